Background: an optimization exercise with open tools, aiming at small area. Do not read the settings as production practice. Only simulation tests tie the RTL to the original design; equivalence was not proved. Runs are listed by start time; runs that overlapped did not see each other's results, and the first one shown may already differ from the original design. Not every run is shown, and edits may drop behaviour that the tests do not exercise. Power is estimated from default activity; no workload was simulated.

--- flow/config.mk ---
export PLATFORM = sky130hd
export DESIGN_NAME = mmu_hostport
export DESIGN_NICKNAME = mmu_hostport
export VERILOG_FILES = /design/flow/design.v
export SDC_FILE = /design/flow/constraint.sdc
export NUM_CORES = 4
export LEC_CHECK = 0
export CAP_MARGIN = 20
export CORE_MARGIN = 2
export CORE_UTILIZATION = 40
export SLEW_MARGIN = 20
--- flow/constraint.sdc ---
create_clock -name core_clock -period 10.0 [get_ports {clk}]
set_input_delay 2.0000 -clock core_clock [delete_from_list [all_inputs] [get_ports {clk}]]
set_output_delay 2.0000 -clock core_clock [all_outputs]
set_load 0.01 [all_outputs]
--- flow/design.v ---
module mmu_hostport (
    input  wire       clk,
    input  wire       rst,
    input  wire       in_valid,
    input  wire [7:0] in_data,
    output wire       in_ready,
    output wire       out_valid,
    output wire [7:0] out_data,
    input  wire       out_ready
);
    localparam [119:0] DEFAULT_COMPAT = 120'h00001020A020280202B02300A60218;
    localparam [7:0] OP_GET      = 8'h01;
    localparam [7:0] OP_SET      = 8'h02;
    localparam [7:0] OP_DECODE   = 8'h03;
    localparam [7:0] OP_ENCODE   = 8'h04;
    localparam [7:0] OP_DISPATCH = 8'h05;
    localparam [7:0] OP_BITSET   = 8'h10;
    localparam [7:0] OP_GETBITS  = 8'h11;
    localparam [7:0] OP_HEX      = 8'h12;
    localparam [7:0] OP_ZERO     = 8'h13;
    localparam [7:0] OP_DEFAULT  = 8'h14;
    localparam [7:0] OP_LSIND    = 8'h20;
    localparam [7:0] ST_OK      = 8'h00;
    localparam [7:0] ST_HEXREJ  = 8'h01;
    localparam [7:0] ST_REFUSED = 8'h02;
    localparam [7:0] ST_RUNT    = 8'h03;
    localparam [7:0] ST_SHORT   = 8'h04;
    localparam [7:0] ST_NOMATCH = 8'h05;
    localparam [2:0] RK_STAT  = 3'd0;   
    localparam [2:0] RK_BYTE  = 3'd1;   
    localparam [2:0] RK_BITS  = 3'd2;   
    localparam [2:0] RK_FRAME = 3'd3;   
    localparam [2:0] S_OP   = 3'd0;
    localparam [2:0] S_ARG  = 3'd1;
    localparam [2:0] S_DATA = 3'd2;
    localparam [2:0] S_EXEC = 3'd3;
    localparam [2:0] S_RESP = 3'd4;
    reg [119:0] compat;    
    reg [15:0]  grn;       
    reg [15:0]  yel;       
    reg [15:0]  red;       
    reg         flash;     
    reg [2:0]   state;
    reg [7:0]   op;
    reg [3:0]   argc;
    reg [7:0]   a0, a1, a2, a3, a4, a5;
    reg [119:0] shreg;      
    reg         hex_ok;
    reg         data_done;
    reg [15:0]  n;
    reg [15:0]  cnt;
    reg [7:0]   ftype;      
    reg [7:0]   status;
    reg [2:0]   rkind;
    reg [7:0]   rbyte;
    reg [4:0]   ridx;
    reg [3:0] nargs_in, nargs_op;
    always @(*) begin
        case (in_data)
            OP_GET:      nargs_in = 4'd4;
            OP_SET:      nargs_in = 4'd6;
            OP_DECODE:   nargs_in = 4'd3;
            OP_ENCODE:   nargs_in = 4'd1;
            OP_DISPATCH: nargs_in = 4'd2;
            OP_BITSET:   nargs_in = 4'd15;
            OP_HEX:      nargs_in = 4'd1;
            OP_LSIND:    nargs_in = 4'd1;
            default:     nargs_in = 4'd0;
        endcase
        case (op)
            OP_GET:      nargs_op = 4'd4;
            OP_SET:      nargs_op = 4'd6;
            OP_DECODE:   nargs_op = 4'd3;
            OP_ENCODE:   nargs_op = 4'd1;
            OP_DISPATCH: nargs_op = 4'd2;
            OP_BITSET:   nargs_op = 4'd15;
            OP_HEX:      nargs_op = 4'd1;
            OP_LSIND:    nargs_op = 4'd1;
            default:     nargs_op = 4'd0;
        endcase
    end
    wire       id_compat = (a0 == 8'd1) && (a1 == 8'd0) &&
                           (a3 >= 8'd1) && (a3 <= 8'd15) &&
                           (a2 > a3) && (a2 <= 8'd16);
    wire       id_flash  = (a0 == 8'd3) && (a1 == 8'd0) && (a3 == 8'd0) && (a2 == 8'd0);
    wire       id_ls     = (a0 == 8'd3) && (a1 == 8'd0) &&
                           (a3 >= 8'd1) && (a3 <= 8'd3) &&
                           (a2 >= 8'd1) && (a2 <= 8'd16);
    wire       id_ok     = id_compat || id_flash || id_ls;
    wire [7:0] lm1       = a3 - 8'd1;
    wire [7:0] tri_l     = (lm1 * a3) >> 1;
    wire [7:0] off_full  = (lm1 << 4) - tri_l + (a2 - a3 - 8'd1);
    wire [6:0] off       = off_full[6:0];
    wire [3:0] ch        = a2[3:0] - 4'd1;
    reg cell_val;
    always @(*) begin
        cell_val = 1'b0;
        if (id_compat)                       cell_val = compat[off];
        else if (id_flash)                   cell_val = flash;
        else if (id_ls && a3 == 8'd1)        cell_val = grn[ch];
        else if (id_ls && a3 == 8'd2)        cell_val = yel[ch];
        else if (id_ls && a3 == 8'd3)        cell_val = red[ch];
    end
    wire val_ok = (a5 == 8'd0) && (a4 <= 8'd1);
    wire [3:0] lch = a0[3:0] - 4'd1;
    wire       lch_ok = (a0 >= 8'd1) && (a0 <= 8'd16);
    reg  [7:0] ls_code;
    always @(*) begin
        case ({grn[lch], yel[lch], red[lch]})
            3'b100:  ls_code = 8'd1;    
            3'b010:  ls_code = 8'd2;    
            3'b001:  ls_code = 8'd3;    
            default: ls_code = 8'd0;    
        endcase
    end
    reg       is_hex;
    reg [3:0] nib;
    always @(*) begin
        is_hex = 1'b1;
        nib    = 4'd0;
        if (in_data >= "0" && in_data <= "9")      nib = in_data[3:0];
        else if (in_data >= "A" && in_data <= "F") nib = in_data[3:0] + 4'd9;
        else if (in_data >= "a" && in_data <= "f") nib = in_data[3:0] + 4'd9;
        else                                       is_hex = 1'b0;
    end
    wire        dec_known = (a0 == 8'd0) || (a0 == 8'd1) || (a0 == 8'd3);
    wire [15:0] dec_len   = (a0 == 8'd0) ? 16'd16 : 16'd3;
    wire [15:0] n_args    = (op == OP_DECODE) ? {a2, a1} : {a1, a0};
    reg [4:0] rlast;
    always @(*) begin
        case (rkind)
            RK_BYTE:  rlast = 5'd1;
            RK_BITS:  rlast = 5'd15;
            RK_FRAME: rlast = 5'd23;
            default:  rlast = 5'd0;
        endcase
    end
    reg [7:0] rdata;
    always @(*) begin
        rdata = 8'h00;
        if (ridx == 5'd0) begin
            rdata = status;
        end else begin
            case (rkind)
                RK_BYTE: rdata = rbyte;
                RK_BITS: rdata = compat[(ridx - 5'd1) * 8 +: 8];
                RK_FRAME: begin
                    if (ridx == 5'd1)                      rdata = 8'h10;
                    else if (ridx == 5'd2 || ridx == 5'd3) rdata = 8'h83;
                    else if (ridx <= 5'd18)                rdata = compat[(ridx - 5'd4) * 8 +: 8];
                    else                                   rdata = 8'h00;
                end
                default: rdata = 8'h00;
            endcase
        end
    end
    assign in_ready  = (state == S_OP) || (state == S_ARG) || (state == S_DATA);
    assign out_valid = (state == S_RESP);
    assign out_data  = rdata;
    integer m;
    always @(posedge clk) begin
        if (rst) begin
            state     <= S_OP;
            compat    <= 120'd0;
            grn       <= 16'd0;
            yel       <= 16'd0;
            red       <= 16'd0;
            flash     <= 1'b0;
            op        <= 8'd0;
            argc      <= 4'd0;
            data_done <= 1'b0;
            hex_ok    <= 1'b0;
            n         <= 16'd0;
            cnt       <= 16'd0;
            ftype     <= 8'd0;
            status    <= 8'd0;
            rkind     <= RK_STAT;
            rbyte     <= 8'd0;
            ridx      <= 5'd0;
        end else begin
            case (state)
                S_OP: if (in_valid) begin
                    op        <= in_data;
                    argc      <= 4'd0;
                    data_done <= 1'b0;
                    state     <= (nargs_in == 4'd0) ? S_EXEC : S_ARG;
                end
                S_ARG: if (in_valid) begin
                    case (argc)
                        4'd0: a0 <= in_data;
                        4'd1: a1 <= in_data;
                        4'd2: a2 <= in_data;
                        4'd3: a3 <= in_data;
                        4'd4: a4 <= in_data;
                        4'd5: a5 <= in_data;
                        default: ;
                    endcase
                    shreg <= {in_data, shreg[119:8]};
                    argc  <= argc + 4'd1;
                    if (argc == nargs_op - 4'd1)
                        state <= S_EXEC;
                end
                S_DATA: if (in_valid) begin
                    cnt <= cnt + 16'd1;
                    case (op)
                        OP_DECODE: if (status == ST_OK && a0 == 8'd0) begin
                            for (m = 0; m < 4; m = m + 1) begin
                                if (cnt >= 16'd3 && cnt <= 16'd6)
                                    grn[(cnt[3:0] - 4'd3) * 4 + m] <= in_data[2*m+1];
                                if (cnt >= 16'd7 && cnt <= 16'd10)
                                    yel[(cnt[3:0] - 4'd7) * 4 + m] <= in_data[2*m+1];
                                if (cnt >= 16'd11 && cnt <= 16'd14)
                                    red[(cnt[3:0] - 4'd11) * 4 + m] <= in_data[2*m+1];
                            end
                            if (cnt == 16'd15)
                                flash <= in_data[7];
                        end
                        OP_DISPATCH: if (cnt == 16'd2) ftype <= in_data;
                        OP_HEX: begin
                            shreg  <= {shreg[115:0], nib};
                            hex_ok <= hex_ok & is_hex;
                        end
                        default: ;
                    endcase
                    if (cnt == n - 16'd1) begin
                        data_done <= 1'b1;
                        state     <= S_EXEC;
                    end
                end
                S_EXEC: begin
                    state  <= S_RESP;
                    ridx   <= 5'd0;
                    rkind  <= RK_STAT;
                    status <= ST_OK;
                    case (op)
                        OP_GET: begin
                            if (id_ok) begin
                                rkind <= RK_BYTE;
                                rbyte <= {7'd0, cell_val};
                            end else begin
                                status <= ST_REFUSED;
                            end
                        end
                        OP_SET: begin
                            if (id_ok && val_ok) begin
                                if (id_compat)                compat[off] <= a4[0];
                                else if (id_flash)            flash       <= a4[0];
                                else if (a3 == 8'd1)          grn[ch]     <= a4[0];
                                else if (a3 == 8'd2)          yel[ch]     <= a4[0];
                                else                          red[ch]     <= a4[0];
                            end else begin
                                status <= ST_REFUSED;
                            end
                        end
                        OP_DECODE: begin
                            if (!data_done) begin
                                n   <= n_args;
                                cnt <= 16'd0;
                                if (!dec_known)             status <= ST_REFUSED;
                                else if (n_args < 16'd3)    status <= ST_RUNT;
                                else if (n_args < dec_len)  status <= ST_SHORT;
                                else                        status <= ST_OK;
                                if (n_args != 16'd0)
                                    state <= S_DATA;
                            end else begin
                                status <= status;
                            end
                        end
                        OP_ENCODE: begin
                            if (a0 == 8'h83) rkind  <= RK_FRAME;
                            else             status <= ST_REFUSED;
                        end
                        OP_DISPATCH: begin
                            if (!data_done) begin
                                n     <= n_args;
                                cnt   <= 16'd0;
                                ftype <= 8'd0;
                                if (n_args == 16'd0) status <= ST_RUNT;
                                else                 state  <= S_DATA;
                            end else if (n < 16'd3) begin
                                status <= ST_RUNT;
                            end else if (ftype == 8'h03) begin
                                rkind <= RK_FRAME;
                            end else begin
                                status <= ST_NOMATCH;
                            end
                        end
                        OP_BITSET:  compat <= shreg;
                        OP_GETBITS: rkind  <= RK_BITS;
                        OP_HEX: begin
                            if (!data_done) begin
                                n      <= {8'd0, a0};
                                cnt    <= 16'd0;
                                hex_ok <= 1'b1;
                                if (a0 == 8'd0) status <= ST_HEXREJ;
                                else            state  <= S_DATA;
                            end else if (n == 16'd30 && hex_ok) begin
                                compat <= shreg;
                            end else begin
                                status <= ST_HEXREJ;
                            end
                        end
                        OP_ZERO:    compat <= 120'd0;
                        OP_DEFAULT: compat <= DEFAULT_COMPAT;
                        OP_LSIND: begin
                            if (lch_ok) begin
                                rkind <= RK_BYTE;
                                rbyte <= ls_code;
                            end else begin
                                status <= ST_REFUSED;
                            end
                        end
                        default: status <= ST_REFUSED;
                    endcase
                end
                S_RESP: if (out_ready) begin
                    ridx <= ridx + 5'd1;
                    if (ridx == rlast)
                        state <= S_OP;
                end
                default: state <= S_OP;
            endcase
        end
    end
endmodule
--- flow/run.sh ---
#!/bin/bash
# synth_recipe.tcl (not shown) runs the flow's synth.tcl, then flattens the netlist and writes it again
# the make line also repeats each setting of config.mk as NAME=value (left out here)
make -C /OpenROAD-flow-scripts/flow DESIGN_CONFIG=/design/flow/config.mk WORK_HOME=/design/flow/orfs CLKGATE_MAP_FILE= SYNTH_SCRIPT=/design/flow/synth_recipe.tcl finish
==> reports/metrics.yaml, run 1 <==
die:
  start_util: 0.4027
  rows: 98
  die_y_um: 272.0
  ios: 22
  fp.coreArea_um2: 71360
  die_x_um: 272.0
  die_area_um2: 74000
synth:
  synth_edf_count: 168
  syn_area_um2: 28740
  synth_fp_nets: 3416
  avgSynthCellArea_um2: 8.724
  ys_seq_area_frac: 0.3413
  synthArstFlopShare: 0
  syn_inst: 3294
  synth_cell_types: 105
  synth-seq-cells: 406
  ys.flop_type: "dfxtp_1"
  ys_warn_count: 1
timing:
  post-route-min-period_ns: 8.871
  post-route-period-util: 0.8871
  tightest_slew_ns: 1.181
  clock.fmax_mhz: 112.7
  setup_violations: 0
  finalHoldViolCount: 0
  tns_ns: 0
  finalMaxSlewViolations: 0
  max_slew_margin: 0.2042
  rsz0062_at_grt: "no"
  fin_skew_ns: 0.02534
layout:
  syn_to_final_growth_pct: 9.178
  final_nets: 3300
  drive_above_1_share: 0.1112
  nFillCells: 7079
  post-route-util: 0.4397
  mostFrequentLayoutCell: "nand2_1"
  instances_no_fill: 4170
  final_cell_mix: "nand2_1, nor2_1, dfxtp_1, a21oi_1, edfxtp_1"
pwr:
  p_per_area_nw_per_um2: 171.0
  vdd_ir_drop_max_v: 0.0001696
  p_leak_nw: 11.37
hold_path:
  worstHoldPathCells: 2
  hold_class: "reg -> reg"
  min_from: "ftype[2]"
  min_to: "ftype[2]"
route:
  ant_nets: 0
  drtIter0Drc: 3716
  num_vias: 26601
  drc: 0
  top_layer: "met5"
  finalWirelength_um: 106300
  avgViaCountPerCell: 6.379
  dr.pass1.iters: 6
  routed-wl-met2_um: 46140
  met3_length_um: 10780
  drt-met1-wl_um: 45520
  wl_per_cell_um: 25.50
setup_path:
  cpMaxStageDelayCell: "xnor2_2"
  critPathMostFrequentCell: "inv_1"
  rr_worst_depth: 26
  max_stage_delay_ns: 0.83
  path_class: "reg -> reg"
  setup.worst_path.start_class: "flop"
  cp_max_fo: 18
  rr_startpoint: "a3[0]"
  crit_buf_inv: 8
  cp.arrival_ns: 9.35
  critical-path-top-delay-family: "adder cells"
  r2r_end: "compat[83]"
  required_ns: 10.48
  end_kind: "flop"
  r2r_slack_ns: 1.13
outcome:
  status: "finished clean"
grt:
  antenna_found_initial: 4
  grt_pass1_wl_um: 160600
  grt_use_total: 0.2817
  grt_overflow: 0
  grt_max_degree: 71
  first_global_vias: 24558
clock_network:
  cts_max_path_buffers: 3
  post-cts-setup-buffer-count: 0
  cts_hold_buffers: 0
  root_buffer: "clkbuf_16"
  cts.clk_slew.worst_paths_ns: 0.06
  cts_tree: "done"
  htreeDepth: 2
  cts_sinks: 406
  clk_latency_ns: 0.61
  cts_buffers: 49
  postCtsResizedCells: 0
place:
  place.gp.congestion: 1.014
  port_buffers: 21
  dp_cells: 4075
  dp_hpwl_um: 75360
job:
  cap_violations: 0
how the worst max path moves through the flow:
stage | from | endpoint | slack (ns) | depth (start not counted)
2_1_floorplan | rst | shreg[0] | 1.09 | 4
3_3_place_gp | a3[0] | compat[92] | 1.37 | 26
3_5_place_dp | a3[0] | compat[83] | 1.31 | 26
4_1_cts | a3[0] | compat[92] | 1.27 | 26
5_1_grt | a3[0] | compat[75] | 0.81 | 26
6_report | a3[0] | compat[83] | 1.13 | 26
registers in the layout (all words and copies together) (netlist names), 2 cells and up:
signal,count
n,16
op,8
ftype,8
status,3
yel,16
rbyte,2
a5,8
cnt,16
ridx,5
a1,8
red,16
a2,8
argc,4
compat,120
a4,8
state,3
rkind,2
a0,8
shreg,120
grn,16
a3,8
cell type report:
type,count,area (um2),area share
Clock buffer,69,1404,0.04474
Antenna cell,1,2.502,0.00007976
Timing Repair Buffer,90,759.5,0.02421
Inverter,90,337.8,0.01077
Multi-Input combinational cell,2541,17590,0.5608
Sequential cell,406,9814,0.3128
Clock inverter,23,274.0,0.008733
Tap cell,950,1189,0.03788
Yosys cell counts, types with 25 or more instances:
master / n / area [um2]
nand2_1: 657 / 2466
nor2_1: 262 / 983.4
dfxtp_1: 238 / 4765
a21oi_1: 220 / 1101
clkbuf_1: 194 / 728.2
edfxtp_1: 168 / 5045
mux4_2: 126 / 2838
nand3_1: 121 / 605.6
o21ai_0: 121 / 605.6
ha_1: 91 / 1139
inv_1: 88 / 330.3
nor3_1: 83 / 415.4
mux2i_1: 78 / 780.8
xnor2_1: 54 / 473.0
a311o_1: 46 / 460.4
nor4_1: 42 / 262.8
o211ai_1: 40 / 300.3
xor2_1: 39 / 341.6
a221oi_1: 34 / 297.8
a22oi_1: 32 / 240.2
o21ai_1: 31 / 155.2
nor2b_1: 26 / 162.7
o211a_1: 26 / 260.3
buf_2: 25 / 125.1
tightest hold or removal path: stages, from the launching register on:
cell and delay [ns]:
dfxtp_1 0.33, a21oi_1 0.07, nor2_1 0.07
report_power, final:
group | internal (mW) | switching [mW] | total (mW)
registers | 1.96 | 0.310 | 2.27
clock network | 1.11 | 0.762 | 1.87
logic | 0.452 | 0.766 | 1.22
total | 3.53 | 1.84 | 5.37
per-layer routing:
layer | global-route usage | up-vias
li1 | - | 11930
met1 | 0.4039 | 12951
met2 | 0.4231 | 1474
met3 | 0.05898 | 244
met4 | 0.09080 | 2
met5 | 0 | -
cells by family after synthesis:
group                      count (synthesis)  share of synthesized area
AOI/OAI and AO/OA                        777                     0.1873
adders and majority gates                110                    0.05286
DFF                                      406                     0.3413
buffers and inverters                    347                    0.04976
and+or+nand+nor                         1350                     0.2107
xor gates and xnor gates                  96                    0.03052
muxes                                    208                     0.1275
metrics by stage:
step                      hold slack, ns  setup WS, ns  cell area [um2]  power (mW)
after floorplan                   0.4320         1.086            28740       3.054
after global placement            0.4673         1.371            29630       3.475
after detailed placement          0.4848         1.312            29660       3.492
after CTS                         0.5041         1.270            31340       5.365
after global routing              0.5310        0.8136            31370       5.594
final                             0.5012         1.129            31380       5.365
==> run 2: changes to the inputs <==
==> flow/design.v (replaced) <==
module mmu_hostport (
    input  wire       clk,
    input  wire       rst,
    input  wire       in_valid,
    input  wire [7:0] in_data,
    output wire       in_ready,
    output wire       out_valid,
    output wire [7:0] out_data,
    input  wire       out_ready
);
    localparam [119:0] DEFAULT_COMPAT = 120'h00001020A020280202B02300A60218;
    localparam [3:0] S_CLR    = 4'd0;
    localparam [3:0] S_IDLE   = 4'd1;
    localparam [3:0] S_ID     = 4'd2;
    localparam [3:0] S_ACC    = 4'd3;
    localparam [3:0] S_GETV   = 4'd4;
    localparam [3:0] S_HDR    = 4'd5;
    localparam [3:0] S_FRAME  = 4'd6;
    localparam [3:0] S_DEND   = 4'd7;
    localparam [3:0] S_ENC    = 4'd8;
    localparam [3:0] S_BSET   = 4'd9;
    localparam [3:0] S_HEXL   = 4'd10;
    localparam [3:0] S_HEX    = 4'd11;
    localparam [3:0] S_COMMIT = 4'd12;
    localparam [3:0] S_LSI    = 4'd13;
    localparam [3:0] S_LSR    = 4'd14;
    localparam [3:0] S_STREAM = 4'd15;
    reg [3:0]   st;
    reg [1:0]   mode;
    reg [4:0]   idx;
    reg [15:0]  rem;
    reg [6:0]   addr;
    reg         bad, kc, vbit, arm;
    reg [7:0]   obuf;
    reg         ov;
    reg [3:0]   p, q;
    reg         flash;
    reg [119:0] cr;     
    reg [119:0] hb;     
    reg [47:0]  ls;     
    wire [3:0] q1 = q + 4'd1;
    wire [7:0] chead, hhead;
    wire [2:0] lhead;
    genvar g;
    generate
        for (g = 0; g < 8; g = g + 1) begin : heads
            assign chead[g] = cr[15*g];
            assign hhead[g] = hb[15*g];
        end
        for (g = 0; g < 3; g = g + 1) begin : lheads
            assign lhead[g] = ls[16*g];
        end
    endgenerate
    reg [6:0] base;
    always @(*) begin
        case (in_data[3:0])
            4'd1:    base = 7'd126;
            4'd2:    base = 7'd12;
            4'd3:    base = 7'd25;
            4'd4:    base = 7'd37;
            4'd5:    base = 7'd48;
            4'd6:    base = 7'd58;
            4'd7:    base = 7'd67;
            4'd8:    base = 7'd75;
            4'd9:    base = 7'd82;
            4'd10:   base = 7'd88;
            4'd11:   base = 7'd93;
            4'd12:   base = 7'd97;
            4'd13:   base = 7'd100;
            4'd14:   base = 7'd102;
            4'd15:   base = 7'd103;
            default: base = 7'd0;
        endcase
    end
    wire [6:0] off = {2'b00, addr[4:0]} + base;
    reg       is_hex;
    reg [3:0] nib;
    always @(*) begin
        is_hex = 1'b1;
        nib    = in_data[3:0];
        if (in_data >= "0" && in_data <= "9")      nib = in_data[3:0];
        else if (in_data >= "A" && in_data <= "F") nib = in_data[3:0] + 4'd9;
        else if (in_data >= "a" && in_data <= "f") nib = in_data[3:0] + 4'd9;
        else                                       is_hex = 1'b0;
    end
    wire       is_flash = !kc && addr[6:5] == 2'd0;
    wire       aligned  = kc ? (p == addr[6:3]) : (is_flash || q1 == addr[3:0]);
    reg        rdval;
    always @(*) begin
        if (kc)                     rdval = chead[addr[2:0]];
        else if (addr[6:5] == 2'd1) rdval = lhead[0];
        else if (addr[6:5] == 2'd2) rdval = lhead[1];
        else if (addr[6:5] == 2'd3) rdval = lhead[2];
        else                        rdval = flash;
    end
    wire set_now = (st == S_ACC) && !bad && mode[0] && aligned;
    reg [1:0] ls_code;
    always @(*) begin
        case (lhead)
            3'b001:  ls_code = 2'd1;
            3'b010:  ls_code = 2'd2;
            3'b100:  ls_code = 2'd3;
            default: ls_code = 2'd0;
        endcase
    end
    wire [3:0] ip1    = idx[3:0] + 4'd1;
    wire       lsbyte = (st == S_FRAME) && !mode[0] && kc && !idx[4] && ip1[3:2] != 2'd0;
    wire       win    = q[3:2] == ip1[1:0];
    wire       lsbit  = in_data[{q[1:0], 1'b1}];
    wire [15:0] dec = rem - 16'd1;
    wire [3:0] sk      = idx[3:0] - 4'd4;
    wire       s_bits  = idx >= 5'd4 && idx <= 5'd18;
    wire       s_ready = !s_bits || p == sk;
    reg  [7:0] s_byte;
    always @(*) begin
        if (s_bits)                                s_byte = chead;
        else if (idx == 5'd1)                      s_byte = 8'h10;
        else if ((idx == 5'd2 || idx == 5'd3) && mode[0]) s_byte = 8'h83;
        else                                       s_byte = 8'h00;
    end
    wire can_load = !ov || out_ready;
    reg rdy;
    always @(*) begin
        case (st)
            S_IDLE:  rdy = !ov;
            S_ID, S_HDR, S_ENC, S_HEXL, S_LSI: rdy = 1'b1;
            S_FRAME: rdy = !lsbyte || (win && q[1:0] == 2'd3 && arm);
            S_BSET:  rdy = p == idx[3:0];
            S_HEX:   rdy = bad || p == dec[4:1];
            default: rdy = 1'b0;
        endcase
    end
    assign in_ready  = rdy;
    assign out_valid = ov;
    assign out_data  = obuf;
    wire acc = in_valid && rdy;
    reg [7:0] cw, cd;
    integer j;
    always @(*) begin
        for (j = 0; j < 8; j = j + 1) begin
            cw[j] = 1'b0;
            cd[j] = 1'b0;
            case (st)
                S_CLR: cw[j] = 1'b1;
                S_COMMIT: begin
                    cw[j] = 1'b1;
                    if (mode == 2'd2)      cd[j] = hhead[j];
                    else if (mode == 2'd1) cd[j] = DEFAULT_COMPAT[{p, 3'b000} + j];
                end
                S_BSET: begin
                    cw[j] = acc;
                    cd[j] = in_data[j];
                end
                default: begin
                    cw[j] = set_now && kc && addr[2:0] == j;
                    cd[j] = vbit;
                end
            endcase
        end
    end
    reg [2:0] lw;
    reg       ld;
    always @(*) begin
        for (j = 0; j < 3; j = j + 1)
            lw[j] = (st == S_CLR) ||
                    (set_now && !kc && addr[6:5] == j + 1) ||
                    (lsbyte && win && in_valid && ip1[3:2] == j + 1);
        ld = (st == S_CLR) ? 1'b0 : (st == S_ACC) ? vbit : lsbit;
    end
    wire       hw    = (st == S_HEX) && acc;
    wire       upper = !rem[0];
    integer i;
    always @(posedge clk) begin
        for (j = 0; j < 8; j = j + 1) begin
            for (i = 0; i < 14; i = i + 1) begin
                cr[15*j + i] <= cr[15*j + i + 1];
                hb[15*j + i] <= hb[15*j + i + 1];
            end
            cr[15*j + 14] <= cw[j] ? cd[j] : chead[j];
            hb[15*j + 14] <= (hw && (j >= 4) == upper) ? nib[j % 4] : hhead[j];
        end
        for (j = 0; j < 3; j = j + 1) begin
            for (i = 0; i < 15; i = i + 1)
                ls[16*j + i] <= ls[16*j + i + 1];
            ls[16*j + 15] <= lw[j] ? ld : lhead[j];
        end
    end
    always @(posedge clk) begin
        if (rst) begin
            st    <= S_CLR;
            idx   <= 5'd0;
            ov    <= 1'b0;
            p     <= 4'd0;
            q     <= 4'd0;
            flash <= 1'b0;
        end else begin
            p <= (p == 4'd14) ? 4'd0 : p + 4'd1;
            q <= q1;
            if (q[1:0] == 2'd0)
                arm <= lsbyte && win && in_valid;
            if (ov && out_ready)
                ov <= 1'b0;
            case (st)
                S_CLR: begin
                    idx <= idx + 5'd1;
                    if (idx == 5'd15)
                        st <= S_IDLE;
                end
                S_IDLE: if (acc) begin
                    idx  <= 5'd0;
                    mode <= 2'd0;
                    case (in_data)
                        8'h01: st <= S_ID;
                        8'h02: begin st <= S_ID; mode <= 2'd1; end
                        8'h03: st <= S_HDR;
                        8'h05: begin st <= S_HDR; mode <= 2'd1; idx <= 5'd1; end
                        8'h04: st <= S_ENC;
                        8'h10: st <= S_BSET;
                        8'h11: begin st <= S_STREAM; mode <= 2'd0; idx <= 5'd3; end
                        8'h12: st <= S_HEXL;
                        8'h13: begin st <= S_COMMIT; mode <= 2'd0; end
                        8'h14: begin st <= S_COMMIT; mode <= 2'd1; end
                        8'h20: st <= S_LSI;
                        default: begin obuf <= 8'h02; ov <= 1'b1; end
                    endcase
                end
                S_ID: if (acc) begin
                    idx <= idx + 5'd1;
                    case (idx[2:0])
                        3'd0: begin
                            kc  <= in_data == 8'd1;
                            bad <= !(in_data == 8'd1 || in_data == 8'd3);
                        end
                        3'd1: bad <= bad || in_data != 8'd0;
                        3'd2: begin
                            addr[4:0] <= in_data[4:0];
                            bad <= bad || in_data > 8'd16;
                        end
                        3'd3: begin
                            if (kc) begin
                                addr <= off;
                                bad  <= bad || in_data[7:4] != 4'd0 || in_data == 8'd0 ||
                                        in_data[4:0] >= addr[4:0];
                            end else begin
                                addr[6:5] <= in_data[1:0];
                                bad <= bad || in_data > 8'd3 ||
                                       ((in_data == 8'd0) != (addr[4:0] == 5'd0));
                            end
                            if (!mode[0]) st <= S_ACC;
                        end
                        3'd4: begin
                            vbit <= in_data[0];
                            bad  <= bad || in_data > 8'd1;
                        end
                        default: begin
                            bad <= bad || in_data != 8'd0;
                            st  <= S_ACC;
                        end
                    endcase
                end
                S_ACC: begin
                    if (bad) begin
                        obuf <= 8'h02; ov <= 1'b1; st <= S_IDLE;
                    end else if (!mode[0]) begin
                        obuf <= 8'h00; ov <= 1'b1; st <= S_GETV;
                    end else if (aligned) begin
                        if (is_flash) flash <= vbit;
                        obuf <= 8'h00; ov <= 1'b1; st <= S_IDLE;
                    end
                end
                S_GETV: if (aligned && can_load) begin
                    obuf <= {7'd0, rdval}; ov <= 1'b1; st <= S_IDLE;
                end
                S_HDR: if (acc) begin
                    idx <= idx + 5'd1;
                    case (idx[1:0])
                        2'd0: begin
                            bad <= !(in_data == 8'd0 || in_data == 8'd1 || in_data == 8'd3);
                            kc  <= in_data == 8'd0;
                        end
                        2'd1: rem[7:0] <= in_data;
                        default: begin
                            rem[15:8] <= in_data;
                            idx  <= 5'd0;
                            vbit <= 1'b0;
                            kc   <= kc && !bad && (in_data != 8'd0 || rem[7:4] != 4'd0);
                            st   <= S_FRAME;
                            if (mode[0]) begin
                                if (in_data == 8'd0 && rem[7:0] == 8'd0) begin
                                    obuf <= 8'h03; ov <= 1'b1; st <= S_IDLE;
                                end
                            end else begin
                                if (bad)
                                    obuf <= 8'h02;
                                else if (in_data == 8'd0 && rem[7:0] < 8'd3)
                                    obuf <= 8'h03;
                                else if (kc && in_data == 8'd0 && rem[7:4] == 4'd0)
                                    obuf <= 8'h04;
                                else
                                    obuf <= 8'h00;
                                if (in_data == 8'd0 && rem[7:0] == 8'd0) begin
                                    ov <= 1'b1; st <= S_IDLE;
                                end
                            end
                        end
                    endcase
                end
                S_FRAME: if (acc) begin
                    rem <= dec;
                    if (!idx[4]) idx <= idx + 5'd1;
                    if (mode[0] && idx == 5'd2) vbit <= in_data == 8'h03;
                    if (!mode[0] && kc && idx == 5'd15) flash <= in_data[7];
                    if (rem == 16'd1) st <= S_DEND;
                end
                S_DEND: begin
                    st <= S_IDLE;
                    ov <= 1'b1;
                    if (mode[0]) begin
                        if (idx < 5'd3)  obuf <= 8'h03;
                        else if (vbit) begin
                            ov <= 1'b0; idx <= 5'd0; st <= S_STREAM;
                        end else         obuf <= 8'h05;
                    end
                end
                S_ENC: if (acc) begin
                    if (in_data == 8'h83) begin
                        idx <= 5'd0; mode <= 2'd1; st <= S_STREAM;
                    end else begin
                        obuf <= 8'h02; ov <= 1'b1; st <= S_IDLE;
                    end
                end
                S_BSET: if (acc) begin
                    idx <= idx + 5'd1;
                    if (idx == 5'd14) begin
                        obuf <= 8'h00; ov <= 1'b1; st <= S_IDLE;
                    end
                end
                S_HEXL: if (acc) begin
                    rem <= {8'd0, in_data};
                    bad <= in_data != 8'd30;
                    st  <= S_HEX;
                    if (in_data == 8'd0) begin
                        obuf <= 8'h01; ov <= 1'b1; st <= S_IDLE;
                    end
                end
                S_HEX: if (acc) begin
                    rem <= dec;
                    bad <= bad || !is_hex;
                    if (rem == 16'd1) begin
                        if (bad || !is_hex) begin
                            obuf <= 8'h01; ov <= 1'b1; st <= S_IDLE;
                        end else begin
                            idx <= 5'd0; mode <= 2'd2; st <= S_COMMIT;
                        end
                    end
                end
                S_COMMIT: begin
                    idx <= idx + 5'd1;
                    if (idx == 5'd14) begin
                        obuf <= 8'h00; ov <= 1'b1; st <= S_IDLE;
                    end
                end
                S_LSI: if (acc) begin
                    addr[3:0] <= in_data[3:0];
                    obuf <= 8'h00; ov <= 1'b1; st <= S_LSR;
                    if (in_data == 8'd0 || in_data > 8'd16) begin
                        obuf <= 8'h02; st <= S_IDLE;
                    end
                end
                S_LSR: if (can_load && q1 == addr[3:0]) begin
                    obuf <= {6'd0, ls_code}; ov <= 1'b1; st <= S_IDLE;
                end
                S_STREAM: if (can_load && s_ready) begin
                    obuf <= s_byte; ov <= 1'b1;
                    idx  <= idx + 5'd1;
                    if (idx == (mode[0] ? 5'd23 : 5'd18))
                        st <= S_IDLE;
                end
                default: st <= S_IDLE;
            endcase
        end
    end
endmodule
==> run 2 against run 1 <==
Still clean; area after synthesis down 58%; hold slack worse by 0.18 ns; non-clock buffer count down 55; cell area down 55%; largest power group unchanged.
==> reports/metrics.yaml, run 2 <==
layout:
  final_nets: 1175
  syn_to_final_growth_pct: 14.92
  num_antenna_cells: 0
  nFillCells: 2753
  final_cell_mix: "dfxtp_1, nor2_1, nand2_1, a21oi_1, o21ai_0"
  drive_above_1_share: 0.09991
  reg_top3: "cr (120), hb (120), ls (48)"
  mostFrequentLayoutCell: "dfxtp_1"
synth:
  synth-seq-cells: 344
  yosysMostFrequentCell: "dfxtp_1"
  yosysTopAreaCell: "dfxtp_1"
  yosys-top-cells-area: "dfxtp_1, edfxtp_1, ha_1"
  synth_cell_types: 81
  ys_warn_count: 1
  synth_top_cell_area_share: 0.5041
  syn_inst: 1114
  synth_edf_count: 37
  ys.flop_type: "dfxtp_1"
  ys_seq_area_frac: 0.5952
  ys_top_cells_by_count: "dfxtp_1, nor2_1, nand2_1"
  synth_fp_nets: 1164
  avgSynthCellArea_um2: 10.95
  synthArstFlopShare: 0
  syn_area_um2: 12190
setup_path:
  path_cells: "clkdlybuf4s50_1, inv_1, ha_1, or3b_2, nor4_1, nor2_1, a21oi_1, nand4_1, nor2_1"
  cpMaxStageDelayCell: "clkdlybuf4s50_1"
  rr_worst_depth: 9
  cp-endpoint: "obuf[7]"
  setup.worst_path.start_class: "input pin"
  rr_startpoint: "idx[1]"
  path_class: "in -> reg"
  critPathMostFrequentCell: "nor2_1"
  cp_max_fo: 14
  end_kind: "flop"
  cp.arrival_ns: 5.61
  max_stage_delay_ns: 0.72
  critical-path-top-delay-family: "simple AND/OR/NAND/NOR gates"
  crit_buf_inv: 2
  required_ns: 10.14
  crit_cells: 9
  r2r_end: "obuf[7]"
  startpoint: "in_data[1]"
  r2r_slack_ns: 5.52
clock_network:
  cts_buffers: 36
  post-cts-setup-buffer-count: 0
  root_buffer: "clkbuf_16"
  cts.clk_slew.worst_paths_ns: 0.06
  htreeDepth: 2
  cts_hold_buffers: 0
  cts_tree: "done"
  cts_max_path_buffers: 3
  clk_latency_ns: 0.53
  cts_sinks: 344
  postCtsResizedCells: 0
route:
  drc: 0
  routed-wl-met2_um: 13240
  ant_nets: 0
  avgViaCountPerCell: 5.485
  num_vias: 8452
  top_layer: "met5"
  drt-met1-wl_um: 13910
  drtIter0Drc: 828
  finalWirelength_um: 30220
  dr.pass1.iters: 6
  met3_length_um: 1953
  wl_per_cell_um: 19.61
die:
  die_y_um: 178.6
  rows: 63
  die_x_um: 178.6
  start_util: 0.4092
  fp.coreArea_um2: 29800
  ios: 22
  die_area_um2: 31890
timing:
  fin_skew_ns: 0.01962
  post-route-min-period_ns: 5.468
  finalHoldViolCount: 0
  max_slew_margin: 0.3035
  clock.fmax_mhz: 182.9
  post-route-period-util: 0.5468
  tightest_slew_ns: 1.045
  finalMaxSlewViolations: 0
  setup_violations: 0
  tns_ns: 0
  rsz0062_at_grt: "no"
pwr:
  clockPowerShare: 0.353
  p_per_area_nw_per_um2: 273.7
  p_seq_frac: 0.474
  vdd_ir_drop_max_v: 0.0001509
  p_leak_nw: 5.394
  internal_power_mw: 2.777
  switchingPower_mw: 1.059
  p_sw_frac: 0.2760
  combPwrFrac: 0.173
  power.total_mw: 3.835
grt:
  grt_use_total: 0.1932
  grt_pass1_wl_um: 46680
  grt_max_degree: 39
  first_global_vias: 7942
  grt_overflow: 0
  antenna_found_initial: 1
place:
  port_buffers: 21
  place.gp.congestion: 0.9427
  dp_hpwl_um: 21230
hold_path:
  worstHoldPathCells: 0
  hold_class: "reg -> reg"
job:
  cap_violations: 0
outcome:
  status: "finished clean"
==> run 2: power groups by stage <==
stage / registers, mW / logic, mW / clock network [mW]
floorplan: 1.80 / 0.455 / 0
global placement: 1.84 / 0.650 / 0
detailed placement: 1.85 / 0.647 / 0
CTS: 1.82 / 0.651 / 1.40
global route: 1.85 / 0.717 / 1.45
finish: 1.82 / 0.662 / 1.36
==> run 2: how the worst min path moves through the flow <==
stage | startpoint | to
2_1_floorplan | cr[1] | cr[0]
3_3_place_gp | hb[1] | hb[0]
3_5_place_dp | cr[33] | cr[32]
4_1_cts | hb[25] | hb[24]
5_1_grt | hb[39] | hb[38]
6_report | hb[25] | hb[24]
==> run 2: metal layers <==
layer,up-vias,GRT usage
met4,2,0.07690
li1,4013,-
met3,73,0.03431
met5,-,0
met2,266,0.2965
met1,4098,0.2700
==> run 2: area by class of cell <==
type | instances | area [um2] | area share
Multi-Input combinational cell | 670 | 4558 | 0.3253
Tap cell | 390 | 488.0 | 0.03482
Timing Repair Buffer | 35 | 315.3 | 0.02250
Clock buffer | 45 | 1006 | 0.07179
Sequential cell | 344 | 7257 | 0.5179
Clock inverter | 19 | 245.2 | 0.01750
Inverter | 38 | 142.6 | 0.01018
==> run 2: logic make-up (layout without fill, tap and decap cells) <==
family | Yosys count | count (layout) | share of synthesized area
buf+inv | 100 | 137 | 0.03140
simple gates | 305 | 305 | 0.1288
mux | 29 | 29 | 0.03007
xor+xnor | 52 | 52 | 0.03961
fa+ha+maj | 38 | 38 | 0.03961
flops | 344 | 344 | 0.5952
compound gates | 246 | 246 | 0.1354
==> run 2: through the flow <==
stage / hold slack (ns) / instances / setup slack, ns / area, um2 / util
2_1_floorplan: 0.3096 / 1114 / 5.272 / 12190 / -
3_3_place_gp: 0.3098 / 1477 / 4.260 / 12760 / 0.4283
3_5_place_dp: 0.3121 / 1477 / 4.056 / 12760 / 0.4283
4_1_cts: 0.3171 / 1541 / 4.586 / 14010 / 0.4703
5_1_grt: 0.3255 / 1541 / 4.341 / 14010 / 0.4703
6_report: 0.3188 / 1541 / 4.532 / 14010 / 0.4703
==> run 3: changes to the inputs <==
--- a/flow/design.v
+++ b/flow/design.v
@@ -11,26 +11,23 @@
     localparam [119:0] DEFAULT_COMPAT = 120'h00001020A020280202B02300A60218;
     localparam [3:0] S_CLR    = 4'd0;
     localparam [3:0] S_IDLE   = 4'd1;
-    localparam [3:0] S_ID     = 4'd2;
-    localparam [3:0] S_ACC    = 4'd3;
-    localparam [3:0] S_GETV   = 4'd4;
-    localparam [3:0] S_HDR    = 4'd5;
-    localparam [3:0] S_FRAME  = 4'd6;
-    localparam [3:0] S_DEND   = 4'd7;
-    localparam [3:0] S_ENC    = 4'd8;
-    localparam [3:0] S_BSET   = 4'd9;
-    localparam [3:0] S_HEXL   = 4'd10;
+    localparam [3:0] S_ID     = 4'd2;    
+    localparam [3:0] S_ACC    = 4'd3;    
+    localparam [3:0] S_WAIT   = 4'd4;    
+    localparam [3:0] S_HDR    = 4'd5;    
+    localparam [3:0] S_FRAME  = 4'd6;    
+    localparam [3:0] S_FDEC   = 4'd7;    
+    localparam [3:0] S_DEND   = 4'd8;
+    localparam [3:0] S_ARG1   = 4'd9;    
+    localparam [3:0] S_BSET   = 4'd10;
     localparam [3:0] S_HEX    = 4'd11;
     localparam [3:0] S_COMMIT = 4'd12;
-    localparam [3:0] S_LSI    = 4'd13;
-    localparam [3:0] S_LSR    = 4'd14;
-    localparam [3:0] S_STREAM = 4'd15;
+    localparam [3:0] S_STREAM = 4'd13;
     reg [3:0]   st;
     reg [1:0]   mode;
     reg [4:0]   idx;
-    reg [15:0]  rem;
     reg [6:0]   addr;
-    reg         bad, kc, vbit, arm;
+    reg         bad, kc, vbit, arm, nlo;
     reg [7:0]   obuf;
     reg         ov;
     reg [3:0]   p, q;
@@ -39,13 +36,19 @@
     reg [119:0] hb;     
     reg [47:0]  ls;     
     wire [3:0] q1 = q + 4'd1;
-    wire [7:0] chead, hhead;
+    wire [7:0] chead, hhead, htail;
+    wire [7:0] ctap [0:3];
     wire [2:0] lhead;
     genvar g;
     generate
         for (g = 0; g < 8; g = g + 1) begin : heads
-            assign chead[g] = cr[15*g];
-            assign hhead[g] = hb[15*g];
+            assign chead[g]   = cr[15*g];
+            assign ctap[0][g] = cr[15*g];
+            assign ctap[1][g] = cr[15*g + 4];
+            assign ctap[2][g] = cr[15*g + 8];
+            assign ctap[3][g] = cr[15*g + 12];
+            assign hhead[g]   = hb[15*g];
+            assign htail[g]   = hb[15*g + 14];
         end
         for (g = 0; g < 3; g = g + 1) begin : lheads
             assign lhead[g] = ls[16*g];
@@ -104,29 +107,36 @@
         endcase
     end
     wire [3:0] ip1    = idx[3:0] + 4'd1;
-    wire       lsbyte = (st == S_FRAME) && !mode[0] && kc && !idx[4] && ip1[3:2] != 2'd0;
+    wire       lsbyte = (st == S_FRAME) && mode == 2'd0 && kc && !idx[4] && ip1[3:2] != 2'd0;
     wire       win    = q[3:2] == ip1[1:0];
     wire       lsbit  = in_data[{q[1:0], 1'b1}];
-    wire [15:0] dec = rem - 16'd1;
+    wire       nbin  = (p == 4'd0) || (htail == 8'hff);
+    wire [7:0] ndec  = hhead - {7'd0, nbin};
+    wire       nzero = htail == 8'd0 && (ndec == 8'd0 || mode[1]);
+    wire [3:0] htgt = 4'd14 - idx[4:1];
     wire [3:0] sk      = idx[3:0] - 4'd4;
+    wire [4:0] sdiff   = {1'b0, sk} - {1'b0, p};
+    wire [3:0] sd      = sdiff[4] ? sdiff[3:0] - 4'd1 : sdiff[3:0];
     wire       s_bits  = idx >= 5'd4 && idx <= 5'd18;
-    wire       s_ready = !s_bits || p == sk;
+    wire       s_ready = !s_bits || sd[1:0] == 2'd0;
     reg  [7:0] s_byte;
     always @(*) begin
-        if (s_bits)                                s_byte = chead;
-        else if (idx == 5'd1)                      s_byte = 8'h10;
+        if (s_bits)                                       s_byte = ctap[sd[3:2]];
+        else if (idx == 5'd1)                             s_byte = 8'h10;
         else if ((idx == 5'd2 || idx == 5'd3) && mode[0]) s_byte = 8'h83;
-        else                                       s_byte = 8'h00;
+        else                                              s_byte = 8'h00;
     end
     wire can_load = !ov || out_ready;
     reg rdy;
     always @(*) begin
         case (st)
             S_IDLE:  rdy = !ov;
-            S_ID, S_HDR, S_ENC, S_HEXL, S_LSI: rdy = 1'b1;
+            S_ID:    rdy = 1'b1;
+            S_HDR:   rdy = idx[1:0] == 2'd0 || p == {3'd0, idx[1]};
+            S_ARG1:  rdy = !mode[1] || p == 4'd0;
             S_FRAME: rdy = !lsbyte || (win && q[1:0] == 2'd3 && arm);
             S_BSET:  rdy = p == idx[3:0];
-            S_HEX:   rdy = bad || p == dec[4:1];
+            S_HEX:   rdy = p == htgt;
             default: rdy = 1'b0;
         endcase
     end
@@ -134,7 +144,7 @@
     assign out_valid = ov;
     assign out_data  = obuf;
     wire acc = in_valid && rdy;
-    reg [7:0] cw, cd;
+    reg [7:0] cw, cd, hw, hd;
     integer j;
     always @(*) begin
         for (j = 0; j < 8; j = j + 1) begin
@@ -156,6 +166,20 @@
                     cd[j] = vbit;
                 end
             endcase
+            hw[j] = 1'b0;
+            hd[j] = in_data[j];
+            case (st)
+                S_HDR, S_ARG1: hw[j] = acc;
+                S_HEX: begin
+                    hw[j] = acc && (j >= 4) == !idx[0];
+                    hd[j] = nib[j % 4];
+                end
+                S_FDEC: begin
+                    hw[j] = p == 4'd0 || (p == 4'd1 && nlo);
+                    hd[j] = ndec[j];
+                end
+                default: ;
+            endcase
         end
     end
     reg [2:0] lw;
@@ -167,8 +191,6 @@
                     (lsbyte && win && in_valid && ip1[3:2] == j + 1);
         ld = (st == S_CLR) ? 1'b0 : (st == S_ACC) ? vbit : lsbit;
     end
-    wire       hw    = (st == S_HEX) && acc;
-    wire       upper = !rem[0];
     integer i;
     always @(posedge clk) begin
         for (j = 0; j < 8; j = j + 1) begin
@@ -177,7 +199,7 @@
                 hb[15*j + i] <= hb[15*j + i + 1];
             end
             cr[15*j + 14] <= cw[j] ? cd[j] : chead[j];
-            hb[15*j + 14] <= (hw && (j >= 4) == upper) ? nib[j % 4] : hhead[j];
+            hb[15*j + 14] <= hw[j] ? hd[j] : hhead[j];
         end
         for (j = 0; j < 3; j = j + 1) begin
             for (i = 0; i < 15; i = i + 1)
@@ -214,13 +236,13 @@
                         8'h02: begin st <= S_ID; mode <= 2'd1; end
                         8'h03: st <= S_HDR;
                         8'h05: begin st <= S_HDR; mode <= 2'd1; idx <= 5'd1; end
-                        8'h04: st <= S_ENC;
+                        8'h04: st <= S_ARG1;
+                        8'h20: begin st <= S_ARG1; mode <= 2'd1; end
+                        8'h12: begin st <= S_ARG1; mode <= 2'd2; end
                         8'h10: st <= S_BSET;
-                        8'h11: begin st <= S_STREAM; mode <= 2'd0; idx <= 5'd3; end
-                        8'h12: st <= S_HEXL;
-                        8'h13: begin st <= S_COMMIT; mode <= 2'd0; end
+                        8'h11: begin st <= S_STREAM; idx <= 5'd3; end
+                        8'h13: st <= S_COMMIT;
                         8'h14: begin st <= S_COMMIT; mode <= 2'd1; end
-                        8'h20: st <= S_LSI;
                         default: begin obuf <= 8'h02; ov <= 1'b1; end
                     endcase
                 end
@@ -262,14 +284,15 @@
                     if (bad) begin
                         obuf <= 8'h02; ov <= 1'b1; st <= S_IDLE;
                     end else if (!mode[0]) begin
-                        obuf <= 8'h00; ov <= 1'b1; st <= S_GETV;
+                        obuf <= 8'h00; ov <= 1'b1; st <= S_WAIT;
                     end else if (aligned) begin
                         if (is_flash) flash <= vbit;
                         obuf <= 8'h00; ov <= 1'b1; st <= S_IDLE;
                     end
                 end
-                S_GETV: if (aligned && can_load) begin
-                    obuf <= {7'd0, rdval}; ov <= 1'b1; st <= S_IDLE;
+                S_WAIT: if (aligned && can_load) begin
+                    obuf <= mode[0] ? {6'd0, ls_code} : {7'd0, rdval};
+                    ov <= 1'b1; st <= S_IDLE;
                 end
                 S_HDR: if (acc) begin
                     idx <= idx + 5'd1;
@@ -278,27 +301,26 @@
                             bad <= !(in_data == 8'd0 || in_data == 8'd1 || in_data == 8'd3);
                             kc  <= in_data == 8'd0;
                         end
-                        2'd1: rem[7:0] <= in_data;
+                        2'd1: ;
                         default: begin
-                            rem[15:8] <= in_data;
                             idx  <= 5'd0;
                             vbit <= 1'b0;
-                            kc   <= kc && !bad && (in_data != 8'd0 || rem[7:4] != 4'd0);
+                            kc   <= kc && !bad && (in_data != 8'd0 || htail[7:4] != 4'd0);
                             st   <= S_FRAME;
                             if (mode[0]) begin
-                                if (in_data == 8'd0 && rem[7:0] == 8'd0) begin
+                                if (in_data == 8'd0 && htail == 8'd0) begin
                                     obuf <= 8'h03; ov <= 1'b1; st <= S_IDLE;
                                 end
                             end else begin
                                 if (bad)
                                     obuf <= 8'h02;
-                                else if (in_data == 8'd0 && rem[7:0] < 8'd3)
+                                else if (in_data == 8'd0 && htail < 8'd3)
                                     obuf <= 8'h03;
-                                else if (kc && in_data == 8'd0 && rem[7:4] == 4'd0)
+                                else if (kc && in_data == 8'd0 && htail[7:4] == 4'd0)
                                     obuf <= 8'h04;
                                 else
                                     obuf <= 8'h00;
-                                if (in_data == 8'd0 && rem[7:0] == 8'd0) begin
+                                if (in_data == 8'd0 && htail == 8'd0) begin
                                     ov <= 1'b1; st <= S_IDLE;
                                 end
                             end
@@ -306,28 +328,53 @@
                     endcase
                 end
                 S_FRAME: if (acc) begin
-                    rem <= dec;
                     if (!idx[4]) idx <= idx + 5'd1;
                     if (mode[0] && idx == 5'd2) vbit <= in_data == 8'h03;
-                    if (!mode[0] && kc && idx == 5'd15) flash <= in_data[7];
-                    if (rem == 16'd1) st <= S_DEND;
+                    if (mode == 2'd0 && kc && idx == 5'd15) flash <= in_data[7];
+                    nlo <= 1'b0;
+                    st  <= S_FDEC;
+                end
+                S_FDEC: begin
+                    if (p == 4'd0) nlo <= 1'b1;
+                    if (p == 4'd1 && nlo) st <= nzero ? S_DEND : S_FRAME;
                 end
                 S_DEND: begin
                     st <= S_IDLE;
                     ov <= 1'b1;
-                    if (mode[0]) begin
+                    if (mode[1])     obuf <= 8'h01;
+                    else if (mode[0]) begin
                         if (idx < 5'd3)  obuf <= 8'h03;
                         else if (vbit) begin
                             ov <= 1'b0; idx <= 5'd0; st <= S_STREAM;
                         end else         obuf <= 8'h05;
                     end
                 end
-                S_ENC: if (acc) begin
-                    if (in_data == 8'h83) begin
-                        idx <= 5'd0; mode <= 2'd1; st <= S_STREAM;
-                    end else begin
-                        obuf <= 8'h02; ov <= 1'b1; st <= S_IDLE;
-                    end
+                S_ARG1: if (acc) begin
+                    case (mode)
+                        2'd0: begin      
+                            if (in_data == 8'h83) begin
+                                idx <= 5'd0; mode <= 2'd1; st <= S_STREAM;
+                            end else begin
+                                obuf <= 8'h02; ov <= 1'b1; st <= S_IDLE;
+                            end
+                        end
+                        2'd1: begin      
+                            addr[3:0] <= in_data[3:0];
+                            kc   <= 1'b0;
+                            addr[6:5] <= 2'd1;
+                            obuf <= 8'h00; ov <= 1'b1; st <= S_WAIT;
+                            if (in_data == 8'd0 || in_data > 8'd16) begin
+                                obuf <= 8'h02; st <= S_IDLE;
+                            end
+                        end
+                        default: begin   
+                            idx <= 5'd0;
+                            st  <= (in_data == 8'd30) ? S_HEX : S_FRAME;
+                            if (in_data == 8'd0) begin
+                                obuf <= 8'h01; ov <= 1'b1; st <= S_IDLE;
+                            end
+                        end
+                    endcase
                 end
                 S_BSET: if (acc) begin
                     idx <= idx + 5'd1;
@@ -335,22 +382,14 @@
                         obuf <= 8'h00; ov <= 1'b1; st <= S_IDLE;
                     end
                 end
-                S_HEXL: if (acc) begin
-                    rem <= {8'd0, in_data};
-                    bad <= in_data != 8'd30;
-                    st  <= S_HEX;
-                    if (in_data == 8'd0) begin
-                        obuf <= 8'h01; ov <= 1'b1; st <= S_IDLE;
-                    end
-                end
                 S_HEX: if (acc) begin
-                    rem <= dec;
-                    bad <= bad || !is_hex;
-                    if (rem == 16'd1) begin
+                    idx <= idx + 5'd1;
+                    bad <= (idx != 5'd0 && bad) || !is_hex;
+                    if (idx == 5'd29) begin
                         if (bad || !is_hex) begin
                             obuf <= 8'h01; ov <= 1'b1; st <= S_IDLE;
                         end else begin
-                            idx <= 5'd0; mode <= 2'd2; st <= S_COMMIT;
+                            idx <= 5'd0; st <= S_COMMIT;
                         end
                     end
                 end
@@ -360,16 +399,6 @@
                         obuf <= 8'h00; ov <= 1'b1; st <= S_IDLE;
                     end
                 end
-                S_LSI: if (acc) begin
-                    addr[3:0] <= in_data[3:0];
-                    obuf <= 8'h00; ov <= 1'b1; st <= S_LSR;
-                    if (in_data == 8'd0 || in_data > 8'd16) begin
-                        obuf <= 8'h02; st <= S_IDLE;
-                    end
-                end
-                S_LSR: if (can_load && q1 == addr[3:0]) begin
-                    obuf <= {6'd0, ls_code}; ov <= 1'b1; st <= S_IDLE;
-                end
                 S_STREAM: if (can_load && s_ready) begin
                     obuf <= s_byte; ov <= 1'b1;
                     idx  <= idx + 5'd1;
==> flow/flow/run.sh (new file) <==
#!/bin/bash
# Layout flow: the standard ORFS flow (standard.sh) with
#  - synthesis: the standard synthesis script, but ABC maps with the
#    area-oriented script flow/area.abc and adders are left to ABC instead
#    of being extracted into half/full-adder cells (registers unchanged);
#  - CTS without dummy loads, with the buffers and clustering below;
#  - port buffers of the smallest buffer cell.
# Every tool's output goes to a log file in this folder.
set -euo pipefail
W=$PWD
cat > "$W/own_synth.tcl" <<TCL
proc extract_fa {args} { puts "own flow: extract_fa skipped" }
proc abc {args} {
  set i [lsearch -exact \$args -script]
  if {\$i >= 0} { set args [lreplace \$args [expr {\$i+1}] [expr {\$i+1}] $W/flow/area.abc] }
  puts "own flow: abc \$args"
  yosys abc {*}\$args
}
source $W/synth_recipe.tcl
TCL
CTS="-sink_clustering_enable -repair_clock_nets -dont_use_dummy_load ${OWN_CTS:--buf_list {sky130_fd_sc_hd__clkbuf_8 sky130_fd_sc_hd__clkbuf_16} -sink_clustering_size 16 -sink_clustering_max_diameter 50}"
bash standard.sh "SYNTH_SCRIPT=$W/own_synth.tcl" "CTS_ARGS=$CTS" \
  "BUFFER_PORTS_ARGS=-buffer_cell sky130_fd_sc_hd__buf_1" finish > "$W/own_flow.log" 2>&1
==> flow/flow/area.abc (new file) <==
strash; &get -n; &fraig -x; &put; scorr; dc2; strash; &get -n; &dch -f; &nf -R 1000; &put
==> flow/standard.sh (new file) <==
#!/bin/bash
# synth_recipe.tcl (not shown) runs the flow's synth.tcl, then flattens the netlist and writes it again
# the make line also repeats each setting of config.mk as NAME=value (left out here)
make -C /OpenROAD-flow-scripts/flow DESIGN_CONFIG=/design/flow/config.mk WORK_HOME=/design/flow/orfs CLKGATE_MAP_FILE= SYNTH_SCRIPT=/design/flow/synth_recipe.tcl "${@:-finish}"
--- a/flow/config.mk
+++ b/flow/config.mk
@@ -7,5 +7,5 @@
 export LEC_CHECK = 0
 export CAP_MARGIN = 20
 export CORE_MARGIN = 2
-export CORE_UTILIZATION = 40
+export CORE_UTILIZATION = 50
 export SLEW_MARGIN = 20
removed: flow/run.sh
==> run 3 against run 2 <==
Synthesized cell count down 7.0%; the flow now stops in 4_1_cts; area after synthesis down 12%.
==> reports/metrics.yaml, run 3 <==
synth:
  ys.flop_type: "dfxtp_1"
  synth_top_cell_area_share: 0.5754
  synth_cell_types: 56
  ys_warn_count: 1
  synth-seq-cells: 329
  yosysMostFrequentCell: "dfxtp_1"
  synth_fp_nets: 1048
  avgSynthCellArea_um2: 10.31
  ys_seq_area_frac: 0.6372
  yosysTopAreaCell: "dfxtp_1"
  yosys-top-cells-area: "dfxtp_1, edfxtp_1, nand2_1"
  synth_edf_count: 22
  synthArstFlopShare: 0
  syn_area_um2: 10680
  syn_inst: 1036
  ys_top_cells_by_count: "dfxtp_1, nand2_1, nor2_1"
place:
  dpl_worst_slack_ns: 4.074
  dp_hpwl_um: 21920
  place.gp.congestion: 0.9649
  port_buffers: 21
outcome:
  failing_step: "4_1_cts"
  first-error: "[ERROR CTS-0126] No physical master cell found for buffer -sink_clustering_size."
  status: "did not finish"
die:
  start_util: 0.5081
  ios: 22
  die_x_um: 150.2
  rows: 53
  die_y_um: 150.2
## run 3: cell count changes after synthesis, sizes merged, moves of 17 or more
cell    delta
mux2      -19
clkbuf    -51
inv       -37
nand2     +57
clkinv    +17
nor2      +32
ha        -37
## run 3: kinds of logic after synthesis
| kind of cell | synth area share |
|---|---|
| buffers and inverters | 0.006325 |
| muxes | 0.005154 |
| and+or+nand+nor | 0.1689 |
| xor gates and xnor gates | 0.03198 |
| adders and majority gates | 0.001874 |
| DFF | 0.6372 |
| AOI/OAI and AO/OA | 0.1485 |
## run 3: power groups by stage
stage	clock, mW	combinational, mW	sequential, mW
floorplan	0	0.385	1.83
global placement	0	0.604	1.88
detailed placement	0	0.598	1.89
## run 3: worst max-delay path by stage
stage | end | slack, ns | startpoint
detailed placement | obuf[7] | 4.07 | in_data[1]
floorplan | obuf[0] | 5.17 | in_data[6]
global placement | obuf[0] | 4.08 | in_data[1]
## run 3: through the flow
| step | util | instances | area [um2] | total power [mW] |
|---|---|---|---|---|
| 3_5_place_dp | 0.5341 | 1347 | 11230 | 2.483 |
| 3_3_place_gp | 0.5341 | 1347 | 11230 | 2.482 |
| 2_1_floorplan | - | 1036 | 10680 | 2.219 |
==> run 4: changes to the inputs <==
--- a/flow/flow/run.sh
+++ b/flow/flow/run.sh
@@ -18,6 +18,8 @@
 }
 source $W/synth_recipe.tcl
 TCL
-CTS="-sink_clustering_enable -repair_clock_nets -dont_use_dummy_load ${OWN_CTS:--buf_list {sky130_fd_sc_hd__clkbuf_8 sky130_fd_sc_hd__clkbuf_16} -sink_clustering_size 16 -sink_clustering_max_diameter 50}"
+CTS="-sink_clustering_enable -repair_clock_nets -dont_use_dummy_load"
+CTS="$CTS -buf_list {sky130_fd_sc_hd__clkbuf_8 sky130_fd_sc_hd__clkbuf_16}"
+CTS="$CTS -sink_clustering_size 16 -sink_clustering_max_diameter 50"
 bash standard.sh "SYNTH_SCRIPT=$W/own_synth.tcl" "CTS_ARGS=$CTS" \
   "BUFFER_PORTS_ARGS=-buffer_cell sky130_fd_sc_hd__buf_1" finish > "$W/own_flow.log" 2>&1
==> run 4 against run 3 <==
Synthesized cell count is the same; the run now finishes clean; area after synthesis unchanged.
==> reports/metrics.yaml, run 4 <==
outcome:
  status: "finished clean"
timing:
  max_slew_margin: 0.2637
  fin_skew_ns: 0.06555
  finalMaxSlewViolations: 0
  finalHoldViolCount: 0
  tns_ns: 0
  clock.fmax_mhz: 179.8
  post-route-period-util: 0.5561
  rsz0062_at_grt: "no"
  setup_violations: 0
  post-route-min-period_ns: 5.561
  tightest_slew_ns: 1.100
hold_path:
  min_from: "cr[59]"
  hold_class: "reg -> reg"
job:
  cap_violations: 0
clock_network:
  cts_max_path_buffers: 3
  root_buffer: "clkbuf_16"
  cts_tree: "done"
  htreeDepth: 1
  cts_sinks: 329
  cts_buffers: 29
  post-cts-setup-buffer-count: 0
  clk_latency_ns: 0.56
  cts_hold_buffers: 0
  cts.clk_slew.worst_paths_ns: 0.06
  postCtsResizedCells: 0
synth:
  ys_top_cells_by_count: "dfxtp_1, nand2_1, nor2_1"
  ys_warn_count: 1
  synth_cell_types: 56
  yosysTopAreaCell: "dfxtp_1"
  yosys-top-cells-area: "dfxtp_1, edfxtp_1, nand2_1"
  synth-seq-cells: 329
  synth_fp_nets: 1048
  ys_seq_area_frac: 0.6372
  synth_compound_area_frac: 0.1485
  synthArstFlopShare: 0
  muxShareOfSynthArea: 0.005154
  synth_edf_count: 22
  ys.flop_type: "dfxtp_1"
  synth_comb_area_leader: "simple AND/OR/NAND/NOR gates"
  syn_area_um2: 10680
  synth-simple-area-share: 0.1689
  syn_inst: 1036
  synth_fa_ha_area_frac: 0.001874
  yosysMostFrequentCell: "dfxtp_1"
  synth_top_cell_area_share: 0.5754
  avgSynthCellArea_um2: 10.31
  synth-xor-area-share: 0.03198
layout:
  num_antenna_cells: 0
  reg_top3: "cr (120), hb (120), ls (48)"
  final_cell_mix: "dfxtp_1, nand2_1, nor2_1, o21ai_0, a21oi_1"
  mostFrequentLayoutCell: "dfxtp_1"
  syn_to_final_growth_pct: 12.03
  nFillCells: 1795
  instances_no_fill: 1376
  final_nets: 1115
  drive_above_1_share: 0.04450
setup_path:
  startpoint: "st[3]"
  r2r_slack_ns: 4.95
  path_class: "reg -> out"
  end_kind: "output port"
  rr_startpoint: "st[3]"
  path_cells: "nor2b_1, nand3_1, nor2_1, xor2_1, xnor2_1, or4_1, o21ai_0, buf_1"
  crit_buf_inv: 1
  critical-path-top-delay-family: "simple AND/OR/NAND/NOR gates"
  max_stage_delay_ns: 0.57
  cpMaxStageDelayCell: "dfxtp_1"
  required_ns: 8.00
  cp.arrival_ns: 3.56
  setup.worst_path.start_class: "flop"
  cp_max_fo: 13
route:
  finalWirelength_um: 30070
  drc: 0
  dr.pass1.iters: 6
  num_vias: 8202
  wl_per_cell_um: 21.85
  ant_nets: 0
  drtIter0Drc: 948
  avgViaCountPerCell: 5.961
pwr:
  vdd_ir_drop_max_v: 0.0002082
  p_leak_nw: 4.491
  p_per_area_nw_per_um2: 283.8
place:
  dp_hpwl_um: 21920
  place.gp.congestion: 0.9649
  dp_cells: 1347
  port_buffers: 21
grt:
  grt_max_degree: 27
  grt_use_total: 0.2697
  grt_overflow: 0
  grt_pass1_wl_um: 45730
  antenna_found_initial: 0
  first_global_vias: 7682
die:
  die_x_um: 150.2
  rows: 53
  die_area_um2: 22550
  ios: 22
  fp.coreArea_um2: 21020
  start_util: 0.5081
  die_y_um: 150.2
-- run 4: cell counts after synthesis --
No cell type changed its count.
-- run 4: where the power goes --
part / switching [mW] / internal (mW)
Clock: 0.414 / 0.504
Sequential: 0.160 / 1.70
Combinational: 0.408 / 0.209
Total: 0.982 / 2.41
-- run 4: worst paths after layout --
kind,endpoint,depth (start not counted)
worst max-delay path,in_ready,8
worst min-delay path,cr[58],0
worst max register to register,addr[2],13
worst min register to register,cr[58],0
-- run 4: kinds of logic after synthesis --
family	count (synthesis)
buffers and inverters	18
adder cells (fa/ha/maj)	2
XOR/XNOR	39
flip-flops	329
multiplexers	4
AO/OA/AOI/OAI	251
AND/OR/NAND/NOR	393
-- run 4: area by class of cell --
class / count / area, um2 / area share
inverter: 18 / 67.56 / 0.005646
timing repair buffer: 36 / 191.4 / 0.01600
tap: 275 / 344.1 / 0.02875
multi-input combinational: 689 / 3831 / 0.3202
clock buffer: 29 / 725.7 / 0.06064
sequential: 329 / 6807 / 0.5688
-- run 4: per-stage QoR --
stage	area (um2)	hold WS [ns]	utilization	power, mW	worst slack [ns]
after floorplan	10680	0.3096	-	2.219	5.175
after global placement	11230	0.3098	0.5341	2.482	4.081
after detailed placement	11230	0.3121	0.5341	2.483	4.074
after CTS	11950	0.2637	0.5687	3.408	4.520
after global routing	11970	0.2759	0.5693	3.564	4.122
final	11970	0.2803	0.5693	3.396	4.439
-- run 4: routing by layer --
layer	global-route usage	part of all wire
met4	0.09811	0.038
met2	0.4171	0.44
met5	0	0
met1	0.3791	0.44
met3	0.04970	0.082
==> run 5: changes to the inputs <==
--- a/flow/flow/run.sh
+++ b/flow/flow/run.sh
@@ -19,7 +19,7 @@
 source $W/synth_recipe.tcl
 TCL
 CTS="-sink_clustering_enable -repair_clock_nets -dont_use_dummy_load"
-CTS="$CTS -buf_list {sky130_fd_sc_hd__clkbuf_8 sky130_fd_sc_hd__clkbuf_16}"
-CTS="$CTS -sink_clustering_size 16 -sink_clustering_max_diameter 50"
+CTS="$CTS -buf_list {sky130_fd_sc_hd__clkbuf_16}"
+CTS="$CTS -sink_clustering_size 30 -sink_clustering_max_diameter 80"
 bash standard.sh "SYNTH_SCRIPT=$W/own_synth.tcl" "CTS_ARGS=$CTS" \
   "BUFFER_PORTS_ARGS=-buffer_cell sky130_fd_sc_hd__buf_1" finish > "$W/own_flow.log" 2>&1
--- a/flow/config.mk
+++ b/flow/config.mk
@@ -8,4 +8,5 @@
 export CAP_MARGIN = 20
 export CORE_MARGIN = 2
 export CORE_UTILIZATION = 50
+export GPL_TIMING_DRIVEN = 0
 export SLEW_MARGIN = 20
==> run 5 against run 4 <==
Still clean on timing, DRC and antenna; non-clock buffer count decreased by 12; count of clock-buffer cells in the layout fell by 12; sequential share of layout area grew 1.9 points.
==> reports/metrics.yaml, run 5 <==
grt:
  grt_overflow: 0
  grt_pass1_wl_um: 42680
  use_met1: 0.3568
  antenna_found_initial: 0
  top_usage_layer: "met2"
  grt_max_degree: 31
  grt_use_met2: 0.3733
  grt_use_total: 0.2497
  first_global_vias: 7467
  use_met3: 0.04970
synth:
  avgSynthCellArea_um2: 10.31
  ys_warn_count: 1
  ys_seq_area_frac: 0.6372
  muxShareOfSynthArea: 0.005154
  synth-seq-cells: 329
  synth-xor-area-share: 0.03198
  synth_edf_count: 22
  synth-simple-area-share: 0.1689
  synth_fa_ha_area_frac: 0.001874
  synth_compound_area_frac: 0.1485
  synthArstFlopShare: 0
  syn_area_um2: 10680
  yosysTopAreaCell: "dfxtp_1"
  synth_top_cell_area_share: 0.5754
  yosysMostFrequentCell: "dfxtp_1"
  synth_cell_types: 56
  yosys-top-cells-area: "dfxtp_1, edfxtp_1, nand2_1"
  ys_top_cells_by_count: "dfxtp_1, nand2_1, nor2_1"
  ys.flop_type: "dfxtp_1"
  synth_fp_nets: 1048
  synth_comb_area_leader: "simple AND/OR/NAND/NOR gates"
  syn_inst: 1036
clock_network:
  cts_hold_buffers: 0
  root_buffer: "clkbuf_16"
  htreeDepth: 1
  cts_tree: "done"
  cts_sinks: 329
  cts.clk_slew.worst_paths_ns: 0.10
  clk_latency_ns: 0.50
  postCtsResizedCells: 0
  post-cts-setup-buffer-count: 0
  cts_buffers: 17
  cts_max_path_buffers: 3
layout:
  reg_top3: "cr (120), hb (120), ls (48)"
  num_antenna_cells: 0
  drive_above_1_share: 0.02507
  syn_to_final_growth_pct: 8.387
  final_cell_mix: "dfxtp_1, nand2_1, nor2_1, o21ai_0, a21oi_1"
  mostFrequentLayoutCell: "dfxtp_1"
  final_nets: 1091
timing:
  max_slew_margin: 0.2393
  fin_skew_ns: 0.05764
  tns_ns: 0
  tightest_slew_ns: 1.132
  setup_violations: 0
  postLayoutSetupSlackWorst_ns: 3.958
  post-route-period-util: 0.6042
  finalHoldViolCount: 0
  post-route-min-period_ns: 6.042
  finalMaxSlewViolations: 0
  rsz0062_at_grt: "no"
  clock.fmax_mhz: 165.5
place:
  dp_hpwl_um: 20310
  port_buffers: 21
  place.gp.congestion: 0.9312
  dpl_worst_slack_ns: 4.183
setup_path:
  end_kind: "output port"
  cp_max_fo: 22
  path_cells: "nand2_1, nor2_1, nand2_1, o21ai_0, xnor2_1, or4_1, o21ai_0, buf_1"
  rr_worst_depth: 15
  cp.arrival_ns: 4.04
  required_ns: 8.00
  path_class: "reg -> out"
  cpMaxStageDelayCell: "dfxtp_1"
  setup.worst_path.start_class: "flop"
  max_stage_delay_ns: 0.87
hold_path:
  hold_class: "reg -> reg"
  worstHoldPathCells: 0
die:
  ios: 22
  die_area_um2: 22550
  die_y_um: 150.2
  fp.coreArea_um2: 21020
  start_util: 0.5081
  rows: 53
  die_x_um: 150.2
job:
  cap_violations: 0
route:
  dr.pass1.iters: 7
  finalWirelength_um: 27890
  drtIter0Drc: 713
  num_vias: 7890
  ant_nets: 0
  avgViaCountPerCell: 5.836
  wl_per_cell_um: 20.63
  drc: 0
pwr:
  vdd_ir_drop_max_v: 0.0001844
  p_per_area_nw_per_um2: 269.6
  p_leak_nw: 4.285
  power.total_mw: 3.121
outcome:
  status: "finished clean"
## run 5: cell counts after synthesis
Identical to the previous run, type by type.
## run 5: worst max-delay path: cells and delay by family (launching register included)
| family | cells | cell delay (ns) |
|---|---|---|
| AOI/OAI and AO/OA | 2 | 0.56 |
| xor gates and xnor gates | 1 | 0.09 |
| buffers and inverters | 1 | 0.22 |
| DFF | 1 | 0.87 |
| and+or+nand+nor | 4 | 1.81 |
## run 5: layout make-up
type	count	area, um2
clock buffers	17	425.4
fillers	1929	9444
inverters	18	67.56
multi-input cells	689	3836
flip-flops and latches	329	6807
well taps	275	344.1
repair buffers	24	97.59
## run 5: per-layer routing
layer | vias up | wire, um
met5 | - | 0
met4 | 0 | 1078
met3 | 57 | 2198
met2 | 307 | 11750
met1 | 3715 | 12860
li1 | 3811 | -
## run 5: power by group
part,total [mW],switching [mW],internal [mW]
Clock,0.677,0.373,0.305
Sequential,1.88,0.181,1.70
Combinational,0.564,0.366,0.198
## run 5: kinds of logic after synthesis
| group | after synthesis |
|---|---|
| adders and majority gates | 2 |
| muxes | 4 |
| buffers and inverters | 18 |
| xor gates and xnor gates | 39 |
| DFF | 329 |
| AOI/OAI and AO/OA | 251 |
| and+or+nand+nor | 393 |
## run 5: stage by stage
step                      hold WS, ns  utilization  std cells  area (um2)
after floorplan                0.3096            -       1036       10680
after global placement         0.3096       0.5282       1332       11100
after detailed placement       0.3121       0.5305       1335       11150
after CTS                      0.2648       0.5507       1352       11580
after global routing           0.2532       0.5507       1352       11580
final                          0.2635       0.5507       1352       11580
## run 5: final timing paths
path	to	slack, ns	start
max reg2reg	st[2]	4.26	st[1]
min	hb[56]	0.26	hb[57]
min reg2reg	hb[56]	0.26	hb[57]
max	in_ready	3.96	st[1]
==> run 6: changes to the inputs <==
--- a/flow/config.mk
+++ b/flow/config.mk
@@ -7,6 +7,6 @@
 export LEC_CHECK = 0
 export CAP_MARGIN = 20
 export CORE_MARGIN = 2
-export CORE_UTILIZATION = 50
+export CORE_UTILIZATION = 65
 export GPL_TIMING_DRIVEN = 0
 export SLEW_MARGIN = 20
==> run 6 against run 5 <==
Still clean on timing, DRC and antenna; cell count shrank 4.6%; sequential share of layout area grew 0.67 points; clock power shrank 4.6%; combinational power grew 3%; critical endpoint unchanged; largest cell class unchanged.
==> reports/metrics.yaml, run 6 <==
timing:
  setup_violations: 0
  max_slew_margin: 0.2938
  post-route-min-period_ns: 5.788
  hold_ws_ns: 0.3042
  clock.fmax_mhz: 172.8
  tns_ns: 0
  fin_skew_ns: 0.03711
  finalHoldViolCount: 0
  tightest_slew_ns: 1.051
  finalMaxSlewViolations: 0
  rsz0062_at_grt: "no"
  post-route-period-util: 0.5788
setup_path:
  max_stage_delay_ns: 0.81
  crit_cells: 8
  crit_buf_inv: 1
  cpMaxStageDelayCell: "dfxtp_1"
  setup.worst_path.start_class: "flop"
  path_class: "reg -> out"
  path_cells: "nand2_1, nor2_1, nand2_1, o21ai_0, xnor2_1, or4_1, o21ai_0, buf_1"
  cp.arrival_ns: 3.79
  cp_max_fo: 22
  required_ns: 8.00
  critical-path-top-delay-family: "simple AND/OR/NAND/NOR gates"
  rr_worst_depth: 13
  end_kind: "output port"
synth:
  muxShareOfSynthArea: 0.005154
  ys.flop_type: "dfxtp_1"
  synth_fa_ha_area_frac: 0.001874
  avgSynthCellArea_um2: 10.31
  synthArstFlopShare: 0
  ys_seq_area_frac: 0.6372
  yosys-top-cells-area: "dfxtp_1, edfxtp_1, nand2_1"
  synth_cell_types: 56
  yosysMostFrequentCell: "dfxtp_1"
  synth-xor-area-share: 0.03198
  synth_compound_area_frac: 0.1485
  synth_top_cell_area_share: 0.5754
  ys_top_cells_by_count: "dfxtp_1, nand2_1, nor2_1"
  syn_inst: 1036
  synth_fp_nets: 1048
  synth-seq-cells: 329
  syn_area_um2: 10680
  yosysTopAreaCell: "dfxtp_1"
  synth-simple-area-share: 0.1689
  synth_edf_count: 22
  ys_warn_count: 1
  synth_comb_area_leader: "simple AND/OR/NAND/NOR gates"
grt:
  use_met3: 0.06690
  grt_overflow: 0
  antenna_found_initial: 1
  grt_use_met2: 0.5174
  grt_max_degree: 31
  top_usage_layer: "met2"
  use_met1: 0.4430
  first_global_vias: 8221
  grt_pass1_wl_um: 45050
  grt_use_total: 0.3292
clock_network:
  cts.clk_slew.worst_paths_ns: 0.10
  cts_sinks: 329
  htreeDepth: 1
  cts_buffers: 15
  postCtsResizedCells: 0
  root_buffer: "clkbuf_16"
  post-cts-setup-buffer-count: 0
  clk_latency_ns: 0.50
  cts_hold_buffers: 0
  cts_tree: "done"
  cts_max_path_buffers: 3
route:
  finalWirelength_um: 29030
  ant_nets: 0
  num_vias: 8424
  dr.pass1.iters: 7
  drc: 0
  wl_per_cell_um: 22.50
  avgViaCountPerCell: 6.530
  drtIter0Drc: 1269
die:
  rows: 46
  die_x_um: 132.2
  fp.coreArea_um2: 16000
  ios: 22
  die_y_um: 132.2
  die_area_um2: 17470
  start_util: 0.6676
layout:
  mostFrequentLayoutCell: "dfxtp_1"
  final_nets: 1088
  multi_input_area_um2: 3837
  num_antenna_cells: 0
  reg_top3: "cr (120), hb (120), ls (48)"
  final_cell_mix: "dfxtp_1, nand2_1, nor2_1, o21ai_0, a21oi_1"
  nFillCells: 1157
  drive_above_1_share: 0.02235
  syn_to_final_growth_pct: 7.169
  seqCellArea_um2: 6807
outcome:
  status: "finished clean"
pwr:
  vdd_ir_drop_max_v: 0.0002079
  p_per_area_nw_per_um2: 273.9
  p_leak_nw: 4.257
place:
  dp_hpwl_um: 20060
  port_buffers: 21
  place.gp.congestion: 1.029
hold_path:
  hold_class: "reg -> reg"
  worstHoldPathCells: 0
job:
  cap_violations: 0
==> run 6: cell counts after synthesis <==
No cell type changed its count.
==> run 6: area by class of cell <==
class	count	area share
timing repair buffer	23	0.007870
inverter	18	0.005902
clock buffer	15	0.03279
tap	216	0.02361
multi-input combinational	689	0.3352
sequential	329	0.5946
==> run 6: power by group <==
part,internal (mW),switching [mW]
clock,0.272,0.375
sequential,1.70,0.206
combinational,0.197,0.385
==> run 6: metrics by stage <==
stage | cells | power (mW) | area (um2) | setup WS (ns) | utilization
CTS | 1289 | 3.110 | 11440 | 4.245 | 0.7151
floorplan | 1036 | 2.219 | 10680 | 5.175 | -
finish | 1290 | 3.135 | 11450 | 4.212 | 0.7154
global route | 1290 | 3.248 | 11450 | 4.039 | 0.7154
global placement | 1273 | 2.426 | 11030 | 3.216 | 0.6894
detailed placement | 1274 | 2.462 | 11070 | 4.070 | 0.6917
==> run 6: logic make-up after synthesis <==
logic type | count (synthesis)
simple gates | 393
flops | 329
compound gates | 251
xor+xnor | 39
buf+inv | 18
mux | 4
fa+ha+maj | 2
==> run 6: per-layer routing <==
layer / vias up / share of wire
met1: 3944 / 0.41
met4: 0 / 0.049
met5: - / 0
met3: 114 / 0.099
met2: 560 / 0.44
li1: 3806 / -
==> run 6: path summary, 6_finish.rpt <==
path / start / endpoint / slack, ns
worst min register to register: ls[47] / ls[46] / 0.30
worst max-delay path: st[1] / in_ready / 4.21
worst max register to register: st[1] / addr[1] / 4.60
worst min-delay path: ls[47] / ls[46] / 0.30
==> run 7: changes to the inputs <==
--- a/flow/design.v
+++ b/flow/design.v
@@ -22,12 +22,13 @@
     localparam [3:0] S_BSET   = 4'd10;
     localparam [3:0] S_HEX    = 4'd11;
     localparam [3:0] S_COMMIT = 4'd12;
-    localparam [3:0] S_STREAM = 4'd13;
+    localparam [3:0] S_STREAM = 4'd13;   
+    localparam [3:0] S_SBITS  = 4'd14;   
     reg [3:0]   st;
     reg [1:0]   mode;
     reg [4:0]   idx;
     reg [6:0]   addr;
-    reg         bad, kc, vbit, arm, nlo;
+    reg         bad, kc, vbit, arm;
     reg [7:0]   obuf;
     reg         ov;
     reg [3:0]   p, q;
@@ -114,18 +115,10 @@
     wire [7:0] ndec  = hhead - {7'd0, nbin};
     wire       nzero = htail == 8'd0 && (ndec == 8'd0 || mode[1]);
     wire [3:0] htgt = 4'd14 - idx[4:1];
-    wire [3:0] sk      = idx[3:0] - 4'd4;
-    wire [4:0] sdiff   = {1'b0, sk} - {1'b0, p};
+    wire [4:0] sdiff   = {1'b0, idx[3:0]} - {1'b0, p};
     wire [3:0] sd      = sdiff[4] ? sdiff[3:0] - 4'd1 : sdiff[3:0];
-    wire       s_bits  = idx >= 5'd4 && idx <= 5'd18;
-    wire       s_ready = !s_bits || sd[1:0] == 2'd0;
-    reg  [7:0] s_byte;
-    always @(*) begin
-        if (s_bits)                                       s_byte = ctap[sd[3:2]];
-        else if (idx == 5'd1)                             s_byte = 8'h10;
-        else if ((idx == 5'd2 || idx == 5'd3) && mode[0]) s_byte = 8'h83;
-        else                                              s_byte = 8'h00;
-    end
+    wire [7:0] c_byte  = idx[2:0] == 3'd1 ? 8'h10 :
+                         ((idx[2:0] == 3'd2 || idx[2:0] == 3'd3) && mode[0]) ? 8'h83 : 8'h00;
     wire can_load = !ov || out_ready;
     reg rdy;
     always @(*) begin
@@ -134,7 +127,7 @@
             S_ID:    rdy = 1'b1;
             S_HDR:   rdy = idx[1:0] == 2'd0 || p == {3'd0, idx[1]};
             S_ARG1:  rdy = !mode[1] || p == 4'd0;
-            S_FRAME: rdy = !lsbyte || (win && q[1:0] == 2'd3 && arm);
+            S_FRAME: rdy = p != 4'd0 && (!lsbyte || (win && q[1:0] == 2'd3 && arm));
             S_BSET:  rdy = p == idx[3:0];
             S_HEX:   rdy = p == htgt;
             default: rdy = 1'b0;
@@ -175,7 +168,7 @@
                     hd[j] = nib[j % 4];
                 end
                 S_FDEC: begin
-                    hw[j] = p == 4'd0 || (p == 4'd1 && nlo);
+                    hw[j] = p[3:1] == 3'd0;
                     hd[j] = ndec[j];
                 end
                 default: ;
@@ -331,13 +324,9 @@
                     if (!idx[4]) idx <= idx + 5'd1;
                     if (mode[0] && idx == 5'd2) vbit <= in_data == 8'h03;
                     if (mode == 2'd0 && kc && idx == 5'd15) flash <= in_data[7];
-                    nlo <= 1'b0;
-                    st  <= S_FDEC;
-                end
-                S_FDEC: begin
-                    if (p == 4'd0) nlo <= 1'b1;
-                    if (p == 4'd1 && nlo) st <= nzero ? S_DEND : S_FRAME;
+                    st <= S_FDEC;
                 end
+                S_FDEC: if (p == 4'd1) st <= nzero ? S_DEND : S_FRAME;
                 S_DEND: begin
                     st <= S_IDLE;
                     ov <= 1'b1;
@@ -399,11 +388,21 @@
                         obuf <= 8'h00; ov <= 1'b1; st <= S_IDLE;
                     end
                 end
-                S_STREAM: if (can_load && s_ready) begin
-                    obuf <= s_byte; ov <= 1'b1;
+                S_STREAM: if (can_load) begin
+                    obuf <= c_byte; ov <= 1'b1;
                     idx  <= idx + 5'd1;
-                    if (idx == (mode[0] ? 5'd23 : 5'd18))
-                        st <= S_IDLE;
+                    if (idx[2:0] == 3'd3) begin
+                        idx <= 5'd0; st <= S_SBITS;
+                    end
+                    if (idx[3]) st <= S_IDLE;
+                end
+                S_SBITS: if (can_load && sd[1:0] == 2'd0) begin
+                    obuf <= ctap[sd[3:2]]; ov <= 1'b1;
+                    idx  <= idx + 5'd1;
+                    if (idx[3:0] == 4'd14) begin
+                        idx <= 5'd4;
+                        st  <= mode[0] ? S_STREAM : S_IDLE;
+                    end
                 end
                 default: st <= S_IDLE;
             endcase
--- a/flow/flow/run.sh
+++ b/flow/flow/run.sh
@@ -1,6 +1,6 @@
 #!/bin/bash
 # Layout flow: the standard ORFS flow (standard.sh) with
-#  - synthesis: the standard synthesis script, but ABC maps with the
+#  - synthesis: the standard synthesis script, but ABC maps (after &deepsyn, time-bounded) with the
 #    area-oriented script flow/area.abc and adders are left to ABC instead
 #    of being extracted into half/full-adder cells (registers unchanged);
 #  - CTS without dummy loads, with the buffers and clustering below;
==> flow/flow/area.abc (replaced) <==
strash; &get -n; &fraig -x; &deepsyn -T 120; &dch -f; &nf -R 1000; &put
--- a/flow/config.mk
+++ b/flow/config.mk
@@ -7,6 +7,6 @@
 export LEC_CHECK = 0
 export CAP_MARGIN = 20
 export CORE_MARGIN = 2
-export CORE_UTILIZATION = 65
+export CORE_UTILIZATION = 50
 export GPL_TIMING_DRIVEN = 0
 export SLEW_MARGIN = 20
==> run 7 against run 6 <==
Non-clock buffer count increased by 1; clock power increased by 2%; hold slack got worse by 0.029 ns; critical path type unchanged; still clean on timing, DRC and antenna; sequential share of layout area increased by 1.5 points; cell count decreased by 2.6%; synthesized cell count decreased by 8.6%; critical path depth unchanged; cell area decreased by 2.9%; die area increased by 24%; via count decreased by 12%; maximum frequency decreased by 1.5%; highest routed layer unchanged.
==> reports/metrics.yaml, run 7 <==
route:
  dr.pass1.iters: 9
  ant_nets: 0
  finalWirelength_um: 26530
  num_vias: 7427
  avgViaCountPerCell: 5.909
  wl_per_cell_um: 21.11
  drtIter0Drc: 888
  drc: 0
grt:
  grt_overflow: 0
  grt_pass1_wl_um: 40480
  grt_max_degree: 31
  first_global_vias: 6916
  antenna_found_initial: 0
  grt_use_total: 0.2430
job:
  cap_violations: 0
layout:
  drive_above_1_share: 0.02330
  final_cell_mix: "dfxtp_1, nor2_1, nand2_1, o21ai_0, a21oi_1"
  mostFrequentLayoutCell: "dfxtp_1"
  nFillCells: 1865
  num_antenna_cells: 0
  finalInstanceArea_um2: 11120
  syn_to_final_growth_pct: 8.404
  final_nets: 1001
  reg_top3: "cr (120), hb (120), ls (48)"
setup_path:
  rr_startpoint: "st[2]"
  crit_cells: 8
  end_kind: "output port"
  cp_max_fo: 21
  critical-path-top-delay-family: "simple AND/OR/NAND/NOR gates"
  required_ns: 8.00
  max_stage_delay_ns: 0.89
  path_cells: "clkinv_1, nand2_1, nor2_1, nor2_1, a311oi_1, nor4_1, nand2_1, buf_1"
  setup.worst_path.start_class: "flop"
  r2r_end: "st[2]"
  rr_worst_depth: 12
  crit_buf_inv: 2
  path_class: "reg -> out"
  r2r_slack_ns: 4.98
  cpMaxStageDelayCell: "dfxtp_1"
  cp.arrival_ns: 3.87
clock_network:
  cts_tree: "done"
  cts_sinks: 328
  postCtsResizedCells: 0
  clk_latency_ns: 0.51
  cts_hold_buffers: 0
  cts.clk_slew.worst_paths_ns: 0.10
  root_buffer: "clkbuf_16"
  post-cts-setup-buffer-count: 0
  cts_buffers: 16
  htreeDepth: 1
  cts_max_path_buffers: 3
pwr:
  clockPowerShare: 0.242
  p_per_area_nw_per_um2: 245.8
  vdd_ir_drop_max_v: 0.0001547
  p_sw_frac: 0.2928
  p_leak_nw: 4.015
  combPwrFrac: 0.178
  internal_power_mw: 1.933
  p_seq_frac: 0.581
  switchingPower_uw: 800.3
synth:
  synth_cell_types: 55
  synth_fp_nets: 959
  ys.flop_type: "dfxtp_1"
  synth_edf_count: 21
  yosysTopAreaCell: "dfxtp_1"
  yosys-top-cells-area: "dfxtp_1, edfxtp_1, nor2_1"
  synth_top_cell_area_share: 0.5991
  synth-seq-cells: 328
  ys_top_cells_by_count: "dfxtp_1, nor2_1, nand2_1"
  syn_area_um2: 10260
  synthArstFlopShare: 0
  yosysMostFrequentCell: "dfxtp_1"
  avgSynthCellArea_um2: 10.83
  ys_seq_area_frac: 0.6606
  ys_warn_count: 1
  syn_inst: 947
die:
  fp.coreArea_um2: 20170
  ios: 22
  die_x_um: 147.2
  rows: 52
  die_area_um2: 21680
  start_util: 0.5086
  die_y_um: 147.2
place:
  dp_hpwl_um: 18540
  place.gp.congestion: 0.9904
  dpl_cell_area_um2: 10690
  port_buffers: 21
timing:
  setup_violations: 0
  tightest_slew_ns: 1.133
  clock.fmax_mhz: 170.2
  finalMaxSlewViolations: 0
  hold_ws_ns: 0.2753
  finalHoldViolCount: 0
  fin_skew_ns: 0.05334
  max_slew_margin: 0.2439
  rsz0062_at_grt: "no"
  post-route-period-util: 0.5874
  tns_ns: 0
  post-route-min-period_ns: 5.874
hold_path:
  min_from: "hb[28]"
  hold_class: "reg -> reg"
  min_to: "hb[27]"
  worstHoldPathCells: 0
outcome:
  status: "finished clean"
-- run 7: cell count changes in the layout (fill, tap and decap cells not counted), moves of 5 or more --
cell / change
a21oi_1: -17
o21ai_0: -15
a31oi_1: -10
o22ai_1: +16
xnor2_1: -17
nand2_1: -43
a311oi_1: +5
and3_1: +5
nor2_1: -14
-- run 7: final cells by class --
class	count	area, um2	share of cell area
clock buffers	16	400.4	0.03600
inverters	22	82.58	0.007426
flip-flops and latches	328	6777	0.6094
repair buffers	24	112.6	0.01013
multi-input cells	597	3411	0.3067
well taps	270	337.8	0.03038
-- run 7: routing by layer --
layer / global-route usage / part of all wire / vias up
met5: 0 / 0 / -
met4: 0.09615 / 0.044 / 0
met3: 0.05807 / 0.086 / 79
met2: 0.3572 / 0.42 / 364
met1: 0.3470 / 0.45 / 3472
li1: - / - / 3512
-- run 7: through the flow --
stage,power [mW],util,setup slack [ns],cells
after global placement,2.082,0.5293,3.371,1238
after detailed placement,2.083,0.5301,3.917,1239
after global routing,2.865,0.5514,3.894,1257
final,2.734,0.5514,4.126,1257
after CTS,2.737,0.5499,4.246,1255
after floorplan,1.898,-,5.179,947
-- run 7: worst max-delay path by stage --
stage	from	endpoint	slack, ns
floorplan	in_data[5]	obuf[0]	5.18
global placement	in_data[2]	obuf[6]	3.37
detailed placement	in_data[0]	addr[6]	3.92
CTS	st[1]	in_ready	4.25
global route	st[1]	in_ready	3.89
finish	st[1]	in_ready	4.13
-- run 7: power by group through the flow --
| stage | clock, mW | combinational, mW | sequential [mW] |
|---|---|---|---|
| global placement | 0 | 0.468 | 1.61 |
| floorplan | 0 | 0.326 | 1.57 |
| global route | 0.725 | 0.535 | 1.61 |
| CTS | 0.680 | 0.471 | 1.59 |
| finish | 0.661 | 0.485 | 1.59 |
| detailed placement | 0 | 0.468 | 1.62 |
-- run 7: cells by family after synthesis --
group	Yosys count	synth area share
muxes	10	0.01268
buffers and inverters	22	0.008050
AOI/OAI and AO/OA	216	0.1349
and+or+nand+nor	348	0.1642
DFF	328	0.6606
xor gates and xnor gates	23	0.01964
==> run 8: changes to the inputs <==
--- a/flow/config.mk
+++ b/flow/config.mk
@@ -7,6 +7,6 @@
 export LEC_CHECK = 0
 export CAP_MARGIN = 20
 export CORE_MARGIN = 2
-export CORE_UTILIZATION = 50
+export CORE_UTILIZATION = 65
 export GPL_TIMING_DRIVEN = 0
 export SLEW_MARGIN = 20
==> run 8 against run 7 <==
Clock power grew 4.1%; largest cell class unchanged; critical path type unchanged; highest routed layer unchanged; sequential share of layout area up 0.50 points; still clean; setup slack lost 0.37 ns; utilization grew 17 points.
==> reports/metrics.yaml, run 8 <==
outcome:
  status: "finished clean"
grt:
  antenna_found_initial: 1
  grt_overflow: 0
  first_global_vias: 8422
  grt_use_total: 0.4039
  grt_max_degree: 31
  grt_pass1_wl_um: 50310
synth:
  syn_area_um2: 10260
  synth_cell_types: 55
  synth_fp_nets: 959
  syn_inst: 947
  ys.flop_type: "dfxtp_1"
  synthArstFlopShare: 0
  synth_top_cell_area_share: 0.5991
  yosysMostFrequentCell: "dfxtp_1"
  yosysTopAreaCell: "dfxtp_1"
  synth_edf_count: 21
  ys_warn_count: 1
  synth-seq-cells: 328
  avgSynthCellArea_um2: 10.83
  ys_top_cells_by_count: "dfxtp_1, nor2_1, nand2_1"
  ys_seq_area_frac: 0.6606
  yosys-top-cells-area: "dfxtp_1, edfxtp_1, nor2_1"
route:
  finalWirelength_um: 33700
  drc: 0
  drtIter0Drc: 1497
  avgViaCountPerCell: 7.199
  dr.pass1.iters: 8
  ant_nets: 0
  wl_per_cell_um: 28.18
  num_vias: 8610
clock_network:
  post-cts-setup-buffer-count: 0
  cts_buffers: 16
  cts_hold_buffers: 0
  clk_latency_ns: 0.52
  root_buffer: "clkbuf_16"
  cts_max_path_buffers: 3
  cts.clk_slew.worst_paths_ns: 0.10
  cts_sinks: 328
  postCtsResizedCells: 0
  htreeDepth: 1
  cts_tree: "done"
pwr:
  combPwrFrac: 0.193
  switchingPower_uw: 919.3
  vdd_ir_drop_max_v: 0.0001658
  p_per_area_nw_per_um2: 258.9
  p_leak_nw: 4.009
  p_sw_frac: 0.3219
  clockPowerShare: 0.241
  p_seq_frac: 0.566
  internal_power_mw: 1.937
layout:
  mostFrequentLayoutCell: "dfxtp_1"
  seqCellArea_um2: 6777
  drive_above_1_share: 0.02437
  final_cell_mix: "dfxtp_1, nor2_1, nand2_1, o21ai_0, a21oi_1"
  multi_input_area_um2: 3417
  final_nets: 999
  syn_to_final_growth_pct: 7.513
  finalInstanceArea_um2: 11030
  nFillCells: 988
  reg_top3: "cr (120), hb (120), ls (48)"
  num_antenna_cells: 0
setup_path:
  startpoint: "st[1]"
  r2r_slack_ns: 4.45
  required_ns: 8.00
  cp.arrival_ns: 4.24
  setup.worst_path.start_class: "flop"
  cpMaxStageDelayCell: "dfxtp_1"
  path_cells: "clkinv_1, nand2_1, nor2_1, nor2_1, a311oi_1, nor4_1, nand2_1, buf_1"
  rr_worst_depth: 12
  path_class: "reg -> out"
  critical-path-top-delay-family: "simple AND/OR/NAND/NOR gates"
  rr_startpoint: "idx[2]"
  cp_max_fo: 21
  crit_buf_inv: 2
  max_stage_delay_ns: 0.93
  r2r_end: "obuf[4]"
  end_kind: "output port"
place:
  place.gp.congestion: 0.9480
  port_buffers: 21
  dpl_cell_area_um2: 10610
  dp_hpwl_um: 22170
die:
  die_area_um2: 16800
  start_util: 0.6699
  die_y_um: 129.6
  ios: 22
  die_x_um: 129.6
  rows: 45
  fp.coreArea_um2: 15310
hold_path:
  worstHoldPathCells: 0
  hold_class: "reg -> reg"
  min_to: "hb[9]"
  min_from: "hb[10]"
timing:
  post-route-period-util: 0.6243
  rsz0062_at_grt: "no"
  tns_ns: 0
  clock.fmax_mhz: 160.2
  tightest_slew_ns: 1.197
  finalHoldViolCount: 0
  finalMaxSlewViolations: 0
  post-route-min-period_ns: 6.243
  fin_skew_ns: 0.06704
  setup_violations: 0
  max_slew_margin: 0.2008
job:
  cap_violations: 0
run 8: cell counts after synthesis:
Identical to the previous run, type by type.
run 8: how the worst max path moves through the flow:
stage,endpoint,depth (start not counted)
after floorplan,obuf[0],6
after global placement,obuf[5],8
after detailed placement,obuf[5],8
after CTS,obuf[1],8
after global routing,in_ready,8
final,in_ready,8
run 8: through the flow:
stage          setup slack (ns)  hold WS (ns)  total power [mW]  cells    util
5_1_grt                   3.792        0.2942             2.916   1196  0.7202
2_1_floorplan             5.179        0.3096             1.898    947       -
4_1_cts                   4.024        0.3016             2.798   1195  0.7188
3_3_place_gp              3.576        0.3098             2.064   1179  0.6922
6_report                  3.757        0.3044             2.856   1196  0.7202
3_5_place_dp              3.600        0.3121             2.123   1179  0.6926
run 8: final cells by class:
cell class                      instances  area share
Clock buffer                           16     0.03630
Inverter                               22    0.007487
Sequential cell                       328      0.6144
Timing Repair Buffer                   22    0.008054
Multi-Input combinational cell        597      0.3098
Tap cell                              211     0.02394
run 8: cell families after synthesis:
logic type / share of synthesized area
AO/OA/AOI/OAI: 0.1349
XOR/XNOR: 0.01964
buffers and inverters: 0.008050
flip-flops: 0.6606
multiplexers: 0.01268
AND/OR/NAND/NOR: 0.1642
run 8: worst reg2reg max path: stages, from the launching register on:
cell,delay [ns]
dfxtp_1,0.91
xor2_1,0.40
nor2_1,0.16
a221oi_1,0.43
nor2_1,0.12
o21ai_0,0.41
nor2_1,0.15
o22ai_1,0.86
nand3_1,0.64
nand3_1,0.55
clkinv_1,0.15
a221oi_1,0.36
o21ai_0,0.14
run 8: metal layers:
metal	global-route usage	wire (um)	vias up
li1	-	-	3502
met1	0.4919	11600	3931
met2	0.6338	14750	865
met3	0.1144	4362	312
met4	0.2562	2981	0
met5	0	0	-
run 8: power by group through the flow:
| stage | logic [mW] | registers [mW] | clock network [mW] |
|---|---|---|---|
| 2_1_floorplan | 0.326 | 1.57 | 0 |
| 3_3_place_gp | 0.454 | 1.61 | 0 |
| 3_5_place_dp | 0.500 | 1.62 | 0 |
| 4_1_cts | 0.512 | 1.61 | 0.679 |
| 5_1_grt | 0.573 | 1.62 | 0.723 |
| 6_report | 0.550 | 1.62 | 0.688 |
==> run 9: changes to the inputs <==
--- a/flow/flow/run.sh
+++ b/flow/flow/run.sh
@@ -20,6 +20,6 @@
 TCL
 CTS="-sink_clustering_enable -repair_clock_nets -dont_use_dummy_load"
 CTS="$CTS -buf_list {sky130_fd_sc_hd__clkbuf_16}"
-CTS="$CTS -sink_clustering_size 30 -sink_clustering_max_diameter 80"
+CTS="$CTS -sink_clustering_size 36 -sink_clustering_max_diameter 60"
 bash standard.sh "SYNTH_SCRIPT=$W/own_synth.tcl" "CTS_ARGS=$CTS" \
   "BUFFER_PORTS_ARGS=-buffer_cell sky130_fd_sc_hd__buf_1" finish > "$W/own_flow.log" 2>&1
--- a/flow/config.mk
+++ b/flow/config.mk
@@ -7,6 +7,6 @@
 export LEC_CHECK = 0
 export CAP_MARGIN = 20
 export CORE_MARGIN = 2
-export CORE_UTILIZATION = 65
+export CORE_UTILIZATION = 70
 export GPL_TIMING_DRIVEN = 0
 export SLEW_MARGIN = 20
==> run 9 against run 8 <==
Global-route usage is 0.66 points higher; die area is 6.9% lower; setup slack better by 0.017 ns; via count is 1.2% lower; cell count is 2.4% lower; critical path type unchanged; largest cell class unchanged.
==> reports/metrics.yaml, run 9 <==
layout:
  drive_above_1_share: 0.02136
  reg_top3: "cr (120), hb (120), ls (48)"
  num_antenna_cells: 0
  finalInstanceArea_um2: 10960
  syn_to_final_growth_pct: 6.855
  mostFrequentLayoutCell: "dfxtp_1"
  final_cell_mix: "dfxtp_1, nor2_1, nand2_1, o21ai_0, a21oi_1"
  nFillCells: 870
  seqCellArea_um2: 6777
  post-route-util: 0.7600
  multi_input_area_um2: 3417
  final_nets: 997
setup_path:
  critical-path-top-delay-family: "simple AND/OR/NAND/NOR gates"
  required_ns: 8.00
  cp_max_fo: 21
  end_kind: "output port"
  cpMaxStageDelayCell: "dfxtp_1"
  cp.arrival_ns: 4.23
  setup.worst_path.start_class: "flop"
  path_cells: "clkinv_1, nand2_1, nor2_1, nor2_1, a311oi_1, nor4_1, nand2_1, buf_1"
  path_class: "reg -> out"
  max_stage_delay_ns: 0.95
  crit_buf_inv: 2
synth:
  ys_seq_area_frac: 0.6606
  avgSynthCellArea_um2: 10.83
  yosys-top-cells-area: "dfxtp_1, edfxtp_1, nor2_1"
  synth_fp_nets: 959
  synth_top_cell_area_share: 0.5991
  synth_edf_count: 21
  syn_area_um2: 10260
  synthArstFlopShare: 0
  yosysMostFrequentCell: "dfxtp_1"
  ys_top_cells_by_count: "dfxtp_1, nor2_1, nand2_1"
  ys.flop_type: "dfxtp_1"
  synth_cell_types: 55
  yosysTopAreaCell: "dfxtp_1"
  synth-seq-cells: 328
  ys_warn_count: 1
  syn_inst: 947
timing:
  rsz0062_at_grt: "no"
  tightest_slew_ns: 1.247
  clock.fmax_mhz: 160.6
  tns_ns: 0
  fin_skew_ns: 0.08517
  max_slew_margin: 0.1687
  finalHoldViolCount: 0
  finalMaxSlewViolations: 0
  post-route-period-util: 0.6226
  postLayoutSetupSlackWorst_ns: 3.774
  post-route-min-period_ns: 6.226
  setup_violations: 0
route:
  num_vias: 8504
  ant_nets: 0
  wl_per_cell_um: 27.68
  drc: 0
  routed-wl-met2_um: 14550
  met3_length_um: 4337
  top_layer: "met4"
  finalWirelength_um: 32300
  drtIter0Drc: 1469
  dr.pass1.iters: 9
  drt-met1-wl_um: 10880
  avgViaCountPerCell: 7.287
pwr:
  switchingPower_uw: 888.9
  p_per_area_nw_per_um2: 255.7
  clockPowerShare: 0.231
  internal_power_mw: 1.914
  vdd_ir_drop_max_v: 0.0001884
  combPwrFrac: 0.192
  p_leak_nw: 3.989
  p_seq_frac: 0.577
  p_sw_frac: 0.3171
grt:
  grt_overflow: 0
  antenna_found_initial: 0
  grt_max_degree: 37
  first_global_vias: 8340
  grt_pass1_wl_um: 49180
  grt_use_total: 0.4105
clock_network:
  root_buffer: "clkbuf_16"
  post-cts-setup-buffer-count: 0
  htreeDepth: 1
  cts.clk_slew.worst_paths_ns: 0.12
  cts_sinks: 328
  cts_tree: "done"
  cts_buffers: 15
  cts_hold_buffers: 0
  postCtsResizedCells: 0
  cts_max_path_buffers: 3
  clk_latency_ns: 0.52
die:
  fp.coreArea_um2: 14420
  die_area_um2: 15640
  die_y_um: 125.1
  die_x_um: 125.1
  rows: 44
  ios: 22
  start_util: 0.7112
place:
  dpl_cell_area_um2: 10580
  dpl_worst_slack_ns: 3.690
  place.gp.congestion: 1.065
  port_buffers: 21
  dp_hpwl_um: 21450
hold_path:
  hold_class: "reg -> reg"
job:
  cap_violations: 0
outcome:
  status: "finished clean"
run 9: path summary, 6_finish.rpt:
| check | slack, ns | to | cells past startpoint | from |
|---|---|---|---|---|
| max | 3.77 | in_ready | 8 | st[1] |
| min | 0.27 | ls[13] | 0 | ls[14] |
| max reg2reg | 3.99 | obuf[4] | 12 | idx[2] |
| min reg2reg | 0.27 | ls[13] | 0 | ls[14] |
run 9: power groups by stage:
stage | registers, mW | logic, mW | clock network, mW
3_3_place_gp | 1.61 | 0.453 | 0
2_1_floorplan | 1.57 | 0.326 | 0
6_report | 1.62 | 0.538 | 0.647
4_1_cts | 1.61 | 0.511 | 0.638
3_5_place_dp | 1.63 | 0.489 | 0
5_1_grt | 1.62 | 0.563 | 0.684
run 9: kinds of logic after synthesis:
logic type,synth area share
compound gates,0.1349
xor+xnor,0.01964
buf+inv,0.008050
flops,0.6606
mux,0.01268
simple gates,0.1642
run 9: area by class of cell:
type	count	share of cell area
clock buffers	15	0.03424
inverters	22	0.007533
multi-input cells	597	0.3117
flip-flops and latches	328	0.6182
well taps	184	0.02100
repair buffers	21	0.007305
run 9: through the flow:
stage                     hold WS, ns  total power, mW  instances
final                          0.2715            2.803       1167
after global routing           0.2686            2.871       1167
after CTS                      0.2727            2.758       1167
after detailed placement       0.3121            2.116       1152
after global placement         0.3097            2.062       1152
after floorplan                0.3096            1.898        947
run 9: metal layers:
metal  track usage  vias to the layer above
met2        0.6538                      851
li1              -                     3498
met4        0.2288                        0
met1        0.5050                     3873
met3        0.1194                      282
met5             0                        -
==> run 10: changes to the inputs <==
--- a/flow/flow/run.sh
+++ b/flow/flow/run.sh
@@ -1,6 +1,6 @@
 #!/bin/bash
 # Layout flow: the standard ORFS flow (standard.sh) with
-#  - synthesis: the standard synthesis script, but ABC maps (after &deepsyn, time-bounded) with the
+#  - synthesis: the standard synthesis script, but ABC maps (after &deepsyn, time-bounded, then two &nf rounds) with the
 #    area-oriented script flow/area.abc and adders are left to ABC instead
 #    of being extracted into half/full-adder cells (registers unchanged);
 #  - CTS without dummy loads, with the buffers and clustering below;
@@ -20,6 +20,6 @@
 TCL
 CTS="-sink_clustering_enable -repair_clock_nets -dont_use_dummy_load"
 CTS="$CTS -buf_list {sky130_fd_sc_hd__clkbuf_16}"
-CTS="$CTS -sink_clustering_size 36 -sink_clustering_max_diameter 60"
+CTS="$CTS -sink_clustering_size 30 -sink_clustering_max_diameter 80"
 bash standard.sh "SYNTH_SCRIPT=$W/own_synth.tcl" "CTS_ARGS=$CTS" \
   "BUFFER_PORTS_ARGS=-buffer_cell sky130_fd_sc_hd__buf_1" finish > "$W/own_flow.log" 2>&1
==> flow/flow/area.abc (replaced) <==
strash; &get -n; &fraig -x; &deepsyn -T 120; &dch -f; &nf -p -R 1000; &put; strash; &get -n; &dch -f; &nf -p -R 1000; &put
--- a/flow/config.mk
+++ b/flow/config.mk
@@ -7,6 +7,6 @@
 export LEC_CHECK = 0
 export CAP_MARGIN = 20
 export CORE_MARGIN = 2
-export CORE_UTILIZATION = 70
+export CORE_UTILIZATION = 65
 export GPL_TIMING_DRIVEN = 0
 export SLEW_MARGIN = 20
==> run 10 against run 9 <==
Still clean; count of clock-buffer cells in the layout did not move; setup slack improved by 0.085 ns; combinational power rose by 12%; clock power rose by 0.8%; area after synthesis fell by 1.1%; non-clock buffer count did not move; hold slack improved by 0.028 ns; register-to-register slack improved by 0.77 ns; die area rose by 6.3%; critical endpoint unchanged.
==> reports/metrics.yaml, run 10 <==
layout:
  nFillCells: 1036
  final_cell_mix: "dfxtp_1, nor2_1, nand2_1, o21ai_0, a21oi_1"
  final_nets: 997
  multi_input_area_um2: 3282
  mostFrequentLayoutCell: "dfxtp_1"
  reg_top3: "cr (120), hb (120), ls (48)"
  drive_above_1_share: 0.01933
  num_antenna_cells: 0
  post-route-util: 0.7133
  instances_no_fill: 1171
  seqCellArea_um2: 6777
  syn_to_final_growth_pct: 6.843
clock_network:
  cts_buffers: 15
  post-cts-setup-buffer-count: 0
  cts_hold_buffers: 0
  htreeDepth: 1
  cts_sinks: 328
  root_buffer: "clkbuf_16"
  cts_max_path_buffers: 3
  postCtsResizedCells: 0
  clk_latency_ns: 0.51
  cts.clk_slew.worst_paths_ns: 0.11
  cts_tree: "done"
die:
  die_area_um2: 16630
  fp.coreArea_um2: 15200
  die_y_um: 129.0
  start_util: 0.6676
  die_x_um: 129.0
  rows: 45
  ios: 22
hold_path:
  worstHoldPathCells: 0
  hold_class: "reg -> reg"
  min_from: "hb[98]"
  min_to: "hb[97]"
setup_path:
  end_kind: "output port"
  critPathMostFrequentCell: "nand3_1"
  r2r_slack_ns: 4.76
  setup.worst_path.start_class: "flop"
  r2r_end: "cr[119]"
  critical-path-top-delay-family: "simple AND/OR/NAND/NOR gates"
  max_stage_delay_ns: 0.99
  rr_startpoint: "st[1]"
  path_cells: "nor2b_1, nand2_1, nor2_1, nand3_1, nor3_1, nand2_1, nand3_1, nand3_1, buf_1"
  rr_worst_depth: 12
  crit_buf_inv: 1
  cp.arrival_ns: 4.14
  cpMaxStageDelayCell: "dfxtp_1"
  path_class: "reg -> out"
  cp_max_fo: 24
  required_ns: 8.00
timing:
  clock.fmax_mhz: 162.8
  finalHoldViolCount: 0
  tightest_slew_ns: 1.162
  rsz0062_at_grt: "no"
  post-route-period-util: 0.6141
  max_slew_margin: 0.2256
  setup_violations: 0
  tns_ns: 0
  postLayoutSetupSlackWorst_ns: 3.859
  post-route-min-period_ns: 6.141
  finalMaxSlewViolations: 0
  fin_skew_ns: 0.03712
pwr:
  p_leak_nw: 3.946
  p_per_area_nw_per_um2: 272.3
  clockPowerShare: 0.221
  switchingPower_uw: 967.7
  vdd_ir_drop_max_v: 0.0001767
  p_sw_frac: 0.3278
  power.total_mw: 2.952
  internal_power_mw: 1.985
  combPwrFrac: 0.205
  p_seq_frac: 0.574
outcome:
  status: "finished clean"
synth:
  synth-seq-cells: 328
  synthArstFlopShare: 0
  yosysMostFrequentCell: "dfxtp_1"
  synth_fp_nets: 959
  ys_top_cells_by_count: "dfxtp_1, nor2_1, nand2_1"
  avgSynthCellArea_um2: 10.72
  ys_warn_count: 1
  synth_cell_types: 51
  yosys-top-cells-area: "dfxtp_1, edfxtp_1, nor2_1"
  synth_top_cell_area_share: 0.6056
  synth_edf_count: 21
  syn_inst: 947
  syn_area_um2: 10150
  ys.flop_type: "dfxtp_1"
  ys_seq_area_frac: 0.6677
  yosysTopAreaCell: "dfxtp_1"
job:
  cap_violations: 0
grt:
  antenna_found_initial: 1
  grt_use_total: 0.3652
  grt_pass1_wl_um: 46030
  grt_overflow: 0
  grt_max_degree: 31
  first_global_vias: 8017
place:
  port_buffers: 21
  dpl_worst_slack_ns: 4.014
  dp_cells: 1156
  place.gp.congestion: 0.9862
  dp_hpwl_um: 20180
route:
  avgViaCountPerCell: 6.875
  drc: 0
  wl_per_cell_um: 25.50
  ant_nets: 0
  dr.pass1.iters: 9
  num_vias: 8051
  drtIter0Drc: 1472
  finalWirelength_um: 29870
[run 10: changes by cell type after synthesis, moves of 5 or more]
cell       change
nand2_1       +16
o21ai_0       +15
nor3_1         -8
nor4_1         -7
a2111oi_0      -6
xor2_1         -6
and3_1         -5
o211ai_1       +5
o221ai_1       +5
[run 10: worst max path at each step]
| stage | start | end | slack, ns | cells after the start |
|---|---|---|---|---|
| 2_1_floorplan | in_data[5] | obuf[0] | 5.58 | 7 |
| 3_3_place_gp | in_data[2] | obuf[2] | 3.97 | 7 |
| 3_5_place_dp | in_data[0] | idx[1] | 4.01 | 13 |
| 4_1_cts | st[1] | in_ready | 4.09 | 9 |
| 5_1_grt | st[1] | in_ready | 3.85 | 9 |
| 6_report | st[1] | in_ready | 3.86 | 9 |
[run 10: metal layers]
layer,vias to the layer above,GRT usage,wire [um]
met5,-,0,0
met4,0,0.1797,1981
met3,192,0.08773,3428
met2,659,0.5792,13250
met1,3745,0.4727,11200
li1,3455,-,-
[run 10: stage by stage]
stage               area (um2)  hold slack, ns
floorplan                10150          0.3096
global placement         10460          0.3098
detailed placement       10470          0.3121
CTS                      10840          0.3032
global route             10840          0.3075
finish                   10840          0.2998
[run 10: area by class of cell]
class,instances,share of cell area
inverter,25,0.008655
timing repair buffer,21,0.007385
clock buffer,15,0.03462
multi-input combinational,594,0.3027
tap,188,0.02169
sequential,328,0.6250
[run 10: power by group through the flow]
| stage | clock [mW] | combinational [mW] | sequential, mW |
|---|---|---|---|
| 3_3_place_gp | 0 | 0.517 | 1.69 |
| 6_report | 0.652 | 0.604 | 1.70 |
| 3_5_place_dp | 0 | 0.553 | 1.70 |
| 4_1_cts | 0.653 | 0.575 | 1.69 |
| 5_1_grt | 0.696 | 0.636 | 1.71 |
| 2_1_floorplan | 0 | 0.364 | 1.64 |
[run 10: logic make-up (layout without fill, tap and decap cells)]
kind of cell	Yosys count	after routing	synth area share
AOI/OAI and AO/OA	227	227	0.1397
xor gates and xnor gates	21	21	0.01812
buffers and inverters	25	61	0.009247
DFF	328	328	0.6677
muxes	7	7	0.009493
and+or+nand+nor	339	339	0.1557
==> run 11: changes to the inputs <==
--- a/flow/flow/run.sh
+++ b/flow/flow/run.sh
@@ -19,7 +19,7 @@
 source $W/synth_recipe.tcl
 TCL
 CTS="-sink_clustering_enable -repair_clock_nets -dont_use_dummy_load"
-CTS="$CTS -buf_list {sky130_fd_sc_hd__clkbuf_16}"
+CTS="$CTS -buf_list {sky130_fd_sc_hd__clkbuf_16} -root_buf sky130_fd_sc_hd__clkbuf_8"
 CTS="$CTS -sink_clustering_size 30 -sink_clustering_max_diameter 80"
 bash standard.sh "SYNTH_SCRIPT=$W/own_synth.tcl" "CTS_ARGS=$CTS" \
   "BUFFER_PORTS_ARGS=-buffer_cell sky130_fd_sc_hd__buf_1" finish > "$W/own_flow.log" 2>&1
==> run 11 against run 10 <==
Critical endpoint unchanged; highest routed layer unchanged; setup slack lost 0.038 ns; still clean on timing, DRC and antenna; sequential share of layout area grew 0.13 points; clock power shrank 5.7%; first-iteration DRC count shrank 0.41%.
==> reports/metrics.yaml, run 11 <==
timing:
  setup_violations: 0
  fin_skew_ns: 0.04416
  clock.fmax_mhz: 161.9
  max_slew_margin: 0.2621
  finalMaxSlewViolations: 0
  tns_ns: 0
  finalHoldViolCount: 0
  tightest_slew_ns: 1.097
  post-route-min-period_ns: 6.178
  rsz0062_at_grt: "no"
  post-route-period-util: 0.6178
layout:
  final_cell_mix: "dfxtp_1, nor2_1, nand2_1, o21ai_0, a21oi_1"
  num_antenna_cells: 0
  mostFrequentLayoutCell: "dfxtp_1"
  syn_to_final_growth_pct: 6.621
  reg_top3: "cr (120), hb (120), ls (48)"
  final_nets: 998
  instances_no_fill: 1172
  drive_above_1_share: 0.02033
synth:
  yosysTopAreaCell: "dfxtp_1"
  synth_edf_count: 21
  ys_seq_area_frac: 0.6677
  synthArstFlopShare: 0
  synth_fp_nets: 959
  ys_warn_count: 1
  synth_cell_types: 51
  yosysMostFrequentCell: "dfxtp_1"
  avgSynthCellArea_um2: 10.72
  synth_top_cell_area_share: 0.6056
  yosys-top-cells-area: "dfxtp_1, edfxtp_1, nor2_1"
  syn_area_um2: 10150
  syn_inst: 947
  ys.flop_type: "dfxtp_1"
  synth-seq-cells: 328
  ys_top_cells_by_count: "dfxtp_1, nor2_1, nand2_1"
clock_network:
  cts_sinks: 328
  cts_buffers: 15
  root_buffer: "clkbuf_8"
  post-cts-setup-buffer-count: 0
  cts_max_path_buffers: 3
  cts_hold_buffers: 0
  htreeDepth: 1
  cts_tree: "done"
  clk_latency_ns: 0.56
  cts.clk_slew.worst_paths_ns: 0.11
  postCtsResizedCells: 0
grt:
  first_global_vias: 7963
  grt_pass1_wl_um: 45600
  grt_max_degree: 31
  antenna_found_initial: 1
  grt_use_total: 0.3618
  grt_overflow: 0
setup_path:
  path_class: "reg -> out"
  end_kind: "output port"
  cpMaxStageDelayCell: "dfxtp_1"
  critPathMostFrequentCell: "nand3_1"
  r2r_slack_ns: 4.77
  max_stage_delay_ns: 0.99
  path_cells: "nor2b_1, nand2_1, nor2_1, nand3_1, nor3_1, nand2_1, nand3_1, nand3_1, buf_1"
  required_ns: 8.00
  setup.worst_path.start_class: "flop"
  cp.arrival_ns: 4.18
  cp_max_fo: 24
route:
  drt-met1-wl_um: 11030
  ant_nets: 0
  num_vias: 8028
  drtIter0Drc: 1466
  wl_per_cell_um: 25.04
  finalWirelength_um: 29340
  drc: 0
  routed-wl-met2_um: 13060
  avgViaCountPerCell: 6.850
  met3_length_um: 3331
  top_layer: "met4"
  dr.pass1.iters: 9
die:
  fp.coreArea_um2: 15200
  die_x_um: 129.0
  rows: 45
  ios: 22
  die_area_um2: 16630
  start_util: 0.6676
  die_y_um: 129.0
outcome:
  status: "finished clean"
place:
  port_buffers: 21
  dp_hpwl_um: 20180
  place.gp.congestion: 0.9862
  dp_cells: 1156
job:
  cap_violations: 0
pwr:
  p_leak_nw: 3.937
  vdd_ir_drop_max_v: 0.0001760
  p_per_area_nw_per_um2: 268.1
hold_path:
  hold_class: "reg -> reg"
run 11: cell counts after synthesis:
No cell type changed its count.
run 11: final cells by class:
| type | count | area [um2] |
|---|---|---|
| Inverter | 25 | 93.84 |
| Sequential cell | 328 | 6777 |
| Timing Repair Buffer | 22 | 91.34 |
| Fill cell | 1039 | 4382 |
| Multi-Input combinational cell | 594 | 3282 |
| Clock buffer | 15 | 341.6 |
| Tap cell | 188 | 235.2 |
run 11: cells by family (layout without fill, tap and decap cells):
| group | count (synthesis) | count (layout) | synth area share |
|---|---|---|---|
| and+or+nand+nor | 339 | 339 | 0.1557 |
| DFF | 328 | 328 | 0.6677 |
| AOI/OAI and AO/OA | 227 | 227 | 0.1397 |
| buffers and inverters | 25 | 62 | 0.009247 |
| xor gates and xnor gates | 21 | 21 | 0.01812 |
| muxes | 7 | 7 | 0.009493 |
run 11: metrics by stage:
stage	power (mW)	util	instance area [um2]	hold WS, ns	setup slack [ns]
2_1_floorplan	2.003	-	10150	0.3096	5.578
3_3_place_gp	2.203	0.6882	10460	0.3098	3.966
3_5_place_dp	2.256	0.6885	10470	0.3121	4.014
4_1_cts	2.869	0.7109	10810	0.3042	4.050
5_1_grt	2.997	0.7118	10820	0.3054	3.826
6_report	2.901	0.7118	10820	0.3009	3.822
run 11: worst paths after layout:
kind,endpoint,depth (start not counted),startpoint
setup / recovery,in_ready,9,st[1]
hold / removal,hb[97],0,hb[98]
setup reg to reg,obuf[7],14,idx[2]
hold reg to reg,hb[97],0,hb[98]
run 11: critical path, delay by kind of cell (launching register included):
family        cells  cell delay [ns]
buf+inv           1             0.19
simple gates      8             2.46
flops             1             0.99
run 11: where the power goes:
group	switching [mW]	internal [mW]
Sequential	0.152	1.54
Combinational	0.421	0.174
Clock	0.371	0.244
Total	0.944	1.96
run 11: per-layer routing:
layer / GRT usage / vias up
li1: - / 3460
met1: 0.4729 / 3732
met2: 0.5683 / 646
met3: 0.08233 / 190
met4: 0.1854 / 0
met5: 0 / -
==> run 12: changes to the inputs <==
--- a/flow/config.mk
+++ b/flow/config.mk
@@ -7,6 +7,6 @@
 export LEC_CHECK = 0
 export CAP_MARGIN = 20
 export CORE_MARGIN = 2
-export CORE_UTILIZATION = 65
+export CORE_UTILIZATION = 72
 export GPL_TIMING_DRIVEN = 0
 export SLEW_MARGIN = 20
==> run 12 against run 11 <==
Still clean; clock power about the same; total power up 0.18%; count of clock-buffer cells in the layout unchanged; global-route usage up 3.9 points; area after synthesis unchanged; first-iteration DRC count up 9.1%; cell count down 0.68%; via count up 2.7%; maximum frequency down 3.0%; hold slack worse by 0.0054 ns; die area down 9.4%; critical path type unchanged; critical endpoint unchanged; largest power group unchanged.
==> reports/metrics.yaml, run 12 <==
outcome:
  status: "finished clean"
route:
  finalWirelength_um: 30020
  wl_per_cell_um: 25.79
  ant_nets: 0
  dr.pass1.iters: 12
  avgViaCountPerCell: 7.083
  drc: 0
  drtIter0Drc: 1599
  num_vias: 8245
grt:
  grt_overflow: 0
  grt_use_total: 0.4009
  first_global_vias: 8009
  antenna_found_initial: 0
  grt_max_degree: 31
  grt_pass1_wl_um: 45500
timing:
  hold_ws_ns: 0.2955
  rsz0062_at_grt: "no"
  clock.fmax_mhz: 157.0
  max_slew_margin: 0.2359
  post-route-period-util: 0.6370
  tightest_slew_ns: 1.136
  post-route-min-period_ns: 6.370
  tns_ns: 0
  finalHoldViolCount: 0
  finalMaxSlewViolations: 0
  postLayoutSetupSlackWorst_ns: 3.630
  fin_skew_ns: 0.08254
  setup_violations: 0
synth:
  ys.flop_type: "dfxtp_1"
  ys_seq_area_frac: 0.6677
  synth_edf_count: 21
  yosys-top-cells-area: "dfxtp_1, edfxtp_1, nor2_1"
  synth_cell_types: 51
  ys_warn_count: 1
  syn_area_um2: 10150
  synthArstFlopShare: 0
  syn_inst: 947
  synth_top_cell_area_share: 0.6056
  ys_top_cells_by_count: "dfxtp_1, nor2_1, nand2_1"
  yosysTopAreaCell: "dfxtp_1"
  avgSynthCellArea_um2: 10.72
  synth-seq-cells: 328
  yosysMostFrequentCell: "dfxtp_1"
  synth_fp_nets: 959
layout:
  instances_no_fill: 1164
  drive_above_1_share: 0.02033
  final_nets: 998
  seqCellArea_um2: 6777
  finalInstanceArea_um2: 10810
  mostFrequentLayoutCell: "dfxtp_1"
  multi_input_area_um2: 3282
  post-route-util: 0.7816
  reg_top3: "cr (120), hb (120), ls (48)"
  syn_to_final_growth_pct: 6.485
  num_antenna_cells: 0
  nFillCells: 788
  final_cell_mix: "dfxtp_1, nor2_1, nand2_1, o21ai_0, a21oi_1"
setup_path:
  setup.worst_path.start_class: "flop"
  cp.arrival_ns: 4.37
  required_ns: 8.00
  cp_max_fo: 24
  end_kind: "output port"
  path_class: "reg -> out"
clock_network:
  root_buffer: "clkbuf_8"
  clk_latency_ns: 0.57
  cts_buffers: 15
  htreeDepth: 1
  cts_sinks: 328
  cts_tree: "done"
  cts.clk_slew.worst_paths_ns: 0.10
  post-cts-setup-buffer-count: 0
  cts_hold_buffers: 0
  postCtsResizedCells: 0
  cts_max_path_buffers: 3
place:
  port_buffers: 21
  dpl_cell_area_um2: 10460
  dpl_worst_slack_ns: 3.959
  dp_hpwl_um: 20470
  dp_cells: 1148
  place.gp.congestion: 0.9859
pwr:
  p_per_area_nw_per_um2: 269.0
  power.total_mw: 2.906
  p_leak_nw: 3.935
  vdd_ir_drop_max_v: 0.0001782
hold_path:
  hold_class: "reg -> reg"
die:
  die_x_um: 122.7
  rows: 43
  start_util: 0.7340
  die_area_um2: 15060
  ios: 22
  die_y_um: 122.7
  fp.coreArea_um2: 13830
job:
  cap_violations: 0
==> run 12: cell counts after synthesis <==
No cell type changed its count.
==> run 12: layout make-up <==
cell class	count	share of cell area
clock buffer	15	0.03161
sequential	328	0.6271
tap	180	0.02084
timing repair buffer	22	0.008105
inverter	25	0.008684
multi-input combinational	594	0.3037
==> run 12: critical path, cell delays in order (launching register included) <==
cell and delay, ns:
dfxtp_1 1.02, nor2b_1 0.81, nand2_1 0.34, nor2_1 0.55, nand3_1 0.18, nor3_1 0.32, nand2_1 0.09, nand3_1 0.08
nand3_1 0.26, buf_1 0.22
==> run 12: cell families after synthesis <==
family / count (synthesis) / share of synthesized area
compound gates: 227 / 0.1397
xor+xnor: 21 / 0.01812
buf+inv: 25 / 0.009247
flops: 328 / 0.6677
mux: 7 / 0.009493
simple gates: 339 / 0.1557
==> run 12: path summary, 6_finish.rpt <==
| kind | start | end | slack (ns) | depth (start not counted) |
|---|---|---|---|---|
| setup / recovery | st[1] | in_ready | 3.63 | 9 |
| hold / removal | hb[31] | hb[30] | 0.30 | 0 |
| setup reg to reg | st[1] | idx[1] | 4.59 | 11 |
| hold reg to reg | hb[31] | hb[30] | 0.30 | 0 |
==> run 12: per-layer routing <==
layer	share of wire	vias up	routed length [um]	track usage
met1	0.36	3778	10660	0.5026
met2	0.43	756	13020	0.6050
li1	-	3457	-	-
met5	0	-	0	0
met3	0.13	254	3954	0.1166
met4	0.080	0	2387	0.2601
==> run 12: where the power goes <==
| part | internal [mW] | switching, mW |
|---|---|---|
| Sequential | 1.54 | 0.158 |
| Clock | 0.243 | 0.371 |
| Combinational | 0.178 | 0.418 |

## what the ideal ports hide
No port has a modelled driver above. Below, the same layouts with a new extraction and two added sets of constraints. Step 1, drivers: a clkbuf_16 drives clk and a buf_2 each remaining input, both assumed. Step 2, shift: input delay + t, output delay - t, t = (earliest + latest rising clock arrival at the registers) / 2. This alone moves slack from input paths to output paths. Three values: no drivers, after step 1, after step 2; two values: the first two.
run	shift t [ns]	setup slack, ns	clock arrival spread, ns	slew at the worst register clock pin (ns)
run 1	0.667	1.129 / 1.129 / 1.129	0.031 / 0.031	0.06 / 0.06
run 2	0.566	4.532 / 4.535 / 3.969	0.020 / 0.020	0.07 / 0.07
run 4	0.573	4.439 / 4.392 / 4.035	0.066 / 0.066	0.07 / 0.07
run 5	0.525	3.958 / 3.910 / 4.118	0.063 / 0.062	0.11 / 0.11
run 6	0.530	4.212 / 4.167 / 3.768	0.037 / 0.037	0.11 / 0.11
run 7	0.532	4.126 / 4.079 / 3.763	0.054 / 0.054	0.11 / 0.11
run 8	0.528	3.757 / 3.713 / 3.736	0.067 / 0.067	0.12 / 0.12
run 9	0.521	3.774 / 3.734 / 3.487	0.085 / 0.085	0.12 / 0.12
run 10	0.526	3.859 / 3.817 / 3.636	0.046 / 0.045	0.11 / 0.11
run 11	0.572	3.822 / 3.782 / 3.724	0.050 / 0.050	0.11 / 0.11
run 12	0.570	3.630 / 3.594 / 3.603	0.083 / 0.083	0.11 / 0.11
After both steps setup and hold are still met in every run listed. The setup slack of run 2, which loses most, moves by +0.003 ns with the drivers and by -0.563 ns with both steps.
